Source: an optimization exercise on an open RTL-to-GDS flow (aim: small area, a short achievable clock period and few clock cycles per item). Production flows keep margins and buffers that such runs may drop.
Where RTL was checked, it was by simulation tests only, not by an equivalence proof against the original.
Runs are listed by start time; runs that overlapped did not see each other's results, and the first one shown may already differ from the original design.
The series may have gaps, and a smaller design here may also do less where the tests do not look.
No functional check of the RTL was part of run 2.
Power and IR drop assume default switching activity.

## flow/config.mk

```make
export PLATFORM = sky130hd
export DESIGN_NAME = cpds_comp
export DESIGN_NICKNAME = cpds_comp
export VERILOG_FILES = /design/flow/design.v
export SDC_FILE = /design/flow/constraint.sdc
export NUM_CORES = 4
export LEC_CHECK = 0
export CAP_MARGIN = 20
export CORE_MARGIN = 2
export CORE_UTILIZATION = 30
export PLACE_DENSITY = 0.5
export SETUP_SLACK_MARGIN = 0.5
export SLEW_MARGIN = 20
```

## flow/constraint.sdc

```tcl
create_clock -name core_clock -period 22.0 [get_ports {clk}]
set_input_delay 4.4000 -clock core_clock [delete_from_list [all_inputs] [get_ports {clk}]]
set_output_delay 4.4000 -clock core_clock [all_outputs]
set_load 0.01 [all_outputs]
```

## flow/design.v

```verilog
module cpds_comp (
    input  wire         clk,
    input  wire         rst,         
    input  wire         start,
    input  wire [207:0] cal_a,       
    input  wire [55:0]  cal_b,       
    input  wire [63:0]  raw,         
    input  wire [31:0]  p_offset,    
    output wire         ready,
    output reg          done,
    output reg  [31:0]  t_fine,
    output reg  [31:0]  t_out,
    output reg  [31:0]  t_int,
    output reg  [7:0]   t_frac,
    output reg  [31:0]  p_q24_8,
    output reg  [23:0]  p_pa,
    output reg  [31:0]  p_int,
    output reg  [6:0]   p_frac,
    output reg          p_undef,
    output reg  [16:0]  h_q22_10,
    output reg  [13:0]  h_hund,
    output reg  [6:0]   h_int,
    output reg  [6:0]   h_frac
);
    wire [15:0] dig_t1 = {cal_a[15:8],    cal_a[7:0]};
    wire [15:0] dig_t2 = {cal_a[31:24],   cal_a[23:16]};
    wire [15:0] dig_t3 = {cal_a[47:40],   cal_a[39:32]};
    wire [15:0] dig_p1 = {cal_a[63:56],   cal_a[55:48]};
    wire [15:0] dig_p2 = {cal_a[79:72],   cal_a[71:64]};
    wire [15:0] dig_p3 = {cal_a[95:88],   cal_a[87:80]};
    wire [15:0] dig_p4 = {cal_a[111:104], cal_a[103:96]};
    wire [15:0] dig_p5 = {cal_a[127:120], cal_a[119:112]};
    wire [15:0] dig_p6 = {cal_a[143:136], cal_a[135:128]};
    wire [15:0] dig_p7 = {cal_a[159:152], cal_a[151:144]};
    wire [15:0] dig_p8 = {cal_a[175:168], cal_a[167:160]};
    wire [15:0] dig_p9 = {cal_a[191:184], cal_a[183:176]};
    wire [7:0]  dig_h1 = cal_a[207:200];
    wire [15:0] dig_h2 = {cal_b[15:8], cal_b[7:0]};
    wire [7:0]  dig_h3 = cal_b[23:16];
    wire [11:0] dig_h4 = {cal_b[31:24], cal_b[35:32]};
    wire [11:0] dig_h5 = {cal_b[47:40], cal_b[39:36]};
    wire [7:0]  dig_h6 = cal_b[55:48];
    wire signed [63:0] T1 = {48'd0, dig_t1};
    wire signed [63:0] T2 = {{48{dig_t2[15]}}, dig_t2};
    wire signed [63:0] T3 = {{48{dig_t3[15]}}, dig_t3};
    wire signed [63:0] P1 = {48'd0, dig_p1};
    wire signed [63:0] P2 = {{48{dig_p2[15]}}, dig_p2};
    wire signed [63:0] P3 = {{48{dig_p3[15]}}, dig_p3};
    wire signed [63:0] P4 = {{48{dig_p4[15]}}, dig_p4};
    wire signed [63:0] P5 = {{48{dig_p5[15]}}, dig_p5};
    wire signed [63:0] P6 = {{48{dig_p6[15]}}, dig_p6};
    wire signed [63:0] P7 = {{48{dig_p7[15]}}, dig_p7};
    wire signed [63:0] P8 = {{48{dig_p8[15]}}, dig_p8};
    wire signed [63:0] P9 = {{48{dig_p9[15]}}, dig_p9};
    wire signed [63:0] H1 = {56'd0, dig_h1};
    wire signed [63:0] H2 = {{48{dig_h2[15]}}, dig_h2};
    wire signed [63:0] H3 = {56'd0, dig_h3};
    wire signed [63:0] H4 = {{52{dig_h4[11]}}, dig_h4};
    wire signed [63:0] H5 = {{52{dig_h5[11]}}, dig_h5};
    wire signed [63:0] H6 = {{56{dig_h6[7]}}, dig_h6};
    wire [19:0] adc_p = {raw[7:0],   raw[15:8],  raw[23:20]};
    wire [19:0] adc_t = {raw[31:24], raw[39:32], raw[47:44]};
    wire [15:0] adc_h = {raw[55:48], raw[63:56]};
    localparam [5:0]
        S_IDLE = 6'd0,
        S_T0   = 6'd1,  S_T1  = 6'd2,  S_T2  = 6'd3,  S_T3  = 6'd4,  S_T4  = 6'd5,
        S_P0   = 6'd6,  S_P1  = 6'd7,  S_P2  = 6'd8,  S_P3  = 6'd9,  S_P4  = 6'd10,
        S_P5   = 6'd11, S_P6  = 6'd12, S_PDIV = 6'd13, S_P7 = 6'd14, S_P8  = 6'd15,
        S_P9   = 6'd16, S_P10 = 6'd17, S_P11 = 6'd18, S_P12 = 6'd19,
        S_H0   = 6'd20, S_H1  = 6'd21, S_H2  = 6'd22, S_H3  = 6'd23, S_H4  = 6'd24,
        S_H5   = 6'd25, S_H6  = 6'd26, S_H7  = 6'd27, S_H8  = 6'd28, S_H9  = 6'd29,
        S_H10  = 6'd30, S_DONE = 6'd31;
    reg [5:0] state;
    reg signed [63:0] ra, rb, rc;      
    reg signed [63:0] var1, var2;      
    reg signed [63:0] p;               
    reg signed [31:0] tf;              
    reg signed [31:0] tc;              
    reg [63:0] div_q;                  
    reg [64:0] div_r;                  
    reg [63:0] div_d;                  
    reg        div_neg;                
    reg [6:0]  div_cnt;
    function signed [63:0] sx32(input [31:0] v);
        sx32 = {{32{v[31]}}, v};
    endfunction
    wire signed [63:0] tf64 = sx32(tf);
    wire signed [63:0] pv1  = tf64 - 64'sd128000;           
    wire signed [31:0] hx   = tf - 32'sd76800;              
    wire signed [31:0] t_a  = {12'd0, adc_t[19:3]} - {15'd0, dig_t1, 1'b0};
    wire signed [31:0] t_d  = {12'd0, adc_t[19:4]} - {16'd0, dig_t1};
    wire signed [63:0] p_sh = p >>> 13;
    wire signed [63:0] p_init = 64'sd1048576 - $signed({44'd0, adc_p});
    wire signed [31:0] h_adc  = $signed({2'b00, adc_h, 14'd0});
    wire signed [31:0] h_h4   = H4[31:0] << 20;
    reg  signed [63:0] ma, mb;
    wire signed [63:0] prod   = ma * mb;
    wire signed [31:0] prod32 = prod[31:0];
    always @(*) begin
        ma = 64'sd0;
        mb = 64'sd0;
        case (state)
            S_T0:  begin ma = sx32(t_a);       mb = T2;            end
            S_T1:  begin ma = sx32(t_d);       mb = sx32(t_d);     end
            S_T2:  begin ma = rb;              mb = T3;            end
            S_T3:  begin ma = tf64;            mb = 64'sd5;        end
            S_P0:  begin ma = pv1;             mb = pv1;           end
            S_P1:  begin ma = ra;              mb = P6;            end
            S_P2:  begin ma = pv1;             mb = P5;            end
            S_P3:  begin ma = ra;              mb = P3;            end
            S_P4:  begin ma = pv1;             mb = P2;            end
            S_P5:  begin ma = (64'sd1 <<< 47) + var1; mb = P1;     end
            S_P6:  begin ma = (p_init <<< 31) - var2; mb = 64'sd3125; end
            S_P8:  begin ma = P9;              mb = p_sh;          end
            S_P9:  begin ma = ra;              mb = p_sh;          end
            S_P10: begin ma = P8;              mb = p;             end
            S_H0:  begin ma = H5;              mb = sx32(hx);      end
            S_H1:  begin ma = sx32(hx);        mb = H6;            end
            S_H2:  begin ma = sx32(hx);        mb = H3;            end
            S_H3:  begin ma = rb;              mb = rc;            end
            S_H4:  begin ma = rb;              mb = H2;            end
            S_H5:  begin ma = ra;              mb = rb;            end
            S_H6:  begin ma = rc >>> 15;       mb = rc >>> 15;     end
            S_H7:  begin ma = rb;              mb = H1;            end
            S_H9:  begin ma = rc;              mb = 64'sd100;      end
            default: ;
        endcase
    end
    wire [64:0] div_shift = {div_r[63:0], div_q[63]};
    wire [64:0] div_trial = div_shift - {1'b0, div_d};
    wire signed [31:0] h_x     = rc[31:0];
    wire signed [31:0] h_clamp = (h_x < 0) ? 32'sd0 :
                                 (h_x > 32'sd419430400) ? 32'sd419430400 : h_x;
    wire [31:0] p_q   = p[31:0];
    wire [23:0] p_pav = p_q[31:8];
    assign ready = (state == S_IDLE) || (state == S_DONE);
    always @(posedge clk) begin
        if (rst) begin
            state <= S_IDLE;
            done  <= 1'b0;
        end else begin
            done <= 1'b0;
            case (state)
                S_IDLE, S_DONE: begin
                    if (start)
                        state <= S_T0;
                    else
                        state <= S_IDLE;
                end
                S_T0: begin
                    ra    <= sx32(prod32 >>> 11);                  
                    state <= S_T1;
                end
                S_T1: begin
                    rb    <= sx32(prod32 >>> 12);                  
                    state <= S_T2;
                end
                S_T2: begin
                    tf    <= $signed(ra[31:0]) + (prod32 >>> 14);           
                    state <= S_T3;
                end
                S_T3: begin
                    tc    <= (prod32 + 32'sd128) >>> 8;
                    state <= S_T4;
                end
                S_T4: begin
                    t_fine <= tf;
                    t_out  <= tc;
                    t_int  <= tc / 32'sd100;
                    t_frac <= tc % 32'sd100;
                    state  <= S_P0;
                end
                S_P0: begin
                    ra    <= prod;                                 
                    state <= S_P1;
                end
                S_P1: begin
                    var2  <= prod;                                 
                    state <= S_P2;
                end
                S_P2: begin
                    var2  <= var2 + (prod <<< 17);                 
                    state <= S_P3;
                end
                S_P3: begin
                    var2  <= var2 + (P4 <<< 35);
                    rb    <= prod >>> 8;                           
                    state <= S_P4;
                end
                S_P4: begin
                    var1  <= rb + (prod <<< 12);                   
                    state <= S_P5;
                end
                S_P5: begin
                    var1  <= prod >>> 33;                          
                    state <= S_P6;
                end
                S_P6: begin
                    if (var1 == 64'sd0) begin
                        p_q24_8 <= 32'd0;
                        p_pa    <= 24'd0;
                        p_int   <= 32'd0;
                        p_frac  <= 7'd0;
                        p_undef <= 1'b1;
                        state   <= S_H0;
                    end else begin
                        div_q   <= prod[63] ? -prod : prod;
                        div_r   <= 65'd0;
                        div_d   <= var1[63] ? -var1 : var1;
                        div_neg <= prod[63] ^ var1[63];
                        div_cnt <= 7'd64;
                        state   <= S_PDIV;
                    end
                end
                S_PDIV: begin
                    if (div_trial[64]) begin
                        div_r <= div_shift;
                        div_q <= {div_q[62:0], 1'b0};
                    end else begin
                        div_r <= div_trial;
                        div_q <= {div_q[62:0], 1'b1};
                    end
                    div_cnt <= div_cnt - 7'd1;
                    if (div_cnt == 7'd1)
                        state <= S_P7;
                end
                S_P7: begin
                    p     <= div_neg ? -div_q : div_q;
                    state <= S_P8;
                end
                S_P8: begin
                    ra    <= prod;                                 
                    state <= S_P9;
                end
                S_P9: begin
                    var1  <= prod >>> 25;                          
                    state <= S_P10;
                end
                S_P10: begin
                    var2  <= prod >>> 19;                          
                    state <= S_P11;
                end
                S_P11: begin
                    p     <= ((p + var1 + var2) >>> 8) + (P7 <<< 4);
                    state <= S_P12;
                end
                S_P12: begin
                    p_q24_8 <= p_q;
                    p_pa    <= p_pav;
                    p_int   <= (p_pav / 24'd100) - p_offset;
                    p_frac  <= p_pav % 24'd100;
                    p_undef <= 1'b0;
                    state   <= S_H0;
                end
                S_H0: begin
                    ra    <= sx32((h_adc - h_h4 - prod32 + 32'sd16384) >>> 15);
                    state <= S_H1;
                end
                S_H1: begin
                    rb    <= sx32(prod32 >>> 10);                  
                    state <= S_H2;
                end
                S_H2: begin
                    rc    <= sx32((prod32 >>> 11) + 32'sd32768);   
                    state <= S_H3;
                end
                S_H3: begin
                    rb    <= sx32((prod32 >>> 10) + 32'sd2097152);
                    state <= S_H4;
                end
                S_H4: begin
                    rb    <= sx32((prod32 + 32'sd8192) >>> 14);    
                    state <= S_H5;
                end
                S_H5: begin
                    rc    <= sx32(prod32);                         
                    state <= S_H6;
                end
                S_H6: begin
                    rb    <= sx32(prod32 >>> 7);                   
                    state <= S_H7;
                end
                S_H7: begin
                    rc    <= sx32($signed(rc[31:0]) - (prod32 >>> 4));      
                    state <= S_H8;
                end
                S_H8: begin
                    rc    <= sx32(h_clamp >>> 12);                 
                    state <= S_H9;
                end
                S_H9: begin
                    h_q22_10 <= rc[16:0];
                    rb       <= prod >>> 10;                       
                    state    <= S_H10;
                end
                S_H10: begin
                    h_hund <= rb[13:0];
                    h_int  <= rb[13:0] / 14'd100;
                    h_frac <= rb[13:0] % 14'd100;
                    done   <= 1'b1;
                    state  <= S_DONE;
                end
                default: state <= S_IDLE;
            endcase
        end
    end
endmodule
```

## flow/run.sh

```bash
#!/bin/bash
# synth_recipe.tcl (not shown) runs the flow's synth.tcl, then flattens the netlist and writes it again
# the make line also repeats each setting of config.mk as NAME=value (left out here)
make -C /OpenROAD-flow-scripts/flow DESIGN_CONFIG=/design/flow/config.mk WORK_HOME=/design/flow/orfs CLKGATE_MAP_FILE= SYNTH_SCRIPT=/design/flow/synth_recipe.tcl finish
```

==> results.cfg, run 1 <==
[global_route]
grt_first_pass_wirelength_mm = 864
grt_max_degree = 74
grt_pass1_vias = 112000
antenna_found_initial = 81
grt_usage = 0.272
globalRouteOverflowTotal = 0

[clock_network]
htree_num_levels = 3
cts_num_sinks = 814
clkTransAtPathRegs_ns = 0.06
cts_buffers = 107
clk_latency_ns = 0.84
cts_buffer_depth = 3
root_buffer = clkbuf_16
cts_tree = done

[timing]
period_minus_slack_ns = 20.86
clock.fmax_ghz = 0.0479
tightest_slew_ns = 1.22
period_share = 0.948
rsz0062_at_grt = false
finalSetupTns_ns = 0
relSlewSlack = 0.189
skew_ns = 0.110
hold_violations = 0
setup_violations = 0
setup_slack_ns = 1.14
slew_violations = 0

[setup_path]
worst-endpoint-required_ns = 22.51
worst-path-max-fanout = 18
cp_num_buf_inv = 11
crit_path_frequent_cell = a21oi_1
cp_top_family = compound AO/OA/AOI/OAI gates
crit_path_start_kind = primary input
r2r_cells = 72
slowest_delay_ns = 0.60
critPathArrivalTime_ns = 21.37
cp.depth = 75
critPathSlowestCell = a221oi_4
worstSetupPathType = in2reg
end_kind = flip-flop

[route]
top_layer = met5
dr.pass1.iters = 13
route.detailed.drc = 0
ant_nets = 0
vias_per_cell = 5.52
initialDrtViolationCount = 13600
drt-total-wl_mm = 617
vias = 115000
wire_per_inst_um = 29.5
wl_met3_mm = 65.2
drt-met1-wl_mm = 238
wl_met2_mm = 274

[synth]
synthArstFlopShare = 0
ys_ff_latch = 814
postSynthAreaPerCell_um2 = 9.05
ys_types = 141
netlist_area_um2 = 132000
yosysWarnings = 1
syn_inst = 14600
yosysSeqAreaShare = 0.185
syn-num-nets = 17700
ys.flop_type = edfxtp_1
synth_edf_count = 808

[die]
die_w_um = 667
die_y_um = 667
die-area_um2 = 444000
rows = 243
initial_core_util = 0.301
coreArea_um2 = 438000
io_pins = 610

[layout]
drive_above_1_share = 0.0691
final_common_cell = nand2_1
n_fill_cell = 45500
post-route-util = 0.344
syn2layout_area_growth_pct = 14.3
layout_common_cells = nand2_1 (2,127), inv_1 (2,104), fa_1 (1,915)
nets = 18200

[worst_hold_path]
hp-class = reg2reg
hold_depth = 2

[flow_run]
cap_viol_max_count = 0

[placement]
portBuffers = 590
dp_hpwl_mm = 494
place.gp.congestion = 1.00
post-place-ws_ns = 0.195

[status]
status = timing/DRC/antenna clean
-- path summary, 6_finish.rpt --
path | start | to | slack (ns)
worst min-delay path | div_r[25]$_SDFFCE_PN0P_ | div_r[26]$_SDFFCE_PN0P_ | 0.60
worst max register to register | p[29]$_DFFE_PP_ | p_int[28]$_SDFFCE_PP0P_ | 3.58
worst max-delay path | raw[32] | div_q[45]$_DFFE_PP_ | 1.14
worst min register to register | div_r[25]$_SDFFCE_PN0P_ | div_r[26]$_SDFFCE_PN0P_ | 0.60
-- registers in the layout, indices dropped and copies added (netlist names), 5 cells and up --
| register | count |
|---|---|
| tc | 24 |
| var1 | 64 |
| rc | 32 |
| div_q | 64 |
| state | 5 |
| t_out | 23 |
| h_frac | 7 |
| div_cnt | 7 |
| p_q24_8 | 31 |
| t_fine | 32 |
| h_q22_10 | 17 |
| div_d | 64 |
| ra | 64 |
| tf | 32 |
| h_int | 7 |
| p | 64 |
| t_frac | 8 |
| p_int | 32 |
| div_r | 64 |
| p_frac | 5 |
| rb | 56 |
| var2 | 64 |
| h_hund | 12 |
| t_int | 32 |
-- layout make-up --
class | count | area (µm²) | area share
clock inverter | 72 | 820 | 0.00544
inverter | 2129 | 8000 | 0.0531
tap | 5757 | 7200 | 0.0478
clock buffer | 129 | 2790 | 0.0185
sequential | 814 | 24400 | 0.162
multi-input combinational | 10800 | 97100 | 0.644
antenna | 54 | 135 | 0.000897
timing repair buffer | 1144 | 10200 | 0.0679
-- per-layer routing --
metal | up-vias | GRT usage
li1 | 49100 | -
met1 | 58600 | 0.343
met2 | 6221 | 0.423
met3 | 1391 | 0.0751
met4 | 44 | 0.148
met5 | - | 0
-- cells in the mapped netlist, types with 33 or more instances --
| library cell | n | area [µm²] |
|---|---|---|
| o21ai_0 | 473 | 2370 |
| a21o_1 | 182 | 1370 |
| xnor2_1 | 751 | 6580 |
| buf_4 | 46 | 345 |
| nand2_1 | 2137 | 8020 |
| a21oi_1 | 665 | 3330 |
| nand4_1 | 45 | 282 |
| nor2_1 | 974 | 3660 |
| and3_1 | 83 | 519 |
| or3_1 | 105 | 657 |
| a22oi_1 | 149 | 1120 |
| o211ai_1 | 49 | 368 |
| buf_1 | 58 | 218 |
| nand3_1 | 148 | 741 |
| a22o_1 | 33 | 289 |
| inv_1 | 2104 | 7900 |
| or2_2 | 35 | 219 |
| o21a_1 | 81 | 608 |
| nor3_1 | 207 | 1040 |
| fa_1 | 1915 | 38300 |
| a31oi_1 | 103 | 644 |
| clkbuf_1 | 670 | 2510 |
| o31ai_1 | 66 | 495 |
| nor4_1 | 55 | 344 |
| o21bai_1 | 194 | 1460 |
| xor2_1 | 258 | 2260 |
| edfxtp_1 | 808 | 24300 |
| a211oi_1 | 45 | 338 |
| o221ai_1 | 122 | 1070 |
| a221oi_1 | 82 | 718 |
| and2_1 | 95 | 594 |
| ha_1 | 887 | 11100 |
| nand2b_1 | 100 | 626 |
| a222oi_1 | 99 | 991 |
| nor2b_1 | 82 | 513 |
| o22ai_1 | 50 | 313 |
-- logic make-up after synthesis --
family,after synthesis,synth area share
AOI/OAI and AO/OA,2738,0.142
xor gates and xnor gates,1018,0.0682
adders and majority gates,2823,0.377
buffers and inverters,2931,0.0855
DFF,814,0.185
muxes,48,0.00424
and+or+nand+nor,4184,0.138
-- per-stage QoR --
step	hold slack (ns)	instances	area (µm²)
detailed placement	0.552	20600	147000
finish	0.600	20900	151000
floorplan	0.420	14600	132000
CTS	0.590	20800	150000
global route	0.600	20900	151000
global placement	0.563	20600	147000
-- worst register-to-register path: cells and delay by family (launching register included) --
kind / cells / cell delay (ns)
AOI/OAI and AO/OA: 42 / 9.87
xor gates and xnor gates: 3 / 0.52
adders and majority gates: 5 / 1.64
buffers and inverters: 6 / 1.03
DFF: 1 / 0.78
muxes: 5 / 2.02
and+or+nand+nor: 11 / 2.29
-- what timing repair did --
item                                    CTS  global route
endpoints found under the setup margin    0           126
gates resized for setup                   0            20
endpoints found under the hold margin     0             0
hold buffers                              0             0
setup buffers                             0             4
Testbench counts, summed over its fixed seeds: cycles 36,096, items 384.
Power of run 1 is not shown: default switching activity piles up to over one toggle a cycle in this logic, so the estimate is an artifact.
==> run 2: changes to the inputs <==
==> flow/design.v (replaced) <==
module cpds_comp (
    input  wire         clk,
    input  wire         rst,         
    input  wire         start,
    input  wire [207:0] cal_a,       
    input  wire [55:0]  cal_b,       
    input  wire [63:0]  raw,         
    input  wire [31:0]  p_offset,    
    output wire         ready,
    output reg          done,
    output wire [31:0]  t_fine,
    output wire [31:0]  t_out,
    output wire [31:0]  t_int,
    output reg  [7:0]   t_frac,
    output reg  [31:0]  p_q24_8,
    output wire [23:0]  p_pa,
    output reg  [31:0]  p_int,
    output reg  [6:0]   p_frac,
    output reg          p_undef,
    output reg  [16:0]  h_q22_10,
    output reg  [13:0]  h_hund,
    output reg  [6:0]   h_int,
    output reg  [6:0]   h_frac
);
    wire [15:0] dig_t1 = {cal_a[15:8],    cal_a[7:0]};
    wire [15:0] dig_t2 = {cal_a[31:24],   cal_a[23:16]};
    wire [15:0] dig_t3 = {cal_a[47:40],   cal_a[39:32]};
    wire [15:0] dig_p1 = {cal_a[63:56],   cal_a[55:48]};
    wire [15:0] dig_p2 = {cal_a[79:72],   cal_a[71:64]};
    wire [15:0] dig_p3 = {cal_a[95:88],   cal_a[87:80]};
    wire [15:0] dig_p4 = {cal_a[111:104], cal_a[103:96]};
    wire [15:0] dig_p5 = {cal_a[127:120], cal_a[119:112]};
    wire [15:0] dig_p6 = {cal_a[143:136], cal_a[135:128]};
    wire [15:0] dig_p7 = {cal_a[159:152], cal_a[151:144]};
    wire [15:0] dig_p8 = {cal_a[175:168], cal_a[167:160]};
    wire [15:0] dig_p9 = {cal_a[191:184], cal_a[183:176]};
    wire [7:0]  dig_h1 = cal_a[207:200];
    wire [15:0] dig_h2 = {cal_b[15:8], cal_b[7:0]};
    wire [7:0]  dig_h3 = cal_b[23:16];
    wire [11:0] dig_h4 = {cal_b[31:24], cal_b[35:32]};
    wire [11:0] dig_h5 = {cal_b[47:40], cal_b[39:36]};
    wire [7:0]  dig_h6 = cal_b[55:48];
    wire [19:0] adc_p = {raw[7:0],   raw[15:8],  raw[23:20]};
    wire [19:0] adc_t = {raw[31:24], raw[39:32], raw[47:44]};
    wire [15:0] adc_h = {raw[55:48], raw[63:56]};
    localparam [5:0]
        S_IDLE = 6'd0,
        S_T0  = 6'd1,  S_T1  = 6'd2,  S_T2  = 6'd3,  S_T3  = 6'd4,
        S_Q1  = 6'd5,  S_Q2  = 6'd6,  S_V1  = 6'd7,  S_V2  = 6'd8,  S_V3  = 6'd9,
        S_G1  = 6'd10, S_G2  = 6'd11, S_W1  = 6'd12, S_W2  = 6'd13, S_W3  = 6'd14,
        S_N1  = 6'd15, S_N2  = 6'd16, S_N3  = 6'd17, S_NC1 = 6'd18, S_NC2 = 6'd19,
        S_H2  = 6'd20, S_H3  = 6'd21, S_H0  = 6'd22, S_H1  = 6'd23, S_H4A = 6'd24,
        S_H4B = 6'd25, S_H5  = 6'd26, S_H6  = 6'd27, S_H7  = 6'd28, S_H8  = 6'd29,
        S_H9  = 6'd30, S_H10 = 6'd31, S_TB  = 6'd32, S_TC  = 6'd33, S_H11 = 6'd34,
        S_H12 = 6'd35, S_WAIT = 6'd36, S_C1 = 6'd37, S_C2  = 6'd38,
        S_S1  = 6'd39, S_S2  = 6'd40, S_S3  = 6'd41, S_S4  = 6'd42, S_S5  = 6'd43,
        S_S6  = 6'd44, S_S7  = 6'd45, S_S8  = 6'd46, S_S9  = 6'd47, S_S10 = 6'd48,
        S_S11 = 6'd49, S_S12 = 6'd50, S_S13 = 6'd51, S_S14 = 6'd52;
    reg [5:0] state;
    reg [63:0] acc;                  
    reg [65:0] dq;                   
    reg [30:0] dr;                   
    reg [30:0] dv;                   
    reg [4:0]  dcnt;                 
    reg [1:0]  dsk;                  
    reg        dbusy;
    reg        nneg;                 
    reg [31:0] ca;                   
    reg [16:0] cb;                   
    reg [22:0] pv;                   
    reg [21:0] tf;                   
    reg [22:0] nx;                   
    reg [22:0] mnx;                  
    reg [16:0] tc;                   
    reg [8:0]  ti;                   
    wire [63:0] tmp = {p_int, p_q24_8};    
    assign t_fine = {{10{tf[21]}}, tf};
    assign t_out  = {{15{tc[16]}}, tc};
    assign t_int  = {{23{ti[8]}}, ti};
    assign p_pa   = p_q24_8[31:8];
    assign ready  = (state == S_IDLE);
    always @(posedge clk) begin
        tf  <= pv[21:0] + 22'd128000;
        nx  <= pv + 23'd51200;
        mnx <= 23'd0 - 23'd51200 - pv;
    end
    wire [22:0] v1t = {{2{dq[31]}}, dq[31:11]} - 23'd128000;      
    wire dz = (dv == 31'd0);                       
    wire sigma = nneg ^ dv[30];                    
    wire [27:0] p7sum = dq[39:12] + {{12{ca[15]}}, ca[15:0]};
    reg signed [32:0] ma;
    reg signed [16:0] mb;
    reg        [63:0] xo;
    reg        [2:0]  ysel;
    reg               cin;
    localparam [2:0] Y0 = 3'd0, Y16 = 3'd1, Y32 = 3'd2, Y48 = 3'd3, YW = 3'd4, YWN = 3'd5,
                     YV1 = 3'd6, YCA = 3'd7;
    always @(*) begin
        ma   = 33'sd0;
        mb   = 17'sd0;
        xo   = 64'd0;
        ysel = Y0;
        cin  = 1'b0;
        case (state)
            S_T0:  begin ma = {17'd0, ca[15:0]}; mb = -17'sd2; xo = {47'd0, cb}; end
            S_T1:  begin ma = {{15{acc[17]}}, acc[17:0]}; mb = cb; end
            S_T2:  begin ma = {{16{acc[17]}}, acc[17:1]}; mb = acc[17:1]; end
            S_T3:  begin ma = {{13{acc[31]}}, acc[31:12]}; mb = cb;
                         xo = {{27{v1t[22]}}, v1t, 14'd0}; ysel = YW; end
            S_Q1:  begin ma = {{10{pv[22]}}, pv}; mb = {1'b0, pv[15:0]}; end
            S_Q2:  begin ma = {{10{pv[22]}}, pv}; mb = {{10{pv[22]}}, pv[22:16]};
                         xo = acc; ysel = Y16; end
            S_V1:  begin ma = {1'b0, dq[31:0]}; mb = cb; xo = 64'h0080_0000_0000_0000; end
            S_V2:  begin ma = {dq[63], dq[63:32]}; mb = cb; xo = acc; ysel = Y32; end
            S_V3:  begin ma = {{6{pv[22]}}, pv, 4'd0}; mb = cb; xo = acc; ysel = Y16; end
            S_G1:  begin ma = {{9{acc[63]}}, acc[63:40]}; mb = cb; ysel = Y32; end
            S_G2:  begin ma = {1'b0, acc[39:8]}; mb = cb; xo = tmp; end
            S_W1:  begin ma = {1'b0, dq[31:0]}; mb = cb;
                         xo = {{13{ca[15]}}, ca[15:0], 35'd0}; end
            S_W2:  begin ma = {dq[63], dq[63:32]}; mb = cb; xo = acc; ysel = Y32; end
            S_W3:  begin ma = {{10{pv[22]}}, pv}; mb = cb; xo = acc; ysel = Y16; end
            S_N1:  begin ma = {2'd0, ca[30:0]}; mb = -17'sd50000;
                         xo = 64'd3125 << 51; ysel = Y16; end
            S_N2:  begin ma = {1'b0, dq[31:0]}; mb = -17'sd3125; xo = acc; end
            S_N3:  begin ma = {dq[63], dq[63:32]}; mb = -17'sd3125; xo = acc; ysel = Y32; end
            S_NC1, S_C1:
                   begin ma = {1'b0, dq[31:0]}; mb = -17'sd1; end
            S_NC2, S_C2:
                   begin ma = {dq[63], dq[63:32]}; mb = -17'sd1; xo = acc; ysel = Y32; end
            S_H2:  begin ma = {{10{nx[22]}}, nx}; mb = cb; end
            S_H3:  begin ma = {{10{nx[22]}}, nx}; mb = cb; xo = 64'd1 << 26; end
            S_H0:  begin ma = {{21{ca[11]}}, ca[11:0]}; mb = -17'sd16;
                         xo = {34'd0, cb[15:0], 14'h3FFF}; ysel = Y16; cin = 1'b1; end
            S_H1:  begin ma = {{10{mnx[22]}}, mnx}; mb = cb; xo = acc; end
            S_H4A: begin ma = {{11{p_q24_8[31]}}, p_q24_8[31:10]}; mb = {1'b0, p_int[26:11]};
                         xo = 64'd1 << 31; end
            S_H4B: begin ma = {{11{p_q24_8[31]}}, p_q24_8[31:10]};
                         mb = {{12{p_int[31]}}, p_int[31:27]}; xo = acc; ysel = Y16; end
            S_H5:  begin ma = {11'd0, acc[31:10]}; mb = cb; xo = 64'd8192; end
            S_H6:  begin ma = {{15{acc[31]}}, acc[31:14]}; mb = h_q22_10; end
            S_H7:  begin ma = {{16{acc[31]}}, acc[31:15]}; mb = acc[31:15]; end
            S_H8:  begin ma = {{8{p_q24_8[31]}}, p_q24_8[31:7]}; mb = cb;
                         xo = {{28{acc[31]}}, acc[31:0], 4'hF}; ysel = YWN; cin = 1'b1; end
            S_H9:  begin ma = {{10{pv[22]}}, pv}; mb = 17'sd5; xo = 64'd640128; end
            S_H10: begin ma = {16'd0, h_q22_10}; mb = 17'sd100; end
            S_TB:  begin ma = {{16{tc[16]}}, tc}; mb = tc[16] ? -17'sd5243 : 17'sd5243; end
            S_TC:  begin ma = {14'd0, acc[18:0]}; mb = 17'sd100; end
            S_H11: begin ma = {19'd0, h_hund}; mb = 17'sd5243; end
            S_H12: begin ma = {14'd0, acc[18:0]}; mb = 17'sd100; end
            S_S1:  begin ma = {1'b0, dq[44:13]}; mb = cb; end
            S_S2:  begin ma = {{14{dq[63]}}, dq[63:45]}; mb = cb; xo = acc; ysel = Y32; end
            S_S3:  begin ma = {1'b0, dq[44:13]}; mb = {1'b0, tmp[15:0]}; end
            S_S4:  begin ma = {1'b0, dq[44:13]}; mb = {1'b0, tmp[31:16]}; xo = acc; ysel = Y16; end
            S_S5:  begin ma = {1'b0, dq[44:13]}; mb = {1'b0, tmp[47:32]}; xo = acc; ysel = Y32; end
            S_S6:  begin ma = {1'b0, dq[44:13]}; mb = {1'b0, tmp[63:48]}; xo = acc; ysel = Y48; end
            S_S7:  begin ma = {{14{dq[63]}}, dq[63:45]}; mb = {1'b0, tmp[15:0]}; xo = acc; ysel = Y32; end
            S_S8:  begin ma = {{14{dq[63]}}, dq[63:45]}; mb = {1'b0, tmp[31:16]}; xo = acc; ysel = Y48; end
            S_S9:  begin ma = {1'b0, dq[31:0]}; mb = cb;
                         xo = {5'd0, p7sum, dq[11:0], 19'd0}; end
            S_S10: begin ma = {dq[63], dq[63:32]}; mb = cb; xo = acc; ysel = Y32; end
            S_S11: begin xo = {{19{acc[63]}}, acc[63:19]}; ysel = YV1; end
            S_S12: begin ma = {9'd0, p_q24_8[31:8]}; mb = 17'sd44565; end
            S_S13: begin ma = {9'd0, p_q24_8[31:8]}; mb = 17'sd327; xo = acc; ysel = Y16; end
            S_S14: begin ma = {2'd0, acc[30:0]}; mb = 17'sd100;
                         xo = {46'd0, acc[48:31]}; ysel = YCA; cin = 1'b1; end
            default: ;
        endcase
    end
    wire signed [49:0] prod = ma * mb;
    wire [63:0] pe = {{14{prod[49]}}, prod};
    reg  [63:0] yo;
    always @(*) begin
        case (ysel)
            Y0:  yo = pe;
            Y16: yo = {pe[47:0], 16'd0};
            Y32: yo = {pe[31:0], 32'd0};
            Y48: yo = {pe[15:0], 48'd0};
            YW:  yo = {{32{prod[31]}}, prod[31:0]};
            YWN: yo = ~{{32{prod[31]}}, prod[31:0]};
            YV1: yo = {{25{tmp[63]}}, tmp[63:25]};
            default: yo = {{32{ca[31]}}, ca};
        endcase
    end
    wire [63:0] sum = xo + yo + {63'd0, cin};
    wire [30:0] dd  = dv ^ {31{~dv[30]}};          
    wire        dci = ~dv[30];
    wire [30:0] dmag = dv[30] ? ~dv : dv;          
    wire [1:0]  nsk = (|dmag[30:25]) ? 2'd3 : (|dmag[30:16]) ? 2'd2 :
                      (|dmag[30:7])  ? 2'd1 : 2'd0;
    function [31:0] dstep(input [30:0] r, input b);
        reg [31:0] rs;
        reg [32:0] tr;
        begin
            rs = {r, b};
            tr = {1'b0, rs} + {{2{dd[30]}}, dd} + {32'd0, dci};
            dstep = tr[32] ? {rs[30:0], 1'b0} : {tr[30:0], 1'b1};
        end
    endfunction
    wire [31:0] st1 = dstep(dr, dq[65]);
    wire [31:0] st2 = dstep(st1[31:1], dq[64]);
    wire [31:0] st3 = dstep(st2[31:1], dq[63]);
    wire [4:0] dcnt_nx = (dsk != 2'd0) ? dcnt - 5'd3 : dcnt - 5'd1;
    wire div_fin = !dbusy || (dcnt_nx == 5'd0);    
    wire dstart = ((state == S_N3) && !dz) || (state == S_NC2);
    always @(posedge clk) begin
        if (rst) begin
            dbusy <= 1'b0;
        end else if (state == S_NC1) begin
            dbusy <= 1'b0;                         
        end else if (dstart) begin
            dbusy <= 1'b1;
            dcnt  <= 5'd22;
            dsk   <= nsk;
            dr    <= 31'd0;
        end else if (dbusy) begin
            dcnt <= dcnt_nx;
            if (dcnt_nx == 5'd0)
                dbusy <= 1'b0;
            if (dsk != 2'd0) begin
                dsk <= dsk - 2'd1;
                dr  <= {dr[21:0], dq[65:57]};
            end else begin
                dr  <= st3[31:1];
            end
        end
    end
    always @(posedge clk) begin
        if (dbusy && !dstart && state != S_NC1) begin
            if (dsk != 2'd0)
                dq <= {dq[56:0], 9'd0};
            else
                dq <= {dq[62:0], st1[0], st2[0], st3[0]};
        end else begin
            case (state)
                S_T1, S_Q2, S_W3, S_N3, S_NC2, S_C2: dq <= {2'b00, sum};
                default: ;
            endcase
        end
    end
    always @(posedge clk) begin
        ca <= 32'd0;
        cb <= 17'd0;
        case (state)
            S_IDLE: begin ca <= {16'd0, dig_t1}; cb <= {adc_t[19:3]}; end
            S_T0:   cb <= {dig_t2[15], dig_t2};
            S_T2:   cb <= {dig_t3[15], dig_t3};
            S_Q2, S_V1: cb <= {dig_p3[15], dig_p3};
            S_V2:   cb <= {dig_p2[15], dig_p2};
            S_V3, S_G1: cb <= {1'b0, dig_p1};
            S_G2:   begin ca <= {{16{dig_p4[15]}}, dig_p4}; cb <= {dig_p6[15], dig_p6}; end
            S_W1:   cb <= {dig_p6[15], dig_p6};
            S_W2:   cb <= {dig_p5, 1'b0};
            S_W3, S_N1, S_N2, S_N3, S_NC1, S_NC2:
                    begin ca <= {1'b0, adc_p, 11'd0}; cb <= {{9{dig_h6[7]}}, dig_h6}; end
            S_H2:   cb <= {9'd0, dig_h3};
            S_H3:   begin ca <= {{20{dig_h4[11]}}, dig_h4}; cb <= {1'b0, adc_h}; end
            S_H0:   cb <= {{5{dig_h5[11]}}, dig_h5};
            S_H4B:  cb <= {dig_h2[15], dig_h2};
            S_H7:   cb <= {9'd0, dig_h1};
            S_H12, S_WAIT, S_C1, S_C2, S_S1:
                    cb <= {dig_p9[15], dig_p9};
            S_S8, S_S9: begin ca <= {{16{dig_p7[15]}}, dig_p7}; cb <= {dig_p8[15], dig_p8}; end
            S_S13:  ca <= ~p_offset;
            default: ;
        endcase
    end
    wire [7:0] tq  = sum[26:19];             
    wire [6:0] tfr = prod[25:19];            
    wire [31:0] x3 = acc[35:4];              
    always @(posedge clk) begin
        if (rst) begin
            state <= S_IDLE;
            done  <= 1'b0;
        end else begin
            done <= 1'b0;
            case (state)
                S_IDLE: if (start) state <= S_T0;
                S_T0:  begin acc <= sum; state <= S_T1; end
                S_T1:  state <= S_T2;
                S_T2:  begin acc <= sum; state <= S_T3; end
                S_T3:  begin pv <= sum[36:14]; state <= S_Q1; end
                S_Q1:  begin acc <= sum; state <= S_Q2; end
                S_Q2:  state <= S_V1;
                S_V1:  begin acc <= sum; state <= S_V2; end
                S_V2:  begin acc <= sum; state <= S_V3; end
                S_V3:  begin acc <= sum; state <= S_G1; end
                S_G1:  begin p_q24_8 <= sum[31:0]; p_int <= sum[63:32]; state <= S_G2; end
                S_G2:  begin dv <= sum[63:33]; state <= S_W1; end
                S_W1:  begin acc <= sum; state <= S_W2; end
                S_W2:  begin acc <= sum; state <= S_W3; end
                S_W3:  begin nneg <= 1'b0; state <= S_N1; end
                S_N1:  begin acc <= sum; state <= S_N2; end
                S_N2:  begin acc <= sum; state <= S_N3; end
                S_N3:  begin
                    if (!dz && sum[63]) begin
                        nneg  <= 1'b1;
                        state <= S_NC1;
                    end else
                        state <= S_H2;
                end
                S_NC1: begin acc <= sum; state <= S_NC2; end
                S_NC2: state <= S_H2;
                S_H2:  begin p_q24_8 <= sum[31:0]; state <= S_H3; end
                S_H3:  begin p_int <= sum[31:0]; state <= S_H0; end
                S_H0:  begin acc <= sum; state <= S_H1; end
                S_H1:  begin h_q22_10 <= sum[31:15]; state <= S_H4A; end
                S_H4A: begin acc <= sum; state <= S_H4B; end
                S_H4B: begin acc <= sum; state <= S_H5; end
                S_H5:  begin acc <= sum; state <= S_H6; end
                S_H6:  begin acc <= sum; state <= S_H7; end
                S_H7:  begin p_q24_8 <= sum[31:0]; state <= S_H8; end
                S_H8:  begin acc <= sum; state <= S_H9; end
                S_H9:  begin
                    tc <= sum[24:8];
                    h_q22_10 <= x3[31] ? 17'd0 :
                                (x3 > 32'd419430400) ? 17'd102400 : x3[28:12];
                    state <= S_H10;
                end
                S_H10: begin h_hund <= sum[23:10]; state <= S_TB; end
                S_TB:  begin
                    acc <= sum;
                    ti  <= tc[16] ? -{1'b0, tq} : {1'b0, tq};
                    state <= S_TC;
                end
                S_TC:  begin
                    t_frac <= tc[16] ? -{1'b0, tfr} : {1'b0, tfr};
                    state <= S_H11;
                end
                S_H11: begin acc <= sum; h_int <= sum[25:19]; state <= S_H12; end
                S_H12: begin
                    h_frac <= prod[25:19];
                    if (dz) begin
                        p_q24_8 <= 32'd0;
                        p_int   <= 32'd0;
                        p_frac  <= 7'd0;
                        p_undef <= 1'b1;
                        done    <= 1'b1;
                        state   <= S_IDLE;
                    end else if (!div_fin)
                        state <= S_WAIT;
                    else
                        state <= sigma ? S_C1 : S_S1;
                end
                S_WAIT: if (div_fin) state <= sigma ? S_C1 : S_S1;
                S_C1:  begin acc <= sum; state <= S_C2; end
                S_C2:  state <= S_S1;
                S_S1:  begin acc <= sum; state <= S_S2; end
                S_S2:  begin p_q24_8 <= sum[31:0]; p_int <= sum[63:32]; state <= S_S3; end
                S_S3:  begin acc <= sum; state <= S_S4; end
                S_S4:  begin acc <= sum; state <= S_S5; end
                S_S5:  begin acc <= sum; state <= S_S6; end
                S_S6:  begin acc <= sum; state <= S_S7; end
                S_S7:  begin acc <= sum; state <= S_S8; end
                S_S8:  begin p_q24_8 <= sum[31:0]; p_int <= sum[63:32]; state <= S_S9; end
                S_S9:  begin acc <= sum; state <= S_S10; end
                S_S10: begin acc <= sum; state <= S_S11; end
                S_S11: begin p_q24_8 <= sum[39:8]; state <= S_S12; end
                S_S12: begin acc <= sum; state <= S_S13; end
                S_S13: begin acc <= sum; state <= S_S14; end
                S_S14: begin
                    p_int   <= sum[31:0];
                    p_frac  <= prod[37:31];
                    p_undef <= 1'b0;
                    done    <= 1'b1;
                    state   <= S_IDLE;
                end
                default: state <= S_IDLE;
            endcase
        end
    end
endmodule
==> run 2 against run 1 <==
- first-iteration DRC count shrank 36%
- non-clock buffer count shrank 301
- die area shrank 55%
- clock-buffer cell count shrank 61
- critical endpoint is now nneg$_DFFE_PP_
- largest cell class unchanged
- highest routed layer unchanged
==> results.cfg, run 2 <==
[timing]
period_minus_slack_ns = 16.70
finalSetupTns_ns = 0
period_share = 0.759
setup_violations = 0
fin_hold_ws_ns = 0.573
relSlewSlack = 0.0629
clock.fmax_ghz = 0.0599
hold_violations = 0
rsz0062_at_grt = false
slew_violations = 0
skew_ns = 0.0383
tightest_slew_ns = 1.41

[synth]
syn-num-nets = 8018
ys_types = 111
ys.flop_type = edfxtp_1
syn_inst = 6808
synthArstFlopShare = 0
yosysSeqAreaShare = 0.228
ys_ff_latch = 488
netlist_area_um2 = 59200
synth_edf_count = 374
yosysTopAreaCell = edfxtp_1
yosysWarnings = 1
ys_top_cells_by_area = edfxtp_1 (19%), fa_1 (18%), ha_1 (6.4%)
netlist.area_leader.share = 0.190
yosysMostFrequentCell = inv_1
postSynthAreaPerCell_um2 = 8.69
ys_top_cells_by_count = inv_1 (676), nand2_1 (667), nor2_1 (601)

[power]
p_clk_frac = 0.100
pwr-share-comb = 0.728
powerDensity_nw_per_um2 = 144
p_int_uw = 4020
switching_share = 0.604
p_leak_uw = 0.0289
switchingPower_uw = 6120
power_frac_seq = 0.173
irDropWorstVdd_mv = 0.280

[clock_network]
post_cts_resized = 0
clkTransAtPathRegs_ns = 0.06
hold_buffers = 0
cts_num_sinks = 488
cts_buffer_depth = 3
root_buffer = clkbuf_16
cts_setup_buffers = 0
htree_num_levels = 2
clk_latency_ns = 0.71
cts_tree = done
cts_buffers = 56

[die]
coreArea_um2 = 197000
io_pins = 610
die_w_um = 448
die-area_um2 = 201000
rows = 163
die_y_um = 448
initial_core_util = 0.301

[layout]
n_fill_cell = 20500
reg.largest.list = dq: 66 flops, acc: 64 flops
drive_above_1_share = 0.0731
final_common_cell = inv_1
layout_common_cells = inv_1 (676), nand2_1 (666), clkdlybuf4s50_1 (589)
nets = 8398
syn2layout_area_growth_pct = 19.2
largest_reg_flops = 66
top_register = dq

[worst_hold_path]
hold_depth = 1
hp-class = reg2reg
hp-start = dsk[0]$_DFFE_PP_

[setup_path]
end_kind = flip-flop
worst-path-max-fanout = 40
slowest_delay_ns = 1.03
startpoint = state[3]$_SDFFE_PP0P_
critPathArrivalTime_ns = 17.07
worstSetupPathType = reg2reg
crit_path_start_kind = flip-flop
worst-endpoint-required_ns = 22.37
critPathSlowestCell = a21oi_1
r2r_cells = 40
crit_path_frequent_cell = fa_1
reg2reg_from = state[3]$_SDFFE_PP0P_

[global_route]
grt_max_degree = 93
grt_first_pass_wirelength_mm = 502
globalRouteOverflowTotal = 0
antenna_found_initial = 47
grt_pass1_vias = 58600
grt_usage = 0.364

[route]
drt-total-wl_mm = 374
route.detailed.drc = 0
dr.pass1.iters = 14
wire_per_inst_um = 37.7
vias = 61100
vias_per_cell = 6.17
initialDrtViolationCount = 8666
ant_nets = 0

[placement]
dp_hpwl_mm = 291
portBuffers = 590
place.gp.congestion = 1.07

[status]
status = timing/DRC/antenna clean

[flow_run]
cap_viol_max_count = 0
## run 2: per-stage QoR
step	setup WS (ns)	instances	area, µm²	utilization	total power [µW]
2_1_floorplan	6.62	6808	59200	-	4970
3_3_place_gp	6.43	9768	68500	0.348	8670
3_5_place_dp	6.32	9768	68500	0.348	8690
4_1_cts	6.28	9874	70400	0.358	9720
5_1_grt	5.19	9883	70500	0.358	10300
6_report	5.30	9915	70500	0.359	10100
## run 2: final timing paths
check / slack, ns / endpoint
setup reg to reg: 5.30 / nneg$_DFFE_PP_
hold / removal: 0.57 / dsk[0]$_DFFE_PP_
hold reg to reg: 0.57 / dsk[0]$_DFFE_PP_
setup / recovery: 5.30 / nneg$_DFFE_PP_
## run 2: critical path: cells and delay by family (launching register included)
family	cells	cell delay [ns]
adder cells (fa/ha/maj)	8	4.09
buffers and inverters	4	0.79
AO/OA/AOI/OAI	15	5.73
flip-flops	1	0.32
XOR/XNOR	2	0.59
AND/OR/NAND/NOR	11	4.82
## run 2: kinds of logic after synthesis
logic type | Yosys count | share of synthesized area
AO/OA/AOI/OAI | 1888 | 0.224
multiplexers | 86 | 0.0153
adder cells (fa/ha/maj) | 847 | 0.248
flip-flops | 488 | 0.228
AND/OR/NAND/NOR | 1996 | 0.156
XOR/XNOR | 303 | 0.0450
buffers and inverters | 1200 | 0.0832
## run 2: power by group through the flow
stage | logic (µW) | clock network [µW] | registers (µW)
6_report | 7380 | 1010 | 1750
5_1_grt | 7550 | 1040 | 1730
4_1_cts | 7000 | 1010 | 1710
3_5_place_dp | 6960 | 0 | 1730
3_3_place_gp | 6940 | 0 | 1730
2_1_floorplan | 3440 | 0 | 1530
## run 2: area by class of cell
class                      instances  area, µm²  area share
inverter                         679       2550      0.0361
multi-input combinational       5120      41400       0.586
tap                             2640       3300      0.0468
sequential                       488      13500       0.192
timing repair buffer             843       7820       0.111
clock inverter                    38        408     0.00578
clock buffer                      68       1490      0.0211
antenna                           39       97.6     0.00138
## run 2: metal layers
layer	vias up	routed length [µm]	GRT usage
met5	-	348	0.00481
met2	4162	161000	0.547
met3	1110	41200	0.117
li1	25000	-	-
met4	34	30700	0.249
met1	30800	141000	0.442
==> run 3: changes to the inputs <==
==> flow/design.v (replaced) <==
module cpds_comp (
    input  wire         clk,
    input  wire         rst,         
    input  wire         start,
    input  wire [207:0] cal_a,       
    input  wire [55:0]  cal_b,       
    input  wire [63:0]  raw,         
    input  wire [31:0]  p_offset,    
    output wire         ready,
    output reg          done,
    output wire [31:0]  t_fine,
    output wire [31:0]  t_out,
    output wire [31:0]  t_int,
    output reg  [7:0]   t_frac,
    output reg  [31:0]  p_q24_8,
    output wire [23:0]  p_pa,
    output reg  [31:0]  p_int,
    output reg  [6:0]   p_frac,
    output reg          p_undef,
    output reg  [16:0]  h_q22_10,
    output reg  [13:0]  h_hund,
    output reg  [6:0]   h_int,
    output reg  [6:0]   h_frac
);
    wire [15:0] dig_t1 = {cal_a[15:8],    cal_a[7:0]};
    wire [15:0] dig_t2 = {cal_a[31:24],   cal_a[23:16]};
    wire [15:0] dig_t3 = {cal_a[47:40],   cal_a[39:32]};
    wire [15:0] dig_p1 = {cal_a[63:56],   cal_a[55:48]};
    wire [15:0] dig_p2 = {cal_a[79:72],   cal_a[71:64]};
    wire [15:0] dig_p3 = {cal_a[95:88],   cal_a[87:80]};
    wire [15:0] dig_p4 = {cal_a[111:104], cal_a[103:96]};
    wire [15:0] dig_p5 = {cal_a[127:120], cal_a[119:112]};
    wire [15:0] dig_p6 = {cal_a[143:136], cal_a[135:128]};
    wire [15:0] dig_p7 = {cal_a[159:152], cal_a[151:144]};
    wire [15:0] dig_p8 = {cal_a[175:168], cal_a[167:160]};
    wire [15:0] dig_p9 = {cal_a[191:184], cal_a[183:176]};
    wire [7:0]  dig_h1 = cal_a[207:200];
    wire [15:0] dig_h2 = {cal_b[15:8], cal_b[7:0]};
    wire [7:0]  dig_h3 = cal_b[23:16];
    wire [11:0] dig_h4 = {cal_b[31:24], cal_b[35:32]};
    wire [11:0] dig_h5 = {cal_b[47:40], cal_b[39:36]};
    wire [7:0]  dig_h6 = cal_b[55:48];
    wire [19:0] adc_p = {raw[7:0],   raw[15:8],  raw[23:20]};
    wire [19:0] adc_t = {raw[31:24], raw[39:32], raw[47:44]};
    wire [15:0] adc_h = {raw[55:48], raw[63:56]};
    localparam integer
        S_IDLE = 0,
        S_T1   = 1,
        S_T2   = 2,
        S_T3A  = 3,
        S_T3B  = 4,
        S_Q1   = 5,
        S_Q2   = 6,
        S_V1   = 7,
        S_V2   = 8,
        S_V3   = 9,
        S_G1   = 10,
        S_G2   = 11,
        S_W1   = 12,
        S_W2   = 13,
        S_W3   = 14,
        S_N1   = 15,
        S_N2   = 16,
        S_N3   = 17,
        S_NC1  = 18,
        S_NC2  = 19,
        S_H2   = 20,
        S_H3   = 21,
        S_H1   = 22,
        S_H4A  = 23,
        S_H4B  = 24,
        S_H5   = 25,
        S_H6   = 26,
        S_H7   = 27,
        S_H8A  = 28,
        S_H8B  = 29,
        S_H9   = 30,
        S_H10  = 31,
        S_TB   = 32,
        S_TC   = 33,
        S_HF   = 34,
        S_WAIT = 35,
        S_C1   = 36,
        S_C2   = 37,
        S_S1   = 38,
        S_S2   = 39,
        S_S3   = 40,
        S_S4   = 41,
        S_S5   = 42,
        S_S6   = 43,
        S_S7   = 44,
        S_S8   = 45,
        S_S9   = 46,
        S_S10  = 47,
        S_S11  = 48,
        S_S12  = 49,
        S_S13  = 50,
        S_S14  = 51;
    localparam integer NS = 52;
    reg  [NS-1:0] st;
    wire [NS-1:0] st_n;
    reg [63:0] acc;                  
    reg [65:0] dq;                   
    reg [30:0] dr;                   
    reg [30:0] dv;                   
    reg [30:0] dm;                   
    reg [32:0] dm3;                  
    reg [4:0]  dcnt;                 
    reg [1:0]  dsk;                  
    reg        dbusy;
    reg        nneg;                 
    reg [19:0] ca;                   
    reg [22:0] pv;                   
    reg [22:0] nx;                   
    reg [27:0] ppr;                  
    reg [32:0] ma;                   
    reg [63:0] xo;                   
    reg [8:0]  b1, b2, bn;           
    reg [16:0] tc;                   
    reg [8:0]  ti;                   
    wire [63:0] tmp = {p_int, p_q24_8};    
    wire [21:0] tf = pv[21:0] + 22'd128000;
    assign t_fine = {{10{tf[21]}}, tf};
    assign t_out  = {{15{tc[16]}}, tc};
    assign t_int  = {{23{ti[8]}}, ti};
    assign p_pa   = p_q24_8[31:8];
    assign ready  = st[S_IDLE];
    wire [27:0] ppr_n = dq[39:12] + {{12{ca[15]}}, ca[15:0]};
    always @(posedge clk) begin
        nx  <= pv + 23'd51200;
        ppr <= ppr_n;
        dm  <= dv[30] ? 31'd0 - dv : dv;
        dm3 <= {2'b00, dm} + {1'b0, dm, 1'b0};
    end
    wire [22:0] v1t = {{2{dq[31]}}, dq[31:11]} - 23'd128000;      
    wire dz = (dv == 31'd0);                       
    wire sigma = nneg ^ dv[30];                    
    wire [39:0] psum = acc[58:19] + {tmp[63], tmp[63:25]};
    wire [33:0] ax  = {ma[32], ma};
    wire [33:0] ax2 = {ma, 1'b0};
    wire [63:0] pr [0:8];
    wire [16:0] bneg;
    genvar k;
    generate
        for (k = 0; k < 9; k = k + 1) begin : booth
            wire [33:0] pp = (({34{b1[k]}} & ax) | ({34{b2[k]}} & ax2)) ^ {34{bn[k]}};
            wire [34:0] row = {~pp[33], pp};
            assign pr[k] = {{(29-2*k){1'b0}}, row, {(2*k){1'b0}}};
            assign bneg[2*k] = bn[k];
            if (k < 8) begin : gap
                assign bneg[2*k+1] = 1'b0;
            end
        end
    endgenerate
    wire [63:0] sum = xo + 64'hFFFA_AAAC_0000_0000 + pr[0] + pr[1] + pr[2] + pr[3] + pr[4] +
                      pr[5] + pr[6] + pr[7] + pr[8] + {47'd0, bneg};
    wire [31:0] pint = {14'd0, acc[48:31]} - p_offset;
    wire [1:0] nsk = (|dm[30:25]) ? 2'd3 : (|dm[30:16]) ? 2'd2 :
                     (|dm[30:7])  ? 2'd1 : 2'd0;
    wire [32:0] r4  = {dr, dq[65:64]};
    wire [33:0] r4a = {1'b0, r4} - {3'd0, dm};
    wire [33:0] r4b = {1'b0, r4} - {2'd0, dm, 1'b0};
    wire [33:0] r4c = {1'b0, r4} - {1'b0, dm3};
    wire [1:0]  q4  = !r4c[33] ? 2'd3 : !r4b[33] ? 2'd2 : !r4a[33] ? 2'd1 : 2'd0;
    wire [30:0] rr4 = !r4c[33] ? r4c[30:0] : !r4b[33] ? r4b[30:0] :
                      !r4a[33] ? r4a[30:0] : r4[30:0];
    wire [31:0] r2  = {rr4, dq[63]};
    wire [32:0] r2a = {1'b0, r2} - {2'd0, dm};
    wire        q2  = !r2a[32];
    wire [30:0] rr2 = q2 ? r2a[30:0] : r2[30:0];
    wire [4:0] dcnt_nx = (dsk != 2'd0) ? dcnt - 5'd3 : dcnt - 5'd1;
    wire div_fin = !dbusy || (dcnt_nx == 5'd0);    
    wire nbr  = st[S_H2] && !nneg && !dz && dq[63];    
    wire div_run = dbusy && !nbr;
    wire dstart = (st[S_N3] && !dz) || st[S_NC2];
    always @(posedge clk) begin
        if (rst) begin
            dbusy <= 1'b0;
        end else if (nbr) begin
            dbusy <= 1'b0;                         
        end else if (dstart) begin
            dbusy <= 1'b1;
            dcnt  <= 5'd22;
            dsk   <= nsk;
            dr    <= 31'd0;
        end else if (dbusy) begin
            dcnt <= dcnt_nx;
            if (dcnt_nx == 5'd0)
                dbusy <= 1'b0;
            if (dsk != 2'd0) begin
                dsk <= dsk - 2'd1;
                dr  <= {dr[21:0], dq[65:57]};
            end else begin
                dr  <= rr2;
            end
        end
    end
    wire dq_ld = st[S_T1] | st[S_Q2] | st[S_W3] | st[S_N3] | st[S_NC2] | st[S_C2];
    wire [65:0] dq_d = dq_ld ? {2'b00, sum} :
                       !div_run ? dq :
                       (dsk != 2'd0) ? {dq[56:0], 9'd0} : {dq[62:0], q4, q2};
    always @(posedge clk)
        dq <= dq_d;
    wire [17:0] t_a = {1'b0, adc_t[19:3]} - {1'b0, dig_t1, 1'b0};           
    wire [19:0] h_k = {4'd0, adc_h} + 20'd1 - {{2{dig_h4[11]}}, dig_h4, 6'd0};  
    wire [19:0] ca_d;
    wire [16:0] cb_d;
    always @(posedge clk)
        ca <= ca_d;
    assign  ca_d = ({20{st[S_G2]}} & {{4{dig_p4[15]}}, dig_p4}) |
              ({20{st[S_H3]}} & h_k) |
              ({20{st[S_HF] | st[S_WAIT] | st[S_C1] | st[S_C2] | st[S_S1] | st[S_S2] | st[S_S3] |
                   st[S_S4] | st[S_S5] | st[S_S6] | st[S_S7] | st[S_S8] | st[S_S9]}}
               & {{4{dig_p7[15]}}, dig_p7});
    assign  cb_d = ({17{st[S_IDLE]}} & {dig_t2[15], dig_t2}) |
              ({17{st[S_T2]}} & {dig_t3[15], dig_t3}) |
              ({17{st[S_Q2] | st[S_V2]}} & {dig_p3[15], dig_p3}) |
              ({17{st[S_V1]}} & {dig_p2[15], dig_p2}) |
              ({17{st[S_V3] | st[S_G1]}} & {1'b0, dig_p1}) |
              ({17{st[S_G2] | st[S_W2]}} & {dig_p6[15], dig_p6}) |
              ({17{st[S_W1]}} & {dig_p5, 1'b0}) |
              ({17{st[S_N3] | st[S_NC1] | st[S_NC2]}} & {{9{dig_h6[7]}}, dig_h6}) |
              ({17{st[S_H2]}} & {9'd0, dig_h3}) |
              ({17{st[S_H3]}} & (17'd0 - {{5{dig_h5[11]}}, dig_h5})) |
              ({17{st[S_H4B]}} & {dig_h2[15], dig_h2}) |
              ({17{st[S_H7]}} & {9'd0, dig_h1}) |
              ({17{st[S_HF] | st[S_WAIT] | st[S_C1] | st[S_C2] | st[S_S1]}} & {dig_p9[15], dig_p9}) |
              ({17{st[S_S8] | st[S_S9]}} & {dig_p8[15], dig_p8});
    wire h12x = st[S_HF] && !dz;
    wire post = (h12x || st[S_WAIT]) && div_fin;
    assign st_n[S_T2] = st[S_T1];
    assign st_n[S_T3A] = st[S_T2];
    assign st_n[S_T3B] = st[S_T3A];
    assign st_n[S_Q1] = st[S_T3B];
    assign st_n[S_Q2] = st[S_Q1];
    assign st_n[S_V1] = st[S_Q2];
    assign st_n[S_V2] = st[S_V1];
    assign st_n[S_V3] = st[S_V2];
    assign st_n[S_G1] = st[S_V3];
    assign st_n[S_G2] = st[S_G1];
    assign st_n[S_W1] = st[S_G2];
    assign st_n[S_W2] = st[S_W1];
    assign st_n[S_W3] = st[S_W2];
    assign st_n[S_N1] = st[S_W3];
    assign st_n[S_N2] = st[S_N1];
    assign st_n[S_N3] = st[S_N2];
    assign st_n[S_NC2] = st[S_NC1];
    assign st_n[S_H1] = st[S_H3];
    assign st_n[S_H4A] = st[S_H1];
    assign st_n[S_H4B] = st[S_H4A];
    assign st_n[S_H5] = st[S_H4B];
    assign st_n[S_H6] = st[S_H5];
    assign st_n[S_H7] = st[S_H6];
    assign st_n[S_H8A] = st[S_H7];
    assign st_n[S_H8B] = st[S_H8A];
    assign st_n[S_H9] = st[S_H8B];
    assign st_n[S_H10] = st[S_H9];
    assign st_n[S_TB] = st[S_H10];
    assign st_n[S_TC] = st[S_TB];
    assign st_n[S_HF] = st[S_TC];
    assign st_n[S_C2] = st[S_C1];
    assign st_n[S_S2] = st[S_S1];
    assign st_n[S_S3] = st[S_S2];
    assign st_n[S_S4] = st[S_S3];
    assign st_n[S_S5] = st[S_S4];
    assign st_n[S_S6] = st[S_S5];
    assign st_n[S_S7] = st[S_S6];
    assign st_n[S_S8] = st[S_S7];
    assign st_n[S_S9] = st[S_S8];
    assign st_n[S_S10] = st[S_S9];
    assign st_n[S_S11] = st[S_S10];
    assign st_n[S_S12] = st[S_S11];
    assign st_n[S_S13] = st[S_S12];
    assign st_n[S_S14] = st[S_S13];
    assign st_n[S_IDLE] = (st[S_IDLE] && !start) || st[S_S14] || (st[S_HF] && dz);
    assign st_n[S_T1]   = st[S_IDLE] && start;
    assign st_n[S_NC1]  = nbr;
    assign st_n[S_NC2]  = st[S_NC1];
    assign st_n[S_H2]   = st[S_N3] || st[S_NC2];
    assign st_n[S_H3]   = st[S_H2] && !nbr;
    assign st_n[S_WAIT] = (h12x || st[S_WAIT]) && !div_fin;
    assign st_n[S_C1]   = post && sigma;
    assign st_n[S_S1]   = (post && !sigma) || st[S_C2];
    always @(posedge clk) begin
        if (rst)
            st <= {{(NS-1){1'b0}}, 1'b1};
        else
            st <= st_n;
    end
    reg acc_we;
    always @(posedge clk) acc_we <= st_n[S_T2] | st_n[S_T3A] | st_n[S_Q1] | st_n[S_V1] | st_n[S_V2] | st_n[S_V3] | st_n[S_W1] | st_n[S_W2] | st_n[S_N1] | st_n[S_N2] | st_n[S_NC1] | st_n[S_C1] | st_n[S_H4A] | st_n[S_H4B] | st_n[S_H5] | st_n[S_H6] | st_n[S_H8A] | st_n[S_H8B] | st_n[S_TB] | st_n[S_S1] | st_n[S_S3] | st_n[S_S4] | st_n[S_S5] | st_n[S_S6] | st_n[S_S7] | st_n[S_S9] | st_n[S_S10] | st_n[S_S12] | st_n[S_S13];
    wire [7:0]  tq  = sum[26:19];            
    wire [6:0]  tfr = sum[25:19];            
    wire [31:0] x3  = acc[31:0];             
    wire        pz  = st[S_HF] && dz;        
    wire [16:0] hq  = x3[31] ? 17'd0 : (x3 > 32'd419430400) ? 17'd102400 : x3[28:12];
    wire [63:0] acc_d = acc_we ? sum : acc;
    wire [22:0] pv_d  = st[S_T3B] ? sum[22:0] : pv;
    wire [22:0] nx_d  = pv + 23'd51200;
    wire [31:0] pq_d  = (st[S_G1] | st[S_H2] | st[S_H7] | st[S_S2] | st[S_S8]) ? sum[31:0] :
                        st[S_S11] ? psum[39:8] : pz ? 32'd0 : p_q24_8;
    wire [31:0] pi_op = (st[S_G1] | st[S_S2] | st[S_S8]) ? sum[63:32] :
                        (st[S_H3] | st[S_H6]) ? sum[31:0] : p_int;    
    wire [31:0] pi_d  = (st[S_G1] | st[S_S2] | st[S_S8] | st[S_H3] | st[S_H6]) ? pi_op :
                        st[S_S14] ? pint : pz ? 32'd0 : p_int;
    wire [16:0] hq_d  = st[S_H1] ? sum[31:15] : st[S_H9] ? hq : h_q22_10;
    wire [16:0] tc_d  = st[S_H9] ? sum[24:8] : tc;
    wire [32:0] ma_d =
        ({33{st_n[S_T1]}} & {{15{t_a[17]}}, t_a}) |
        ({33{st_n[S_T2]}} & {{16{t_a[17]}}, t_a[17:1]}) |
        ({33{st_n[S_T3A]}} & {{13{acc_d[31]}}, acc_d[31:12]}) |
        ({33{st_n[S_T3B] | st_n[S_H6]}} & {{15{acc_d[31]}}, acc_d[31:14]}) |
        ({33{st_n[S_Q1] | st_n[S_Q2] | st_n[S_W2] | st_n[S_H9]}} & {{10{pv_d[22]}}, pv_d}) |
        ({33{st_n[S_V1] | st_n[S_W1] | st_n[S_N1] | st_n[S_NC1] | st_n[S_C1] | st_n[S_S9]}} & {dq_d[63], dq_d[63:32]}) |
        ({33{st_n[S_V2]}} & {{6{pv_d[22]}}, pv_d, 4'd0}) |
        ({33{st_n[S_V3] | st_n[S_W3] | st_n[S_N3] | st_n[S_NC2] | st_n[S_C2] | st_n[S_S10]}} & {1'b0, dq_d[31:0]}) |
        ({33{st_n[S_G1]}} & {{9{acc_d[63]}}, acc_d[63:40]}) |
        ({33{st_n[S_G2]}} & {1'b0, acc_d[39:8]}) |
        ({33{st_n[S_N2]}} & {2'd0, adc_p, 11'd0}) |
        ({33{st_n[S_H2] | st_n[S_H3] | st_n[S_H1]}} & {{10{nx_d[22]}}, nx_d}) |
        ({33{st_n[S_H4A] | st_n[S_H4B]}} & {{11{pq_d[31]}}, pq_d[31:10]}) |
        ({33{st_n[S_H5]}} & {11'd0, acc_d[31:10]}) |
        ({33{st_n[S_H7]}} & {{16{acc_d[31]}}, acc_d[31:15]}) |
        ({33{st_n[S_H8A]}} & {{8{pq_d[31]}}, pq_d[31:7]}) |
        ({33{st_n[S_H8B]}} & {{5{acc_d[31]}}, acc_d[31:4]}) |
        ({33{st_n[S_H10]}} & {16'd0, hq_d}) |
        ({33{st_n[S_TB]}} & {{16{tc_d[16]}}, tc_d}) |
        ({33{st_n[S_TC]}} & {14'd0, acc_d[18:0]}) |
        ({33{st_n[S_HF]}} & {23'd0, hq_d[9:0]}) |
        ({33{st_n[S_S1] | st_n[S_S4] | st_n[S_S6]}} & {{14{dq_d[63]}}, dq_d[63:45]}) |
        ({33{st_n[S_S2] | st_n[S_S3] | st_n[S_S5] | st_n[S_S7] | st_n[S_S8]}} & {1'b0, dq_d[44:13]}) |
        ({33{st_n[S_S12] | st_n[S_S13]}} & {9'd0, pq_d[31:8]}) |
        ({33{st_n[S_S14]}} & {2'd0, acc_d[30:0]});
    wire [16:0] mb_d =
        ({17{st_n[S_T1] | st_n[S_T3A] | st_n[S_V1] | st_n[S_V2] | st_n[S_V3] | st_n[S_G1] | st_n[S_G2] | st_n[S_W1] | st_n[S_W2] | st_n[S_W3] | st_n[S_H2] | st_n[S_H3] | st_n[S_H1] | st_n[S_H5] | st_n[S_H8A] | st_n[S_S1] | st_n[S_S2] | st_n[S_S9] | st_n[S_S10]}} & cb_d) |
        ({17{st_n[S_T2]}} & t_a[17:1]) |
        ({17{st_n[S_T3B]}} & 17'sd1) |
        ({17{st_n[S_Q1]}} & {{10{pv_d[22]}}, pv_d[22:16]}) |
        ({17{st_n[S_Q2]}} & {1'b0, pv_d[15:0]}) |
        ({17{st_n[S_N1] | st_n[S_N3]}} & -17'sd3125) |
        ({17{st_n[S_N2]}} & -17'sd50000) |
        ({17{st_n[S_NC1] | st_n[S_NC2] | st_n[S_C1] | st_n[S_C2] | st_n[S_H8B]}} & -17'sd1) |
        ({17{st_n[S_H4A]}} & {{12{pi_op[31]}}, pi_op[31:27]}) |
        ({17{st_n[S_H4B]}} & {1'b0, pi_op[26:11]}) |
        ({17{st_n[S_H6]}} & hq_d) |
        ({17{st_n[S_H7]}} & acc_d[31:15]) |
        ({17{st_n[S_H9]}} & 17'sd5) |
        ({17{st_n[S_H10] | st_n[S_TC] | st_n[S_HF] | st_n[S_S14]}} & 17'sd100) |
        ({17{(st_n[S_TB] & ~tc_d[16])}} & 17'sd5243) |
        ({17{(st_n[S_TB] & tc_d[16])}} & -17'sd5243) |
        ({17{st_n[S_S3]}} & {1'b0, pi_op[31:16]}) |
        ({17{st_n[S_S4] | st_n[S_S7]}} & {1'b0, pq_d[31:16]}) |
        ({17{st_n[S_S5]}} & {1'b0, pi_op[15:0]}) |
        ({17{st_n[S_S6] | st_n[S_S8]}} & {1'b0, pq_d[15:0]}) |
        ({17{st_n[S_S12]}} & 17'sd327) |
        ({17{st_n[S_S13]}} & 17'sd44565);
    wire [63:0] xo_d =
        ({64{st_n[S_T3B]}} & {{41{v1t[22]}}, v1t}) |
        ({64{st_n[S_Q2] | st_n[S_V2] | st_n[S_V3] | st_n[S_W2] | st_n[S_W3] | st_n[S_N2] | st_n[S_N3] | st_n[S_H4B] | st_n[S_S5] | st_n[S_S7] | st_n[S_S8] | st_n[S_S13]}} & {acc_d[47:0], 16'd0}) |
        ({64{st_n[S_V1]}} & 64'd1 << 23) |
        ({64{st_n[S_G2]}} & {pq_d, 32'd0}) |
        ({64{st_n[S_W1]}} & {{45{ca_d[15]}}, ca_d[15:0], 3'd0}) |
        ({64{st_n[S_N1]}} & 64'd3125 << 19) |
        ({64{st_n[S_NC2] | st_n[S_C2] | st_n[S_S2]}} & {acc_d[31:0], 32'd0}) |
        ({64{st_n[S_H3]}} & 64'd1 << 26) |
        ({64{st_n[S_H1]}} & {{30{ca_d[19]}}, ca_d[19:0], 14'd0}) |
        ({64{st_n[S_S4] | st_n[S_S6]}} & acc_d) |
        ({64{st_n[S_H4A]}} & 64'd1 << 15) |
        ({64{st_n[S_H5]}} & 64'd8192) |
        ({64{st_n[S_H8B]}} & {{32{p_int[31]}}, p_int}) |
        ({64{st_n[S_H9]}} & 64'd640128) |
        ({64{st_n[S_S9]}} & {37'd0, ppr_n[27:1]}) |
        ({64{st_n[S_S10]}} & {acc_d[31:0], ppr_n[0], dq[11:0], 19'd0});
    wire [18:0] bx = {mb_d[16], mb_d, 1'b0};       
    integer i;
    always @(posedge clk) begin
        ma <= ma_d;
        xo <= xo_d;
        for (i = 0; i < 9; i = i + 1) begin
            b1[i] <= bx[2*i+1] ^ bx[2*i];
            b2[i] <= (bx[2*i+2] & ~bx[2*i+1] & ~bx[2*i]) | (~bx[2*i+2] & bx[2*i+1] & bx[2*i]);
            bn[i] <= bx[2*i+2];
        end
    end
    always @(posedge clk) begin
        acc <= acc_d;
        pv <= pv_d;
        p_q24_8 <= pq_d;
        p_int <= pi_d;
        h_q22_10 <= hq_d;
        tc <= tc_d;
        if (st[S_G2]) dv <= sum[63:33];
        if (st[S_W3]) nneg <= 1'b0;
        else if (nbr) nneg <= 1'b1;
        if (st[S_S14]) begin
            p_frac  <= sum[37:31];
            p_undef <= 1'b0;
        end else if (pz) begin
            p_frac  <= 7'd0;
            p_undef <= 1'b1;
        end
        if (st[S_H10]) h_hund <= sum[23:10];
        if (st[S_TB])  ti <= tc[16] ? -{1'b0, tq} : {1'b0, tq};
        if (st[S_TC])  t_frac <= tc[16] ? -{1'b0, tfr} : {1'b0, tfr};
        if (st[S_H9])  h_int <= hq[16:10];
        if (st[S_HF])  h_frac <= sum[16:10];
    end
    always @(posedge clk) begin
        if (rst)
            done <= 1'b0;
        else
            done <= st[S_S14] || pz;
    end
endmodule
==> flow/flow/run.sh (new file) <==
#!/bin/bash
# The standard layout (standard.sh) with two changes to how it is made:
# ORFS timing repair is asked for extra setup margin, so that it shortens
# paths below the clock period, and the port buffers are plain buf_1 cells.
# The SDC, the clock period and the design's constraints are unchanged.
set -euo pipefail
bash standard.sh SETUP_SLACK_MARGIN=15 "BUFFER_PORTS_ARGS=-buffer_cell sky130_fd_sc_hd__buf_1" finish > standard_run.log 2>&1
==> flow/standard.sh (new file) <==
#!/bin/bash
# synth_recipe.tcl (not shown) runs the flow's synth.tcl, then flattens the netlist and writes it again
# the make line also repeats each setting of config.mk as NAME=value (left out here)
make -C /OpenROAD-flow-scripts/flow DESIGN_CONFIG=/design/flow/config.mk WORK_HOME=/design/flow/orfs CLKGATE_MAP_FILE= SYNTH_SCRIPT=/design/flow/synth_recipe.tcl "${@:-finish}"
--- a/flow/config.mk
+++ b/flow/config.mk
@@ -9,5 +9,4 @@
 export CORE_MARGIN = 2
 export CORE_UTILIZATION = 30
 export PLACE_DENSITY = 0.5
-export SETUP_SLACK_MARGIN = 0.5
 export SLEW_MARGIN = 20
removed: flow/run.sh
==> run 3 against run 2 <==
- now fails the layout checks on max-capacitance violations, max-slew violations
- global-route usage fell by 2.2 points
- flip-flop and latch count rose by 144
- sequential share of layout area fell by 1.6 points
- cell area rose by 16%
- core utilization rose by 3.0 points
- first-iteration DRC count rose by 14%
- clock-buffer cell count rose by 28
- routed wire length rose by 3.7%
==> results.cfg, run 3 <==
[status]
status = finished with violations
so_faults = max-capacitance violations, max-slew violations

[synth]
ys.flop_type = dfxtp_1
synthAdderAreaFrac = 0.188
yosysSeqAreaShare = 0.223
yosysWarnings = 1
netlist_area_um2 = 63500
synth_edf_count = 153
netlist.area_leader.share = 0.151
ys_top_cells_by_count = nand2_1 (601), inv_1 (526), xnor2_1 (521)
yosysTopAreaCell = dfxtp_1
synth_xor_xnor_area_share = 0.0906
yosysMostFrequentCell = nand2_1
ys_ff_latch = 632
ys_types = 94
synth_comb_area_leader = compound AO/OA/AOI/OAI gates
syn_inst = 7578
postSynthAreaPerCell_um2 = 8.38
synth_compound_area_frac = 0.247
synthMuxAreaShare = 0.0353
ys_top_cells_by_area = dfxtp_1 (15%), ha_1 (9.9%), fa_1 (8.9%)
syn-num-nets = 8724
yosys.area_share.simple = 0.143
synthArstFlopShare = 0

[die]
die_w_um = 464
initial_core_util = 0.302
rows = 168
die-area_um2 = 215000
die_y_um = 464
coreArea_um2 = 210000
io_pins = 610

[timing]
setup_violations = 0
skew_ns = 0.0914
slew_violations = 6
period_share = 0.354
tightest_slew_ns = 1.53
rsz0062_at_grt = true
hold_violations = 0
period_minus_slack_ns = 7.78
clock.fmax_ghz = 0.128
finalSetupTns_ns = 0
relSlewSlack = -0.0267
setup_slack_ns = 14.22

[layout]
seq_area_um2 = 14300
syn2layout_area_growth_pct = 28.7
top_register = dq
multiInputGateArea_um2 = 49700
post-route-util = 0.389
final_common_cell = buf_1
layout_common_cells = buf_1 (576), nand2_1 (564), inv_1 (495)
n_fill_cell = 21200
largest_reg_flops = 66
nets = 9449
reg.largest.list = dq: 66 flops, acc: 64 flops, xo: 64 flops
drive_above_1_share = 0.203

[setup_path]
critPathArrivalTime_ns = 8.32
worst-endpoint-required_ns = 22.54
reg2reg_from = bn[7]$_DFF_P_
crit_path_frequent_cell = fa_1
worst-path-max-fanout = 5
rr_endpoint = ma[23]$_DFF_P_
r2r_cells = 31
critPathSlowestCell = a222oi_1
crit_path_start_kind = flip-flop
worstSetupPathType = reg2reg
reg2reg_slack_ns = 14.22
slowest_delay_ns = 0.92
end_kind = flip-flop

[placement]
portBuffers = 590
post-place-ws_ns = 12.37
place.gp.congestion = 1.06
dp_hpwl_mm = 286

[route]
dr.pass1.iters = 11
vias = 69200
drt-total-wl_mm = 388
initialDrtViolationCount = 9904
wire_per_inst_um = 34.6
route.detailed.drc = 0
vias_per_cell = 6.17
ant_nets = 0

[clock_network]
clkTransAtPathRegs_ns = 0.06
root_buffer = clkbuf_16
cts_buffer_depth = 3
cts_tree = done
htree_num_levels = 3
cts_buffers = 82
clk_latency_ns = 0.78
cts_num_sinks = 632

[global_route]
grt_usage = 0.341
grt_max_degree = 82
grt_first_pass_wirelength_mm = 521
grt_pass1_vias = 64700
antenna_found_initial = 56
globalRouteOverflowTotal = 0

[flow_run]
cap_viol_max_count = 1

[worst_hold_path]
hp-class = reg2reg
hp-start = dv[0]$_DFFE_PP_
hold_depth = 0
hold_end = dm[0]$_DFF_P_
==> run 3: cell types whose count changed after synthesis, sizes merged, moves of 68 or more <==
cell,before,now
dfxtp,114,479
xnor2,197,521
fa,543,283
edfxtp,374,153
ha,304,500
nor2,603,422
a22oi,234,386
inv,678,531
o21ai,237,382
clkbuf,334,473
nand3,129,203
o22ai,86,16
mux2i,49,117
==> run 3: worst max-delay path by stage <==
| stage | start | to | slack [ns] | depth (start not counted) |
|---|---|---|---|---|
| after floorplan | raw[32] | b2[7]$_DFF_P_ | 14.89 | 15 |
| after global placement | ma[7]$_DFF_P_ | b1[1]$_DFF_P_ | 12.35 | 24 |
| after detailed placement | bn[6]$_DFF_P_ | b1[1]$_DFF_P_ | 12.37 | 26 |
| after CTS | bn[7]$_DFF_P_ | b2[4]$_DFF_P_ | 14.57 | 27 |
| after global routing | bn[7]$_DFF_P_ | b2[4]$_DFF_P_ | 14.21 | 26 |
| final | bn[7]$_DFF_P_ | ma[23]$_DFF_P_ | 14.22 | 31 |
==> run 3: cell families (layout without fill, tap and decap cells) <==
logic type / Yosys count / after routing
XOR/XNOR: 657 / 657
buffers and inverters: 1147 / 1940
adder cells (fa/ha/maj): 783 / 783
AO/OA/AOI/OAI: 2251 / 2251
flip-flops: 632 / 632
AND/OR/NAND/NOR: 1896 / 1897
multiplexers: 212 / 212
other: 0 / 37
==> run 3: critical path: cells and delay by family (launching register included) <==
family,cells,cell delay [ns]
DFF,1,0.37
muxes,1,0.33
xor gates and xnor gates,2,0.26
buffers and inverters,13,1.40
and+or+nand+nor,5,0.75
AOI/OAI and AO/OA,4,1.49
adders and majority gates,6,2.96
==> run 3: timing repair <==
action                                  in CTS  in global routing
hold endpoints to repair                     0                  0
gates cloned                                16                  4
pin swaps                                  242                247
hold buffers                                 0                  0
setup buffers                              254                145
resized for setup                          872                418
endpoints found under the setup margin     334                169
==> run 3: layout make-up <==
| type | count | share of cell area |
|---|---|---|
| Clock inverter | 57 | 0.00929 |
| Antenna cell | 37 | 0.00113 |
| Timing Repair Buffer | 1251 | 0.111 |
| Tap cell | 2805 | 0.0430 |
| Clock buffer | 96 | 0.0266 |
| Inverter | 536 | 0.0260 |
| Sequential cell | 632 | 0.175 |
| Multi-Input combinational cell | 5800 | 0.608 |
==> run 3: layer usage <==
layer	share of wire	wire length, µm	track usage
met5	0.0019	721	0.00579
met2	0.41	161000	0.494
met1	0.39	152000	0.429
met4	0.074	28700	0.206
met3	0.12	46400	0.125
==> run 3: through the flow <==
step,std cells,instance area [µm²],hold WS (ns)
finish,11200,81700,0.413
global route,11200,81600,0.433
CTS,11000,78400,0.416
detailed placement,10600,69000,0.406
global placement,10600,68900,0.401
floorplan,7578,63900,0.370
Testbench counts for the RTL of run 3, summed over its fixed seeds: cycles 18,603, items 384.
Power of run 3 is not shown: default switching activity piles up to over one toggle a cycle in this logic, so the estimate is an artifact.
==> run 4: changes to the inputs <==
--- a/flow/config.mk
+++ b/flow/config.mk
@@ -6,7 +6,10 @@
 export NUM_CORES = 4
 export LEC_CHECK = 0
 export CAP_MARGIN = 20
+export CELL_PAD_IN_SITES_DETAIL_PLACEMENT = 1
+export CELL_PAD_IN_SITES_GLOBAL_PLACEMENT = 2
 export CORE_MARGIN = 2
-export CORE_UTILIZATION = 30
+export CORE_UTILIZATION = 35
+export CTS_BUF_LIST = sky130_fd_sc_hd__clkbuf_8 sky130_fd_sc_hd__clkbuf_4
 export PLACE_DENSITY = 0.5
 export SLEW_MARGIN = 20
==> run 4 against run 3 <==
- the run now finishes clean
- non-clock buffer count rose by 103
- cell area rose by 2.0%
- hold slack improved by 0.0091 ns
- area after synthesis did not move
- routed wire length rose by 11%
- register-to-register slack got worse by 0.11 ns
- flip-flop and latch count did not move
- highest routed layer unchanged
- clock-buffer cell count rose by 95
- first-iteration DRC count fell by 3.4%
==> results.cfg, run 4 <==
[synth]
syn_inst = 7578
synth_edf_count = 153
netlist_area_um2 = 63500
postSynthAreaPerCell_um2 = 8.38
ys_ff_latch = 632
ys.flop_type = dfxtp_1
ys_types = 94
ys_top_cells_by_count = nand2_1 (601), inv_1 (526), xnor2_1 (521)
yosysSeqAreaShare = 0.223
netlist.area_leader.share = 0.151
yosysMostFrequentCell = nand2_1
synthArstFlopShare = 0
yosysWarnings = 1
syn-num-nets = 8724
yosysTopAreaCell = dfxtp_1
ys_top_cells_by_area = dfxtp_1 (15%), ha_1 (9.9%), fa_1 (8.9%)

[clock_network]
htree_num_levels = 4
clk_latency_ns = 0.96
clkTransAtPathRegs_ns = 0.06
cts_buffer_depth = 3
cts_num_sinks = 632
root_buffer = clkbuf_8
cts_buffers = 132
cts_tree = done
hold_buffers = 0

[global_route]
antenna_found_initial = 79
globalRouteOverflowTotal = 0
grt_first_pass_wirelength_mm = 577
grt_pass1_vias = 69100
grt_max_degree = 60
grt_usage = 0.448

[route]
wire_per_inst_um = 39.3
initialDrtViolationCount = 9569
ant_nets = 0
vias_per_cell = 6.55
route.detailed.drc = 0
drt-total-wl_mm = 432
vias = 72000
dr.pass1.iters = 12

[timing]
hold_violations = 0
clock.fmax_ghz = 0.127
period_share = 0.359
relSlewSlack = 0.0920
rsz0062_at_grt = true
slew_violations = 0
tightest_slew_ns = 1.36
setup_slack_ns = 14.11
skew_ns = 0.0919
setup_violations = 0
finalSetupTns_ns = 0
period_minus_slack_ns = 7.89

[setup_path]
reg2reg_from = b1[7]$_DFF_P_
rr_endpoint = b2[4]$_DFF_P_
worstSetupPathType = reg2reg
critPathSlowestCell = a221oi_4
slowest_delay_ns = 0.85
crit_path_start_kind = flip-flop
cp_top_family = adder cells
worst-path-max-fanout = 17
reg2reg_slack_ns = 14.11
cp_num_buf_inv = 6
worst-endpoint-required_ns = 22.77
critPathArrivalTime_ns = 8.66
crit_path_frequent_cell = fa_1
r2r_cells = 26
end_kind = flip-flop

[placement]
portBuffers = 590
placed_cell_area_um2 = 68300
placedCellCount = 10200
dp_hpwl_mm = 308
post-place-ws_ns = 11.68
place.gp.congestion = 1.15

[layout]
top_register = dq
drive_above_1_share = 0.232
largest_reg_flops = 66
final_common_cell = buf_1
instances_no_fill = 11000
layout_common_cells = buf_1 (567), nand2_1 (565), buf_4 (507)
nets = 9601
n_fill_cell = 20700
reg.largest.list = dq: 66 flops, acc: 64 flops, xo: 64 flops
postLayoutCellArea_um2 = 83300
syn2layout_area_growth_pct = 31.2

[worst_hold_path]
hold_depth = 0
hp-start = dv[0]$_DFFE_PP_
hp-class = reg2reg
hold_end = dm[0]$_DFF_P_

[die]
io_pins = 610
coreArea_um2 = 181000
rows = 156
initial_core_util = 0.352
die_y_um = 430
die-area_um2 = 185000
die_w_um = 430

[flow_run]
cap_viol_max_count = 0

[status]
status = timing/DRC/antenna clean
run 4: area by class of cell:
cell class	count	area (µm²)	area share
inverters	536	2160	0.0259
clock inverters	45	542	0.00650
diodes	65	163	0.00195
clock buffers	191	2420	0.0290
flip-flops and latches	632	14300	0.172
multi-input cells	5799	50500	0.606
repair buffers	1354	10300	0.123
well taps	2370	2970	0.0356
run 4: logic make-up after synthesis:
| kind of cell | count (synthesis) | share of synthesized area |
|---|---|---|
| flip-flops | 632 | 0.223 |
| multiplexers | 212 | 0.0353 |
| buffers and inverters | 1147 | 0.0731 |
| AO/OA/AOI/OAI | 2251 | 0.247 |
| XOR/XNOR | 657 | 0.0906 |
| AND/OR/NAND/NOR | 1896 | 0.143 |
| adder cells (fa/ha/maj) | 783 | 0.188 |
run 4: per-stage QoR:
stage                     hold WS [ns]   util
after detailed placement         0.409  0.378
after floorplan                  0.370      -
final                            0.422  0.461
after global placement           0.405  0.378
after global routing             0.429  0.461
after CTS                        0.424  0.435
run 4: layer usage:
layer  wire length, µm  global-route usage
met5               957              0.0304
met4             38300               0.314
met3             50900               0.183
met2            177000               0.639
met1            165000               0.541
run 4: worst max path at each step:
stage	start	endpoint	slack (ns)	cells after the start
after floorplan	raw[32]	b2[7]$_DFF_P_	14.89	15
after global placement	bn[2]$_DFF_P_	ma[14]$_DFF_P_	11.58	25
after detailed placement	bn[2]$_DFF_P_	b2[4]$_DFF_P_	11.68	24
after CTS	b1[6]$_DFF_P_	ma[20]$_DFF_P_	14.45	22
after global routing	bn[7]$_DFF_P_	b2[5]$_DFF_P_	14.09	31
final	b1[7]$_DFF_P_	b2[4]$_DFF_P_	14.11	26
run 4: what timing repair did:
item / CTS / global route
gates resized for setup: 918 / 580
cloned: 20 / 9
endpoints found under the hold margin: 0 / 0
setup buffers: 290 / 197
pin swaps: 232 / 385
endpoints found under the setup margin: 401 / 170
Power of run 4 is left out for the same reason.
==> run 5: changes to the inputs <==
--- a/flow/design.v
+++ b/flow/design.v
@@ -116,6 +116,7 @@
     reg [32:0] ma;                   
     reg [63:0] xo;                   
     reg [8:0]  b1, b2, bn;           
+    reg [8:0]  b1x, b2x, bnx;        
     reg [16:0] tc;                   
     reg [8:0]  ti;                   
     wire [63:0] tmp = {p_int, p_q24_8};    
@@ -143,10 +144,12 @@
     genvar k;
     generate
         for (k = 0; k < 9; k = k + 1) begin : booth
-            wire [33:0] pp = (({34{b1[k]}} & ax) | ({34{b2[k]}} & ax2)) ^ {34{bn[k]}};
+            wire [16:0] ppl = (({17{b1[k]}} & ax[16:0]) | ({17{b2[k]}} & ax2[16:0])) ^ {17{bn[k]}};
+            wire [16:0] pph = (({17{~b1x[k]}} & ax[33:17]) | ({17{~b2x[k]}} & ax2[33:17])) ^ {17{~bnx[k]}};
+            wire [33:0] pp = {pph, ppl};
             wire [34:0] row = {~pp[33], pp};
             assign pr[k] = {{(29-2*k){1'b0}}, row, {(2*k){1'b0}}};
-            assign bneg[2*k] = bn[k];
+            assign bneg[2*k] = ~bnx[k];
             if (k < 8) begin : gap
                 assign bneg[2*k+1] = 1'b0;
             end
@@ -168,7 +171,8 @@
     wire [32:0] r2a = {1'b0, r2} - {2'd0, dm};
     wire        q2  = !r2a[32];
     wire [30:0] rr2 = q2 ? r2a[30:0] : r2[30:0];
-    wire [4:0] dcnt_nx = (dsk != 2'd0) ? dcnt - 5'd3 : dcnt - 5'd1;
+    wire       sk2 = dsk[1];
+    wire [4:0] dcnt_nx = sk2 ? dcnt - 5'd6 : (dsk != 2'd0) ? dcnt - 5'd3 : dcnt - 5'd1;
     wire div_fin = !dbusy || (dcnt_nx == 5'd0);    
     wire nbr  = st[S_H2] && !nneg && !dz && dq[63];    
     wire div_run = dbusy && !nbr;
@@ -187,7 +191,10 @@
             dcnt <= dcnt_nx;
             if (dcnt_nx == 5'd0)
                 dbusy <= 1'b0;
-            if (dsk != 2'd0) begin
+            if (sk2) begin
+                dsk <= dsk - 2'd2;
+                dr  <= {dr[12:0], dq[65:48]};
+            end else if (dsk != 2'd0) begin
                 dsk <= dsk - 2'd1;
                 dr  <= {dr[21:0], dq[65:57]};
             end else begin
@@ -198,6 +205,7 @@
     wire dq_ld = st[S_T1] | st[S_Q2] | st[S_W3] | st[S_N3] | st[S_NC2] | st[S_C2];
     wire [65:0] dq_d = dq_ld ? {2'b00, sum} :
                        !div_run ? dq :
+                       sk2 ? {dq[47:0], 18'd0} :
                        (dsk != 2'd0) ? {dq[56:0], 9'd0} : {dq[62:0], q4, q2};
     always @(posedge clk)
         dq <= dq_d;
@@ -380,6 +388,9 @@
             b1[i] <= bx[2*i+1] ^ bx[2*i];
             b2[i] <= (bx[2*i+2] & ~bx[2*i+1] & ~bx[2*i]) | (~bx[2*i+2] & bx[2*i+1] & bx[2*i]);
             bn[i] <= bx[2*i+2];
+            b1x[i] <= ~(bx[2*i+1] ^ bx[2*i]);
+            b2x[i] <= ~((bx[2*i+2] & ~bx[2*i+1] & ~bx[2*i]) | (~bx[2*i+2] & bx[2*i+1] & bx[2*i]));
+            bnx[i] <= ~bx[2*i+2];
         end
     end
     always @(posedge clk) begin
==> flow/config.mk (replaced) <==
export PLATFORM = sky130hd
export DESIGN_NAME = cpds_comp
export DESIGN_NICKNAME = cpds_comp
export VERILOG_FILES = /design/flow/design.v
export SDC_FILE = /design/flow/constraint.sdc
export NUM_CORES = 4
export LEC_CHECK = 0
export CAP_MARGIN = 40
export CELL_PAD_IN_SITES_DETAIL_PLACEMENT = 1
export CELL_PAD_IN_SITES_GLOBAL_PLACEMENT = 2
export CORE_MARGIN = 2
export CORE_UTILIZATION = 35
export PLACE_DENSITY = 0.5
export SLEW_MARGIN = 40
==> run 5 against run 4 <==
- still clean on timing, DRC and antenna
- cell count up 3.4%
- clock-buffer cell count shrank 78
- maximum frequency down 2.4%
- synthesized cell count rose by 3.7%
- routed wire length grew 1.8%
- die area increased by 2.7%
- cell area up 2.8%
- clock skew is 0.045 ns lower
- flip-flop and latch count increased by 26
- via count increased by 3.3%
- core utilization grew 0.075 points
- non-clock buffer count rose by 62
- highest routed layer unchanged
==> results.cfg, run 5 <==
[clock_network]
htree_num_levels = 3
clkTransAtPathRegs_ns = 0.06
clk_latency_ns = 0.78
cts_buffer_depth = 3
root_buffer = clkbuf_16
cts_tree = done
cts_num_sinks = 658
cts_buffers = 84

[setup_path]
worst-path-max-fanout = 5
reg2reg_slack_ns = 13.91
cp_top_family = adder cells
end_kind = flip-flop
rr_endpoint = ma[8]$_DFF_P_
worst-endpoint-required_ns = 22.49
slowest_delay_ns = 0.64
cp_num_buf_inv = 7
r2r_cells = 26
worstSetupPathType = reg2reg
crit_path_start_kind = flip-flop
reg2reg_from = ma[7]$_DFF_P_
startpoint = ma[7]$_DFF_P_
critPathArrivalTime_ns = 8.57
critPathSlowestCell = fa_2
crit_path_frequent_cell = fa_1

[timing]
period_share = 0.368
period_minus_slack_ns = 8.09
finalSetupTns_ns = 0
relSlewSlack = 0.301
hold_violations = 0
clock.fmax_ghz = 0.124
setup_violations = 0
slew_violations = 0
tightest_slew_ns = 1.05
rsz0062_at_grt = true
skew_ns = 0.0468

[layout]
top_register = dq
multiInputGateArea_um2 = 51900
reg.largest.list = dq: 66 flops, acc: 64 flops, xo: 64 flops
nets = 9906
drive_above_1_share = 0.233
seq_area_um2 = 14900
syn2layout_area_growth_pct = 31.3
final_common_cell = nand2_1
n_fill_cell = 21300
largest_reg_flops = 66
layout_common_cells = nand2_1 (615), buf_1 (581), buf_4 (564)

[placement]
dp_hpwl_mm = 325
place.gp.congestion = 1.08
portBuffers = 590

[synth]
ys_top_cells_by_count = nand2_1 (656), inv_1 (575), a21oi_1 (535)
synthArstFlopShare = 0
syn_inst = 7860
synth_edf_count = 153
syn-num-nets = 9006
ys_types = 102
yosysSeqAreaShare = 0.226
yosysWarnings = 1
netlist_area_um2 = 65200
netlist.area_leader.share = 0.155
ys_ff_latch = 658
yosysTopAreaCell = dfxtp_1
yosysMostFrequentCell = nand2_1
ys_top_cells_by_area = dfxtp_1 (16%), ha_1 (9.6%), fa_1 (8.7%)
ys.flop_type = dfxtp_1
postSynthAreaPerCell_um2 = 8.29

[die]
coreArea_um2 = 185000
die_y_um = 436
rows = 158
die-area_um2 = 190000
io_pins = 610
initial_core_util = 0.352
die_w_um = 436

[route]
vias = 74300
ant_nets = 0
route.detailed.drc = 0
vias_per_cell = 6.54
dr.pass1.iters = 13
initialDrtViolationCount = 9977
drt-total-wl_mm = 439
wire_per_inst_um = 38.7

[worst_hold_path]
hold_depth = 0
hold_end = dm[0]$_DFF_P_
hp-start = dv[0]$_DFFE_PP_
hp-class = reg2reg

[global_route]
grt_pass1_vias = 71300
grt_usage = 0.442
antenna_found_initial = 63
globalRouteOverflowTotal = 0
grt_first_pass_wirelength_mm = 589
grt_max_degree = 140

[flow_run]
cap_viol_max_count = 0

[status]
status = timing/DRC/antenna clean
run 5: cell families (layout without fill, tap and decap cells):
group | Yosys count | in the layout | share of synthesized area
compound gates | 2388 | 2389 | 0.254
xor+xnor | 640 | 640 | 0.0862
simple gates | 1999 | 1999 | 0.146
other cells | 0 | 52 | 0
fa+ha+maj | 783 | 783 | 0.183
buf+inv | 1201 | 2172 | 0.0742
mux | 191 | 191 | 0.0311
flops | 658 | 658 | 0.226
run 5: area by class of cell:
| type | instances | area share |
|---|---|---|
| clock buffer | 113 | 0.0279 |
| tap | 2480 | 0.0362 |
| multi-input combinational | 6002 | 0.606 |
| timing repair buffer | 1416 | 0.120 |
| antenna | 52 | 0.00152 |
| clock inverter | 45 | 0.00675 |
| timing repair inverter | 1 | 0.000102 |
| sequential | 658 | 0.174 |
| inverter | 597 | 0.0279 |
run 5: stage by stage:
step	instances	utilization	area, µm²	hold slack [ns]	setup slack, ns
detailed placement	10600	0.382	70700	0.420	11.94
floorplan	7860	-	65600	0.370	14.42
finish	11400	0.462	85600	0.427	13.91
CTS	11200	0.442	81900	0.434	14.13
global route	11300	0.462	85500	0.456	13.98
global placement	10600	0.380	70400	0.401	11.40
run 5: worst register-to-register path, delay by kind of cell (launching register included):
family	cells	cell delay [ns]
AOI/OAI and AO/OA	10	2.80
xor gates and xnor gates	2	0.37
adders and majority gates	6	2.96
buffers and inverters	7	1.23
DFF	1	0.37
and+or+nand+nor	1	0.10
run 5: metal layers:
metal / global-route usage / vias up / wire length (µm)
met1: 0.566 / 37600 / 174000
met4: 0.307 / 30 / 37000
met3: 0.147 / 1410 / 50600
met2: 0.621 / 4894 / 177000
met5: 0.00731 / - / 354
li1: - / 30400 / -
run 5: how the worst max path moves through the flow:
stage	to	slack, ns	cells past startpoint
2_1_floorplan	b2x[6]$_DFF_P_	14.42	13
3_3_place_gp	ma[9]$_DFF_P_	11.40	21
3_5_place_dp	ma[16]$_DFF_P_	11.94	20
4_1_cts	b2[5]$_DFF_P_	14.13	25
5_1_grt	ma[8]$_DFF_P_	13.98	26
6_report	ma[8]$_DFF_P_	13.91	26
run 5: repair_timing:
item / 4_1_cts / 5_1_grt
endpoints found under the setup margin: 378 / 223
hold buffers: 0 / 0
pin swaps: 284 / 273
cloned: 7 / 2
setup buffers: 399 / 149
resized for setup: 1078 / 471
Testbench counts for the RTL of run 5, summed over its fixed seeds: cycles 18,219, items 384.
Power of run 5 is left out for the same reason.
==> run 6: changes to the inputs <==
==> flow/run.sh (new file) <==
#!/bin/bash
# synth_recipe.tcl (not shown) runs the flow's synth.tcl, then flattens the netlist and writes it again
# the make line also repeats each setting of config.mk as NAME=value (left out here)
make -C /OpenROAD-flow-scripts/flow DESIGN_CONFIG=/design/flow/config.mk WORK_HOME=/design/flow/orfs CLKGATE_MAP_FILE= SYNTH_SCRIPT=/design/flow/synth_recipe.tcl finish
--- a/flow/config.mk
+++ b/flow/config.mk
@@ -11,4 +11,5 @@
 export CORE_MARGIN = 2
 export CORE_UTILIZATION = 35
 export PLACE_DENSITY = 0.5
+export SETUP_SLACK_MARGIN = 5
 export SLEW_MARGIN = 40
removed: flow/flow/run.sh
removed: flow/standard.sh
==> run 6 against run 5 <==
- register-to-register slack lost 2.4 ns
- clock skew grew 0.0096 ns
- area after synthesis is the same
- flip-flop and latch count is the same
- global-route usage shrank 1.2 points
- via count shrank 4.7%
- still clean on timing, DRC and antenna
- setup slack lost 2.4 ns
- hold slack lost 0.034 ns
- synthesized cell count is the same
- critical path depth shrank 4
- critical path type unchanged
- die area is the same
==> results.cfg, run 6 <==
[synth]
postSynthAreaPerCell_um2 = 8.29
netlist_area_um2 = 65200
yosysTopAreaCell = dfxtp_1
yosysSeqAreaShare = 0.226
yosysWarnings = 1
synth_edf_count = 153
syn-num-nets = 9006
yosysMostFrequentCell = nand2_1
ys_top_cells_by_count = nand2_1 (656), inv_1 (575), a21oi_1 (535)
ys_ff_latch = 658
ys.flop_type = dfxtp_1
ys_types = 102
synthArstFlopShare = 0
netlist.area_leader.share = 0.155
ys_top_cells_by_area = dfxtp_1 (16%), ha_1 (9.6%), fa_1 (8.7%)
syn_inst = 7860

[setup_path]
critPathSlowestCell = or4b_1
reg2reg_from = ma[17]$_DFF_P_
reg2reg_slack_ns = 11.47
crit_path_frequent_cell = fa_1
worst-path-max-fanout = 17
startpoint = ma[17]$_DFF_P_
rr_endpoint = b2x[4]$_DFF_P_
cp.depth = 22
slowest_delay_ns = 0.97
end_kind = flip-flop
critPathArrivalTime_ns = 11.16
cp_num_buf_inv = 4
crit_chain = clkinv_1 > o22ai_1 > xnor2_1 > fa_1 > fa_1 > fa_1 > fa_1 > inv_1 > fa_1 > inv_1 > ha_1 > nand2_1 > nor4_1 > o311a_1 > o21ai_0 > xor2_1 > inv_1 > a31oi_1 > nand4_1 > or4b_1 > nand2b_1 > mux2_2
crit_path_start_kind = flip-flop
endpoint = b2x[4]$_DFF_P_
worst-endpoint-required_ns = 22.62
worstSetupPathType = reg2reg
r2r_cells = 22
cp_top_family = adder cells

[clock_network]
cts_num_sinks = 658
root_buffer = clkbuf_16
clkTransAtPathRegs_ns = 0.07
htree_num_levels = 3
cts_buffer_depth = 3
post_cts_resized = 0
clk_latency_ns = 0.78
cts_setup_buffers = 0
hold_buffers = 0
cts_buffers = 86
cts_tree = done

[global_route]
grt_pass1_vias = 68500
antenna_found_initial = 76
globalRouteOverflowTotal = 0
grt_first_pass_wirelength_mm = 573
grt_max_degree = 140
grt_usage = 0.430

[placement]
place.gp.congestion = 1.05
portBuffers = 590
dp_hpwl_mm = 328

[die]
rows = 158
io_pins = 610
die_y_um = 436
initial_core_util = 0.352
coreArea_um2 = 185000
die_w_um = 436
die-area_um2 = 190000

[flow_run]
cap_viol_max_count = 0

[timing]
skew_ns = 0.0564
clock.fmax_ghz = 0.0949
slew_violations = 0
period_minus_slack_ns = 10.53
finalSetupTns_ns = 0
setup_violations = 0
rsz0062_at_grt = false
tightest_slew_ns = 0.984
relSlewSlack = 0.340
hold_violations = 0
period_share = 0.479

[layout]
drive_above_1_share = 0.0846
final_common_cell = nand2_1
reg.largest.list = dq: 66 flops, acc: 64 flops, xo: 64 flops
largest_reg_flops = 66
layout_common_cells = nand2_1 (656), clkdlybuf4s50_1 (589), inv_1 (572)
top_register = dq
nets = 9345
syn2layout_area_growth_pct = 18.7

[route]
ant_nets = 0
route.detailed.drc = 0
vias = 70900
dr.pass1.iters = 13
wire_per_inst_um = 39.1
drt-total-wl_mm = 423
initialDrtViolationCount = 10000
vias_per_cell = 6.55

[worst_hold_path]
hp-class = reg2reg

[status]
status = timing/DRC/antenna clean
run 6: how the worst min path moves through the flow:
stage | endpoint | startpoint | slack (ns) | cells after the start
after floorplan | dm[0]$_DFF_P_ | dv[0]$_DFFE_PP_ | 0.37 | 0
after global placement | dm[0]$_DFF_P_ | dv[0]$_DFFE_PP_ | 0.41 | 0
after detailed placement | dm[0]$_DFF_P_ | dv[0]$_DFFE_PP_ | 0.42 | 0
after CTS | dm[0]$_DFF_P_ | dv[0]$_DFFE_PP_ | 0.41 | 0
after global routing | dm[0]$_DFF_P_ | dv[0]$_DFFE_PP_ | 0.43 | 0
final | dm[0]$_DFF_P_ | dv[0]$_DFFE_PP_ | 0.39 | 0
run 6: cell type report:
cell class,instances,area (µm²)
Antenna cell,63,158
Clock buffer,104,2310
Sequential cell,658,14700
Multi-Input combinational cell,6001,46200
Clock inverter,58,684
Inverter,597,2240
Fill cell,21800,108000
Timing Repair Buffer,855,7930
Tap cell,2480,3100
run 6: cells by family after synthesis:
logic type	after synthesis	share of synthesized area
buffers and inverters	1201	0.0742
muxes	191	0.0311
and+or+nand+nor	1999	0.146
adders and majority gates	783	0.183
AOI/OAI and AO/OA	2388	0.254
DFF	658	0.226
xor gates and xnor gates	640	0.0862
run 6: routing by layer:
metal	GRT usage	share of wire	up-vias
met5	0	0.00045	-
met4	0.289	0.077	28
met3	0.145	0.12	1134
met2	0.606	0.41	4668
met1	0.553	0.40	35700
li1	-	-	29300
run 6: through the flow:
stage	utilization	worst slack (ns)	hold WS, ns	area [µm²]	cells
floorplan	-	14.13	0.370	65200	7860
global placement	0.399	11.66	0.412	73800	10600
detailed placement	0.400	11.82	0.421	74000	10600
CTS	0.416	11.81	0.411	77000	10700
global route	0.417	11.42	0.434	77300	10800
finish	0.418	11.47	0.392	77400	10800
Power of run 6 is left out for the same reason.

[afterwards: timing with drivers on the ports]
The results above use ideal ports. As a check the final layouts listed here were re-extracted and re-timed, cells and wires unchanged.
Step 1, drivers: a clkbuf_16 drives clk and a buf_2 each remaining input, both assumed.
Step 2, shift: input delay + t, output delay - t, t = (earliest + latest rising clock arrival at the registers) / 2. This alone moves slack from input paths to output paths.
Three values: ideal, step 1, step 2; two values: the first two.
| run | t (ns) | setup slack, ns | pins driven straight from the clock port |
|---|---|---|---|
| run 1 | 0.870 | 1.138 / 1.202 / 0.332 | 1 |
| run 2 | 0.784 | 5.299 / 5.299 / 5.299 | 1 |
| run 3 | 0.821 | 14.218 / 14.218 / 13.679 | 1 |
| run 4 | 1.006 | 14.109 / 14.109 / 13.375 | 1 |
| run 5 | 0.833 | 13.912 / 13.912 / 13.390 | 1 |
| run 6 | 0.841 | 11.466 / 11.466 / 11.466 | 1 |
For run 1, which loses most, drivers alone change the setup slack by +0.064 ns; drivers and shift together by -0.806 ns.
